Source: an optimization exercise on an open RTL-to-GDS flow (aim: small area, a short achievable clock period and few clock cycles per item). Production flows keep margins and buffers that such runs may drop. RTL that was checked went through simulation tests only; none was proved equivalent to the original. Runs are listed by start time; runs that overlapped did not see each other's results, and the first one shown may already differ from the original design. Some runs may be left out. An edit can pass the tests and still lose a function that they never use. The RTL of run 4 was laid out without a check of its function.

<file path="flow/design.v">
module ppsb_nstep #(parameter K = 4) (
    input  wire [4:0]   p_in,
    input  wire [K-1:0] bits,
    input  wire [5:0]   s,
    output reg  [4:0]   p_out,
    output reg  [K-1:0] q
);
    integer i, j, d;
    reg [5:0] x, g, pr, gg, pp, gn, pn, bw;
    reg ge;
    always @(*) begin
        p_out = p_in;
        for (i = K - 1; i >= 0; i = i - 1) begin
            x  = {p_out, bits[i]};
            g  = ~x & s;           
            pr = ~(x ^ s);         
            gg = g;
            pp = pr;
            for (d = 1; d < 6; d = d * 2) begin
                gn = gg;
                pn = pp;
                for (j = d; j < 6; j = j + 1) begin
                    gn[j] = gg[j] | (pp[j] & gg[j-d]);
                    pn[j] = pp[j] & pp[j-d];
                end
                gg = gn;
                pp = pn;
            end
            bw = {gg[4:0], 1'b0};
            ge = ~gg[5];
            q[i] = ge;
            for (j = 0; j < 5; j = j + 1)
                p_out[j] = x[j] ^ (ge & (s[j] ^ bw[j]));
        end
    end
endmodule
module ppsb_lzc (
    input  wire [31:0] x,
    output wire [5:0]  n
);
    wire [1:0] l0 [0:15];
    wire [2:0] l1 [0:7];
    wire [3:0] l2 [0:3];
    wire [4:0] l3 [0:1];
    genvar i;
    generate
        for (i = 0; i < 16; i = i + 1) begin : g0
            wire h = x[2*i+1], l = x[2*i];
            assign l0[i] = h ? 2'd0 : (l ? 2'd1 : 2'd2);
        end
        for (i = 0; i < 8; i = i + 1) begin : g1
            wire [1:0] h = l0[2*i+1], l = l0[2*i];
            assign l1[i] = h[1] ? {l[1], ~l[1], l[0]} : {1'b0, h};
        end
        for (i = 0; i < 4; i = i + 1) begin : g2
            wire [2:0] h = l1[2*i+1], l = l1[2*i];
            assign l2[i] = h[2] ? {l[2], ~l[2], l[1:0]} : {1'b0, h};
        end
        for (i = 0; i < 2; i = i + 1) begin : g3
            wire [3:0] h = l2[2*i+1], l = l2[2*i];
            assign l3[i] = h[3] ? {l[3], ~l[3], l[2:0]} : {1'b0, h};
        end
    endgenerate
    wire [4:0] h3 = l3[1], lo3 = l3[0];
    assign n = h3[4] ? {lo3[4], ~lo3[4], lo3[3:0]} : {1'b0, h3};
endmodule
module ppsb_engine (
    input  wire        clk,
    input  wire        rst,           
    input  wire        start,         
    input  wire [7:0]  op,            
    input  wire [31:0] opa,
    input  wire [31:0] opb,
    input  wire [31:0] clk_pwm,       
    input  wire [1:0]  pwm_corr,      
    input  wire        pwm_odd,       
    output reg         busy,
    output reg         done,          
    output reg  [1:0]  err_code,      
    output reg  [31:0] res0,
    output reg  [31:0] res1,
    output reg  [1:0]  psc,           
    output reg  [4:0]  scalar,        
    output reg  [10:0] bound,         
    output reg  [10:0] duty,
    output wire [31:0] ratio,
    output wire [31:0] resid,
    output reg         fallback
);
    localparam [3:0] S_IDLE  = 4'd0,
                     S_SETUP = 4'd1,
                     S_DIV   = 4'd2,
                     S_MUL   = 4'd3,
                     S_CORR  = 4'd4,
                     S_BOOST = 4'd5,
                     S_SCAN  = 4'd6,
                     S_DMUL  = 4'd7,
                     S_DDIV  = 4'd8,
                     S_FIX   = 4'd9,
                     S_ALIGN = 4'd10;
    reg [3:0]  st;
    reg        c_pwm, c_pwmd;
    reg [1:0]  c_corr;
    reg        c_odd;
    reg [6:0]  c_pct;
    reg [32:0] wn;       
    reg [31:0] wd;       
    reg [31:0] wq;       
    reg [4:0]  cnt;
    reg [4:0]  k_r;      
    reg        nltd_r, dz_r;
    reg [5:0]  s_iss;
    reg        dfirst;
    reg [25:0] ratio_r;  
    reg [4:0]  best;     
    assign ratio = {6'd0, ratio_r};
    assign resid = {{27{fallback}}, best | {5{fallback}}};
    wire i_nop  = (op == 8'h00);
    wire i_div  = (op[7:3] == 5'd0) && (op[2:0] != 3'd0) && (op[2:0] <= 3'd4);
    wire i_mul  = (op[7:1] == 7'b0000100);
    wire i_pwm  = (op[7:1] == 7'b0001000);
    reg  [31:0] i_dmask;
    always @(*) begin
        case (op[1:0])
            2'd1:    i_dmask = 32'h0000_00FF;
            2'd2:    i_dmask = 32'h0000_FFFF;
            2'd3:    i_dmask = 32'h00FF_FFFF;
            default: i_dmask = 32'hFFFF_FFFF;
        endcase
    end
    wire [31:0] i_mmask = op[0] ? 32'h0000_FFFF : 32'h0000_00FF;
    wire [31:0] i_tdef  = (clk_pwm[31:4] == 28'd0) ? 32'd1 : {4'd0, clk_pwm[31:4]};
    wire [31:0] i_teff  = (opa == 32'd0) ? i_tdef : opa;
    wire        neg      = wn[32];
    reg         m_div, m_mul, m_inc, m_fix;    
    reg         m_scan, m_ddiv, m_dmul;
    wire        b_en     = m_div | (m_mul & wq[0]) | (m_dmul & c_pct[0]) | (m_fix & neg);
    wire        b_inv    = m_div & ~neg;
    wire [32:0] add_b    = ({1'b0, wd} & {33{b_en}}) ^ {33{b_inv}};
    wire        add_cin  = b_inv | m_inc;
    wire [34:0] sum2     = {1'b0, wn, 1'b1} + {1'b0, add_b, add_cin};
    wire [32:0] sum      = sum2[33:1];
    wire        qbit     = ~sum[32];
    wire [31:0] qfin     = {wq[30:0], qbit};
    wire        div_last = (cnt == 5'd0);
    reg  [31:0] corrq;
    always @(*) begin
        case (c_corr)
            2'd0:    corrq = qfin;
            2'd1:    corrq = {qfin[30:0], 1'b0};
            default: corrq = {1'b0, qfin[31:1]};
        endcase
    end
    wire [5:0] lzn, lzd;
    ppsb_lzc u_lzn (.x(wn[31:0]), .n(lzn));
    ppsb_lzc u_lzd (.x(wd), .n(lzd));
    wire [6:0]  kdiff = {1'b0, lzd} - {1'b0, lzn};
    wire        nltd  = kdiff[6];             
    wire        dzero = lzd[5];
    wire [31:0] wd_al = wd << k_r;
    reg  [1:0]  bst;
    reg  [25:0] rb;
    always @(*) begin
        if (wn[31:0] <= 32'd65504)                 begin bst = 2'd0; rb = wn[25:0]; end
        else if (wn[31:2] <= 30'd65504)      begin bst = 2'd1; rb = {2'd0, wn[25:2]}; end
        else if (wn[31:4] <= 28'd65504)      begin bst = 2'd2; rb = {4'd0, wn[25:4]}; end
        else                                 begin bst = 2'd3; rb = wn[31:6]; end
    end
    wire rb_none = (wn[31:22] != 10'd0) || (wn[31:0] == 32'd0);
    wire [15:0] dsrc   = wq[17:2];
    wire        iss_v  = (m_ddiv & dfirst) | (m_scan & (s_iss <= 6'd32));
    wire [5:0]  iss_s  = s_iss;
    reg         v1, v2, v3, v4, v5;
    reg  [5:0]  s1, s2, s3, s4, s5;
    reg  [4:0]  p1, p2, p3, p4, p5;
    reg  [1:0]  q1;
    reg  [3:0]  q2;
    reg  [5:0]  q3;
    reg  [7:0]  q4;
    reg  [9:0]  q5;
    wire [4:0] pa, pb, pc, pd, pe, pf;
    wire [1:0] qa, qb, qc, qd, qe;
    wire       qf;
    ppsb_nstep #(.K(2)) u_sa (.p_in(dsrc[15:11]), .bits(dsrc[10:9]), .s(iss_s), .p_out(pa), .q(qa));
    ppsb_nstep #(.K(2)) u_sb (.p_in(p1), .bits(dsrc[8:7]), .s(s1), .p_out(pb), .q(qb));
    ppsb_nstep #(.K(2)) u_sc (.p_in(p2), .bits(dsrc[6:5]), .s(s2), .p_out(pc), .q(qc));
    ppsb_nstep #(.K(2)) u_sd (.p_in(p3), .bits(dsrc[4:3]), .s(s3), .p_out(pd), .q(qd));
    ppsb_nstep #(.K(2)) u_se (.p_in(p4), .bits(dsrc[2:1]), .s(s4), .p_out(pe), .q(qe));
    ppsb_nstep #(.K(1)) u_sf (.p_in(p5), .bits(dsrc[0]),   .s(s5), .p_out(pf), .q(qf));
    wire [10:0] qo     = {q5, qf};
    wire        c_ok   = v5 && (qo != 11'd0) && (!c_odd || qf);
    wire        c_acc  = c_ok && (fallback || (pf < best));
    wire        c_zero = c_ok && (pf == 5'd0);
    wire        c_end  = c_zero || (v5 && (s5 == 6'd32));
    wire [10:0] duty_c = (qo > bound) ? bound : qo;
    always @(posedge clk) begin
        s1 <= iss_s;  p1 <= pa;  q1 <= qa;
        s2 <= s1;     p2 <= pb;  q2 <= {q1, qb};
        s3 <= s2;     p3 <= pc;  q3 <= {q2, qc};
        s4 <= s3;     p4 <= pd;  q4 <= {q3, qd};
        s5 <= s4;     p5 <= pe;  q5 <= {q4, qe};
        case (st)
            S_IDLE: begin
                c_pwm  <= i_pwm;
                c_pwmd <= op[0];
                c_corr <= pwm_corr;
                c_odd  <= pwm_odd;
                c_pct  <= (opb[7:0] > 8'd100) ? 7'd100 : opb[6:0];
                wn <= {1'b0, i_pwm ? clk_pwm : (i_mul ? 32'd0 : (opa & i_dmask))};
                wd <= i_pwm ? i_teff : (i_mul ? (opa & i_mmask) : (opb & i_dmask));
                wq <= opb & i_mmask;
            end
            S_SETUP: begin
                k_r    <= kdiff[4:0];
                nltd_r <= nltd;
                dz_r   <= dzero;
            end
            S_ALIGN: begin
                wq  <= 32'd0;
                cnt <= k_r;
                wd  <= wd_al;
                if (nltd_r)
                    wn <= 33'd0;    
            end
            S_DIV: begin
                wn  <= (div_last && c_pwm) ? {1'b0, corrq} : sum;
                wq  <= qfin;
                if (!div_last)
                    wd <= {1'b0, wd[31:1]};
                cnt <= cnt - 5'd1;
            end
            S_MUL: begin
                wn <= sum;
                wd <= {wd[30:0], 1'b0};
                wq <= {1'b0, wq[31:1]};
            end
            S_DMUL: begin
                wn     <= sum;
                wd     <= {wd[30:0], 1'b0};
                c_pct  <= {1'b0, c_pct[6:1]};
                dfirst <= 1'b1;
                s_iss  <= 6'd25;
                if (c_pct[6:1] == 6'd0)
                    wq <= sum[31:0];
            end
            S_CORR: begin
                wn <= sum;
            end
            S_BOOST: begin
                wq    <= {14'd0, rb[15:0], 2'b00};
                wn    <= 33'd50;
                wd    <= 32'd2047;
                s_iss <= {1'b0, rb[15:11]} + 6'd1;
            end
            S_SCAN: begin
                s_iss <= s_iss + 6'd1;
                if (c_acc)
                    wd[10:0] <= qo;
            end
            S_DDIV: begin
                dfirst <= 1'b0;
            end
            default: ;
        endcase
    end
    task automatic go(input [3:0] nx);
        begin
            st    <= nx;
            m_div <= (nx == S_DIV);
            m_mul <= (nx == S_MUL);
            m_dmul <= (nx == S_DMUL);
            m_inc <= (nx == S_CORR);
            m_fix <= (nx == S_FIX);
            m_scan <= (nx == S_SCAN);
            m_ddiv <= (nx == S_DDIV);
        end
    endtask
    task automatic finish(input [1:0] code);
        begin
            go(S_IDLE);
            done     <= 1'b1;
            busy     <= 1'b0;
            err_code <= code;
        end
    endtask
    always @(posedge clk) begin
        if (rst) begin
            go(S_IDLE);
            busy     <= 1'b0;
            done     <= 1'b0;
            err_code <= 2'd0;
            res0     <= 32'd0;
            res1     <= 32'd0;
            psc      <= 2'd0;
            scalar   <= 5'd0;
            bound    <= 11'd0;
            duty     <= 11'd0;
            ratio_r  <= 26'd0;
            best     <= 5'd0;
            fallback <= 1'b0;
            v1 <= 1'b0; v2 <= 1'b0; v3 <= 1'b0; v4 <= 1'b0; v5 <= 1'b0;
        end else begin
            done <= 1'b0;
            v1 <= iss_v;
            v2 <= v1;
            v3 <= v2;
            v4 <= v3;
            v5 <= v4;
            case (st)
                S_IDLE: begin
                    if (start) begin
                        if (i_nop) begin
                            done     <= 1'b1;
                            err_code <= 2'd0;
                        end else if (!(i_div || i_mul || i_pwm)) begin
                            done     <= 1'b1;
                            err_code <= 2'd1;
                        end else begin
                            busy <= 1'b1;
                            go(i_mul ? S_MUL : S_SETUP);
                        end
                    end
                end
                S_SETUP: begin
                    go(S_ALIGN);
                end
                S_ALIGN: begin
                    if (!c_pwm && dz_r) begin
                        finish(2'd2);
                    end else if (nltd_r) begin
                        if (c_pwm) begin
                            go((c_corr == 2'd3) ? S_CORR : S_BOOST);
                        end else begin
                            res0 <= 32'd0;
                            res1 <= wn[31:0];
                            finish(2'd0);
                        end
                    end else begin
                        go(S_DIV);
                    end
                end
                S_DIV: begin
                    if (div_last) begin
                        if (c_pwm) begin
                            go((c_corr == 2'd3) ? S_CORR : S_BOOST);
                        end else begin
                            res0 <= qfin;
                            go(S_FIX);
                        end
                    end
                end
                S_FIX: begin
                    res1 <= sum[31:0];
                    finish(2'd0);
                end
                S_MUL: begin
                    if (wq[31:1] == 31'd0) begin
                        res0 <= sum[31:0];
                        res1 <= 32'd0;
                        finish(2'd0);
                    end
                end
                S_DMUL: begin
                    if (c_pct[6:1] == 6'd0)
                        go(S_DDIV);
                end
                S_CORR: begin
                    go(S_BOOST);
                end
                S_BOOST: begin
                    ratio_r  <= rb;
                    psc      <= bst;
                    scalar   <= 5'd31;
                    bound    <= 11'd2046;
                    fallback <= 1'b1;
                    if (rb_none) begin
                        if (c_pwmd)
                            go(S_DMUL);
                        else
                            finish(2'd0);
                    end else begin
                        go(S_SCAN);
                    end
                end
                S_SCAN: begin
                    if (c_acc) begin
                        best     <= pf;
                        scalar   <= s5[4:0] - 5'd1;
                        bound    <= qo - 11'd1;
                        fallback <= 1'b0;
                    end
                    if (c_end) begin
                        v1 <= 1'b0; v2 <= 1'b0; v3 <= 1'b0; v4 <= 1'b0; v5 <= 1'b0;
                        if (c_pwmd)
                            go(S_DMUL);
                        else
                            finish(2'd0);
                    end
                end
                S_DDIV: begin
                    if (v5) begin
                        duty <= duty_c;
                        finish(2'd0);
                    end
                end
                default: go(S_IDLE);
            endcase
        end
    end
endmodule
</file>
<file path="flow/run.sh">
#!/bin/bash
# synth_recipe.tcl (not shown) runs the flow's synth.tcl, then flattens the netlist and writes it again
# the make line also repeats each setting of config.mk as NAME=value (left out here)
make -C /OpenROAD-flow-scripts/flow DESIGN_CONFIG=/design/flow/config.mk WORK_HOME=/design/flow/orfs CLKGATE_MAP_FILE= SYNTH_SCRIPT=/design/flow/synth_recipe.tcl finish
</file>
<file path="flow/config.mk">
export PLATFORM = sky130hd
export DESIGN_NAME = ppsb_engine
export DESIGN_NICKNAME = ppsb_engine
export VERILOG_FILES = /design/flow/design.v
export SDC_FILE = /design/flow/constraint.sdc
export NUM_CORES = 4
export LEC_CHECK = 0
export CAP_MARGIN = 20
export CORE_MARGIN = 2
export CORE_UTILIZATION = 40
export SETUP_SLACK_MARGIN = 2.2
export SLEW_MARGIN = 20
</file>
<file path="flow/constraint.sdc">
create_clock -name core_clock -period 6.0 [get_ports {clk}]
set_input_delay 1.2000 -clock core_clock [delete_from_list [all_inputs] [get_ports {clk}]]
set_output_delay 1.2000 -clock core_clock [all_outputs]
set_load 0.01 [all_outputs]
</file>
==> results of run 1 <==
## cell families after synthesis
family | count (synthesis) | synth area share (%)
compound gates | 887 | 24.4
flops | 358 | 34.0
other cells | 1 | 0.0151
xor+xnor | 175 | 6.18
simple gates | 880 | 16.4
fa+ha+maj | 118 | 6.01
mux | 132 | 6.61
buf+inv | 369 | 6.35
## layout by cell type (no fill, tap or decap), types with 12 or more instances in the layout
cell type	instances
xor2_2	16
nor4_1	30
a31oi_1	23
nand2b_1	24
clkdlybuf4s50_1	263
nor3_1	59
dfxtp_1	223
nand2_1	296
a222oi_1	45
nand3_1	36
o21ai_0	164
o22ai_1	15
nand4_1	17
a22oi_1	50
xor2_1	87
and2_1	16
clkbuf_16	48
o21ai_1	13
o221ai_1	18
a21oi_4	12
buf_4	149
xnor2_1	61
and3_1	12
nor2_1	268
a21oi_2	16
mux4_2	24
a211oi_1	29
a221oi_1	75
a21oi_1	195
nor2b_1	26
inv_1	107
ha_1	97
mux2i_1	95
a21o_1	58
edfxtp_1	128
## stage by stage
step | setup slack (ns) | cell area (um^2) | std cells | hold slack (ns)
after floorplan | 2.22 | 24900 | 2925 | 0.310
after global placement | 1.29 | 27900 | 3792 | 0.318
after detailed placement | 1.30 | 27900 | 3793 | 0.314
after CTS | 2.10 | 30200 | 3909 | 0.327
after global routing | 2.04 | 31600 | 3982 | 0.330
final | 1.98 | 31600 | 3985 | 0.327
## cell type report
class	count	area share [%]
Tap cell	790	3.13
Clock inverter	18	0.566
Timing Repair Buffer	426	12.4
Inverter	119	1.41
Clock buffer	67	4.25
Antenna cell	5	0.0396
Multi-Input combinational cell	2202	51.4
Sequential cell	358	26.8
## what timing repair did
action,in CTS,in global routing
pin swaps,29,66
cloned,3,2
setup buffers,28,69
endpoints found under the setup margin,176,146
gates resized for setup,96,156
## how the worst max path moves through the flow
| stage | slack (ns) | from | to | cells after the start |
|---|---|---|---|---|
| after floorplan | 2.22 | wq[13] | p1[1] | 18 |
| after global placement | 1.29 | wq[0] | wn[29] | 14 |
| after detailed placement | 1.30 | wq[0] | wn[29] | 14 |
| after CTS | 2.10 | wq[0] | wq[27] | 16 |
| after global routing | 2.04 | wq[0] | wn[29] | 15 |
| final | 1.98 | wq[28] | res1[6] | 7 |
## metal layers
layer	routed length [um]	global-route usage [%]	vias to the layer above
li1	-	-	11300
met1	45700	45.8	12200
met2	48100	50.5	1454
met3	11200	6.18	251
met4	6200	17.0	4
met5	26	0	-
## state kept, by name, summed over array words and instances, names as in the netlist, 7 cells and up
| name | count |
|---|---|
| duty | 11 |
| res1 | 32 |
| q5 | 10 |
| c_pct | 7 |
| q4 | 8 |
| ratio_r | 26 |
| wn | 33 |
| bound | 11 |
| wd | 32 |
| res0 | 32 |
| wq | 32 |
==> flow_metrics.tcl, run 1 <==
set metrics [dict create \
    numClockSinks 358 \
    num_io_pins 272 \
    synth_top_area_cell "dfxtp_1" \
    antenna_found_initial 5 \
    r2r_end "res1[6]" \
    ys_seq_area_share_pct 34.0 \
    htree_levels 2 \
    grt_pass1_wl_um 159000 \
    syn-cell-area_um2 24800 \
    finalSetupViolations 0 \
    drive_gt1_share_pct 15.9 \
    slew_headroom_pct 32.0 \
    start_util_pct 40.4 \
    cp_cell_sequence "nor4_2 > nand4_1 > o21ai_1 > o21ai_1 > a2111o_2 > a221oi_1 > nor2_1" \
    cts_buffers 46 \
    drv_slew 0 \
    synth_cells 2920 \
    finalHoldViolCount 0 \
    place.gp.congestion 1.04 \
    r2r-start "wq[28]" \
    multi_input_area_um2 16200 \
    start_kind "flip-flop" \
    path_class "reg -> reg" \
    whs_path_depth 0 \
    fin_nets 3381 \
    cts_tree "done" \
    post-synth-top-count-cell "nand2_1" \
    grt_usage_pct 33.5 \
    die-area_um2 64100 \
    coreArea_um2 61500 \
    fin_worst_skew_ns 0.0248 \
    postRouteAntennaNets 0 \
    r2r_cells 7 \
    hpwl_um 82400 \
    status "finished clean" \
    clk_pin_slew_ns 0.06 \
    drt-initial-drc-count 3149 \
    worst-path-buf-inv 0 \
    synth_area_leaders "dfxtp_1 19%, edfxtp_1 15%, ha_1 5.8%" \
    fin_setup_tns_ns 0 \
    yosys_most_used_dff "dfxtp_1" \
    slowest_delay_ns 0.72 \
    routed_via_density 6.32 \
    clk_path_buf_depth 3 \
    r2r_setup_slack_ns 1.98 \
    critPathMaxFanout 23 \
    area_delta_synth_final_pct 27.3 \
    synth_seq_cells 358 \
    arrival_ns 4.45 \
    synthArstFlopShare_pct 0 \
    wl_per_cell_um 27.9 \
    cts_hold_buf 0 \
    overflow 0 \
    min_from "q4[1]" \
    wirelength_um 111000 \
    clk_latency_ns 0.60 \
    ys_warn_count 4 \
    yosys-top-cells-count "307 x nand2_1, 280 x nor2_1, 230 x dfxtp_1, 220 x a21oi_1, 172 x o21ai_0" \
    cap_violations 0 \
    ff_latch_area_um2 8460 \
    grt_pass1_vias 23600 \
    worst-endpoint-required_ns 6.43 \
    synth_edf_count 128 \
    fin_crit_ns 4.02 \
    crit_family "compound AO/OA/AOI/OAI gates" \
    fmax_mhz 249 \
    drc 0 \
    rsz0062_at_grt "true" \
    holdPathEnd "q5[3]" \
    rows 91 \
    post-route-period-util_pct 67.0 \
    io_buffers 265 \
    root_buffer "clkbuf_16" \
    utilization_pct 51.4 \
    fillers 5724 \
    first_pass_iters 10 \
    end_kind "flip-flop" \
    worstMarginPinSlew_ns 1.01 \
    syn_avg_cell_area_um2 8.50 \
    die_h_um 253 \
    yosys.area.top_type_share_pct 18.6 \
    min_path_type "reg -> reg" \
    crit_slowest_cell "a221oi_1" \
    ys_types 105 \
    die_x_um 253 \
    crit_top_cell "o21ai_1" \
    vias 25200 \
    grt_start_max_net_pins 66 \
]
Testbench counts, summed over its fixed seeds: cycles 19,104, items 960.
Power of run 1 is not shown: the default activity estimate is doubtful for this run.
==> run 2, diff against run 1 <==
--- a/flow/config.mk
+++ b/flow/config.mk
@@ -10,3 +10,3 @@
 export CORE_UTILIZATION = 40
-export SETUP_SLACK_MARGIN = 2.2
+export SETUP_SLACK_MARGIN = 2.8
 export SLEW_MARGIN = 20
==> run 2 against run 1 <==
  * Via count grew 6.3%
  * Sequential share of layout area shrank 2.4 points
  * Final cell count grew 4.4%
  * Die area is the same
  * Clock-buffer cell count shrank 15
  * Critical path depth grew 9
  * Register-to-register slack gained 0.18 ns
  * Non-clock buffer count grew 183
  * Utilization grew 5.4 points
  * Wire length grew 2.3%
==> flow_metrics.tcl, run 2 <==
set metrics [dict create \
    die-area_um2 64100 \
    numClockSinks 358 \
    syn_avg_cell_area_um2 8.50 \
    stdcell_count 4160 \
    dr_wl_met3_um 13400 \
    slowest_delay_ns 0.46 \
    synth_top_area_cell "dfxtp_1" \
    status "finished clean" \
    slew_headroom_pct 21.7 \
    antenna_found_initial 3 \
    post-route-period-util_pct 63.9 \
    wl_met1_um 43900 \
    dp.cells 3780 \
    r2r_end "wq[25]" \
    mostFrequentLayoutCells "271 x nand2_1, 270 x buf_4, 260 x nor2_1, 258 x clkdlybuf4s50_1, 207 x dfxtp_1" \
    num_io_pins 272 \
    routed_via_density 6.44 \
    rsz0062_at_grt "true" \
    synth_area_leaders "dfxtp_1 19%, edfxtp_1 15%, ha_1 5.8%" \
    r2r_cells 16 \
    yosys_most_used_dff "dfxtp_1" \
    ff_latch_area_um2 8500 \
    end_kind "flip-flop" \
    largest_reg_flops 33 \
    grt_usage_pct 33.0 \
    r2r-start "wn[32]" \
    synthArstFlopShare_pct 0 \
    synth_edf_count 128 \
    clk_path_buf_depth 3 \
    path_class "reg -> reg" \
    cp_cell_sequence "a21oi_4 > buf_4 > nand2_4 > nand2_2 > xor2_2 > ha_4 > o211a_1 > o211ai_1 > nand2_1 > a21oi_1 > o21ba_4 > a221oi_4 > buf_6 > xnor2_4 > a222oi_1 > inv_1" \
    finalSetupViolations 0 \
    htree_levels 2 \
    yosys-top-cells-count "307 x nand2_1, 280 x nor2_1, 230 x dfxtp_1, 220 x a21oi_1, 172 x o21ai_0" \
    fin_ws_ns 2.16 \
    yosys.area.top_type_share_pct 18.6 \
    fmax_mhz 261 \
    coreArea_um2 61500 \
    wirelength_um 114000 \
    drc 0 \
    ys_warn_count 4 \
    io_buffers 265 \
    drive_gt1_share_pct 26.8 \
    cp-endpoint "wq[25]" \
    crit_start "wn[32]" \
    multi_input_area_um2 17800 \
    fin_setup_tns_ns 0 \
    grt_start_max_net_pins 70 \
    synth_cells 2920 \
    start_util_pct 40.4 \
    hpwl_um 79000 \
    die_x_um 253 \
    worstMarginPinSlew_ns 1.17 \
    vias 26800 \
    area_delta_synth_final_pct 40.7 \
    finalHoldViolCount 0 \
    start_kind "flip-flop" \
    place.gp.congestion 1.00 \
    first_pass_iters 9 \
    synth_seq_cells 358 \
    grt_pass1_vias 24500 \
    cts_buffers 42 \
    whs_path_depth 0 \
    drt-initial-drc-count 4045 \
    largest-register "wn" \
    fillers 5307 \
    overflow 0 \
    dpl_worst_slack_ns 1.58 \
    root_buffer "clkbuf_16" \
    cap_violations 0 \
    ys_types 105 \
    arrival_ns 4.19 \
    highest_layer "met4" \
    wl_per_cell_um 27.3 \
    drv_slew 0 \
    syn-cell-area_um2 24800 \
    crit_slowest_cell "edfxtp_1" \
    grt_pass1_wl_um 159000 \
    clk_pin_slew_ns 0.06 \
    postRouteAntennaNets 0 \
    mostFrequentLayoutCell "nand2_1" \
    critPathMaxFanout 16 \
    fin_worst_skew_ns 0.0471 \
    die_h_um 253 \
    worst-endpoint-required_ns 6.36 \
    ys_seq_area_share_pct 34.0 \
    cts_tree "done" \
    rows 91 \
    min_path_type "reg -> reg" \
    hold_slack_ns 0.321 \
    r2r_setup_slack_ns 2.16 \
    post-synth-top-count-cell "nand2_1" \
    clk_latency_ns 0.61 \
    fin_crit_ns 3.84 \
    met2WireLength_um 49500 \
    fin_nets 3563 \
]
[run 2: changes by cell type in the layout (fill, tap and decap cells not counted), sizes merged, moves of 2 or more]
cell / delta
buf: +181
clkbuf: -13
clkdlybuf4s50: -5
clkinv: +5
dlymetal6s2s: +3
inv: -3
bufinv: +2
clkinvlp: +2
diode: -2
[run 2: per-layer routing]
| layer | up-vias | track usage, % |
|---|---|---|
| met1 | 12900 | 44.6 |
| met2 | 1856 | 49.6 |
| li1 | 11600 | - |
| met4 | 0 | 18.0 |
| met3 | 386 | 6.25 |
| met5 | - | 0 |
[run 2: timing repair]
item,in CTS,in global routing
setup buffers,144,142
hold buffers,0,0
endpoints found under the setup margin,295,271
pin swaps,152,187
cloned,9,6
resized for setup,310,270
[run 2: cell families (layout without fill, tap and decap cells)]
logic type      after synthesis  after routing  synth area share (%)
other cells                   1              9                0.0151
mux                         132            132                  6.61
flops                       358            358                  34.0
xor+xnor                    175            175                  6.18
simple gates                880            885                  16.4
buf+inv                     369            804                  6.35
compound gates              887            889                  24.4
fa+ha+maj                   118            118                  6.01
[run 2: critical path, delay by kind of cell, from the launching register on]
family	cells	cell delay (ns)
buffers and inverters	3	0.40
AO/OA/AOI/OAI	7	1.68
adder cells (fa/ha/maj)	1	0.27
AND/OR/NAND/NOR	3	0.41
XOR/XNOR	2	0.35
flip-flops	1	0.46
[run 2: area by class of cell]
class	instances	area share [%]
Multi-Input combinational cell	2205	50.9
Sequential cell	358	24.4
Timing Repair Buffer	609	16.6
Clock buffer	52	3.36
Tap cell	790	2.83
Inverter	119	1.33
Clock inverter	24	0.667
Antenna cell	3	0.0215
[run 2: worst min path at each step]
stage | from | end
floorplan | q1[0] | q2[2]
detailed placement | q3[0] | q4[2]
global placement | q4[5] | q5[7]
finish | q4[2] | q5[4]
global route | q3[3] | q4[5]
CTS | q4[2] | q5[4]
[run 2: per-stage QoR]
stage | instance area (um^2) | utilization (%)
floorplan | 25200 | -
detailed placement | 28100 | 45.7
CTS | 32300 | 52.6
global route | 34900 | 56.8
global placement | 28100 | 45.6
finish | 34900 | 56.8
Power of run 2 is not shown: the default activity estimate is doubtful for this run.
==> run 3, diff against run 2 <==
--- a/flow/config.mk
+++ b/flow/config.mk
@@ -9,4 +9,4 @@
 export CORE_MARGIN = 2
-export CORE_UTILIZATION = 40
-export SETUP_SLACK_MARGIN = 2.8
+export CORE_UTILIZATION = 30
+export SETUP_SLACK_MARGIN = 2.2
 export SLEW_MARGIN = 20
==> run 3 against run 2 <==
  * Critical path depth fell by 8
  * Fmax rose by 0.20%
  * Register-to-register slack about the same
  * Via count fell by 6.8%
  * Synthesized cell count stayed put
  * Utilization fell by 19 points
  * Sequential share of layout area rose by 2.8 points
  * Final cell count increased by 1.2%
  * Wire length is 4.0% lower
  * Critical path type unchanged
  * Critical endpoint is now res0[17]
  * Highest routed layer is now met5
==> flow_metrics.tcl, run 3 <==
set metrics [dict create \
    yosys_most_used_dff "dfxtp_1" \
    yosys-top-cells-count "307 x nand2_1, 280 x nor2_1, 230 x dfxtp_1, 220 x a21oi_1, 172 x o21ai_0" \
    antenna_found_initial 5 \
    place.gp.congestion 0.983 \
    r2r_end "res0[17]" \
    syn-cell-area_um2 24800 \
    post-synth-top-count-cell "nand2_1" \
    htree_levels 2 \
    grt_pass1_wl_um 156000 \
    whs_path_depth 0 \
    synthXorXnorAreaFrac_pct 6.18 \
    hold_slack_ns 0.325 \
    cap_violations 0 \
    mostFrequentLayoutCells "303 x nand2_1, 271 x nor2_1, 264 x clkdlybuf4s50_1, 219 x dfxtp_1, 202 x a21oi_1" \
    worst-path-buf-inv 0 \
    grt_start_max_net_pins 66 \
    vias 25000 \
    io_buffers 265 \
    largest_reg_flops 33 \
    status "finished clean" \
    clk_path_buf_depth 3 \
    root_buffer "clkbuf_16" \
    die-area_um2 85000 \
    slew_headroom_pct 22.3 \
    cp_cell_sequence "nor4_4 > nand4_1 > o21ai_2 > o21ai_1 > nor2_4 > o221ai_1 > o21ai_0 > nor2_1" \
    yosys.area.top_type_share_pct 18.6 \
    num_io_pins 272 \
    area_delta_synth_final_pct 25.5 \
    worstMarginPinSlew_ns 1.16 \
    muxShareOfSynthArea_pct 6.61 \
    grt_pass1_vias 22900 \
    critPathMaxFanout 32 \
    place_area_um2 28200 \
    mostFrequentLayoutCell "nand2_1" \
    ys_warn_count 4 \
    fin_worst_skew_ns 0.0164 \
    stdcell_area_um2 31100 \
    arrival_ns 4.28 \
    die_h_um 292 \
    fin_setup_tns_ns 0 \
    synth_area_leaders "dfxtp_1 19%, edfxtp_1 15%, ha_1 5.8%" \
    numClockSinks 358 \
    synth_cells 2920 \
    drive_gt1_share_pct 13.3 \
    end_kind "flip-flop" \
    synthSimpleGateAreaFrac_pct 16.4 \
    overflow 0 \
    first_pass_iters 10 \
    min_from "q2[0]" \
    drt-initial-drc-count 3571 \
    fin_crit_ns 3.83 \
    cts_buffers 44 \
    rows 105 \
    r2r_cells 8 \
    syn_avg_cell_area_um2 8.50 \
    cts_tree "done" \
    worst-endpoint-required_ns 6.46 \
    hpwl_um 80500 \
    min_path_type "reg -> reg" \
    finalSetupViolations 0 \
    synth_seq_cells 358 \
    start_kind "flip-flop" \
    ys_types 105 \
    crit_slowest_cell "nor2_4" \
    coreArea_um2 82000 \
    wl_per_cell_um 25.9 \
    ys_seq_area_share_pct 34.0 \
    fillers 8300 \
    slowest_delay_ns 0.88 \
    drv_slew 0 \
    r2r_setup_slack_ns 2.17 \
    r2r-start "wq[27]" \
    synth_comb_area_leader "compound AO/OA/AOI/OAI gates" \
    wirelength_um 109000 \
    holdPathEnd "q3[2]" \
    crit_family "simple AND/OR/NAND/NOR gates" \
    synth_top_area_cell "dfxtp_1" \
    clk_latency_ns 0.60 \
    rsz0062_at_grt "true" \
    synth_edf_count 128 \
    synth_compound_area_share_pct 24.4 \
    clk_pin_slew_ns 0.06 \
    path_class "reg -> reg" \
    post-route-period-util_pct 63.8 \
    routed_via_density 5.93 \
    drc 0 \
    postRouteAntennaNets 0 \
    fin_nets 3331 \
    die_x_um 292 \
    synthAdderAreaFrac_pct 6.01 \
    start_util_pct 30.3 \
    synthArstFlopShare_pct 0 \
    finalHoldViolCount 0 \
    largest-register "wn" \
    fmax_mhz 261 \
    grt_usage_pct 24.4 \
]
## run 3: cell counts after synthesis
No cell type changed its count.
## run 3: worst max-delay path by stage
| stage | startpoint | endpoint | slack [ns] | cells past startpoint |
|---|---|---|---|---|
| final | wq[27] | res0[17] | 2.17 | 8 |
| after global routing | wq[13] | p1[1] | 2.09 | 17 |
| after CTS | wq[13] | p1[1] | 2.20 | 17 |
| after detailed placement | wq[0] | wn[31] | 1.19 | 14 |
| after global placement | wq[0] | wn[31] | 1.13 | 14 |
| after floorplan | wq[13] | p1[1] | 2.22 | 18 |
## run 3: routing by layer
metal	share of wire, %	up-vias	GRT usage [%]
met5	0.0064	-	0
met1	40	11900	33.1
met2	42	1618	35.5
li1	-	11200	-
met4	5.3	2	12.0
met3	12	254	6.58
## run 3: what timing repair did
action,CTS,global route
setup buffers,21,34
setup endpoints to repair,179,136
gates cloned,4,2
gates resized for setup,61,116
hold buffers,0,0
pin swaps,13,44
## run 3: final cells by class
type	instances	area, um^2	area share, %
clock buffers	64	1330	4.27
flip-flops and latches	358	8460	27.2
well taps	1070	1340	4.30
inverters	119	447	1.43
clock inverters	18	170	0.547
diodes	1	2.50	0.00804
multi-input cells	2204	15800	50.9
repair buffers	376	3540	11.4
## run 3: cell families (layout without fill, tap and decap cells)
family,after synthesis,after routing
buf+inv,369,577
other cells,1,7
fa+ha+maj,118,118
compound gates,887,890
simple gates,880,883
mux,132,132
xor+xnor,175,175
flops,358,358
## run 3: worst reg2reg max path, delay by kind of cell, from the launching register on
family | cells | cell delay (ns)
AND/OR/NAND/NOR | 4 | 1.77
flip-flops | 1 | 0.66
AO/OA/AOI/OAI | 4 | 1.25
## run 3: metrics by stage
step,util [%],instances,setup WS [ns]
finish,38.0,4210,2.17
global route,38.0,4209,2.09
CTS,36.9,4173,2.20
detailed placement,34.5,4066,1.19
global placement,34.5,4066,1.13
floorplan,-,2925,2.22
Power of run 3 is not shown: the default activity estimate is doubtful for this run.
==> run 4, diff against run 3 <==
--- a/flow/design.v
+++ b/flow/design.v
@@ -1,36 +1,28 @@
-module ppsb_nstep #(parameter K = 4) (
-    input  wire [4:0]   p_in,
-    input  wire [K-1:0] bits,
-    input  wire [5:0]   s,
-    output reg  [4:0]   p_out,
-    output reg  [K-1:0] q
+module ppsb_r4 (
+    input  wire [4:0] p_in,
+    input  wire [1:0] bits,
+    input  wire [5:0] s,
+    input  wire [6:0] s3,       
+    output wire [4:0] p_out,
+    output wire [1:0] q
 );
-    integer i, j, d;
-    reg [5:0] x, g, pr, gg, pp, gn, pn, bw;
-    reg ge;
-    always @(*) begin
-        p_out = p_in;
-        for (i = K - 1; i >= 0; i = i - 1) begin
-            x  = {p_out, bits[i]};
-            g  = ~x & s;           
-            pr = ~(x ^ s);         
-            gg = g;
-            pp = pr;
-            for (d = 1; d < 6; d = d * 2) begin
-                gn = gg;
-                pn = pp;
-                for (j = d; j < 6; j = j + 1) begin
-                    gn[j] = gg[j] | (pp[j] & gg[j-d]);
-                    pn[j] = pp[j] & pp[j-d];
-                end
-                gg = gn;
-                pp = pn;
-            end
-            bw = {gg[4:0], 1'b0};
-            ge = ~gg[5];
-            q[i] = ge;
-            for (j = 0; j < 5; j = j + 1)
-                p_out[j] = x[j] ^ (ge & (s[j] ^ bw[j]));
-        end
-    end
+    wire [6:0] x  = {p_in, bits};
+    wire [7:0] t1 = {1'b0, x} - {2'b0, s};
+    wire [7:0] t2 = {1'b0, x} - {1'b0, s, 1'b0};
+    wire [7:0] t3 = {1'b0, x} - {1'b0, s3};
+    wire g1 = ~t1[7], g2 = ~t2[7], g3 = ~t3[7];
+    assign q = g3 ? 2'd3 : (g2 ? 2'd2 : {1'b0, g1});
+    assign p_out = g3 ? t3[4:0] : (g2 ? t2[4:0] : (g1 ? t1[4:0] : x[4:0]));
+endmodule
+module ppsb_r2 (
+    input  wire [4:0] p_in,
+    input  wire       bit_in,
+    input  wire [5:0] s,
+    output wire [4:0] p_out,
+    output wire       q
+);
+    wire [5:0] x = {p_in, bit_in};
+    wire [6:0] t = {1'b0, x} - {1'b0, s};
+    assign q = ~t[6];
+    assign p_out = q ? t[4:0] : x[4:0];
 endmodule
@@ -99,3 +91,4 @@
                      S_FIX   = 4'd9,
-                     S_ALIGN = 4'd10;
+                     S_ALIGN = 4'd10,
+                     S_DLD   = 4'd11;
     reg [3:0]  st;
@@ -112,3 +105,5 @@
     reg [5:0]  s_iss;
+    reg [6:0]  s3_iss;   
     reg        dfirst;
+    reg        mlast;    
     reg [25:0] ratio_r;  
@@ -172,31 +167,42 @@
     wire [5:0]  iss_s  = s_iss;
-    reg         v1, v2, v3, v4, v5;
-    reg  [5:0]  s1, s2, s3, s4, s5;
-    reg  [4:0]  p1, p2, p3, p4, p5;
-    reg  [1:0]  q1;
-    reg  [3:0]  q2;
-    reg  [5:0]  q3;
-    reg  [7:0]  q4;
-    reg  [9:0]  q5;
-    wire [4:0] pa, pb, pc, pd, pe, pf;
-    wire [1:0] qa, qb, qc, qd, qe;
-    wire       qf;
-    ppsb_nstep #(.K(2)) u_sa (.p_in(dsrc[15:11]), .bits(dsrc[10:9]), .s(iss_s), .p_out(pa), .q(qa));
-    ppsb_nstep #(.K(2)) u_sb (.p_in(p1), .bits(dsrc[8:7]), .s(s1), .p_out(pb), .q(qb));
-    ppsb_nstep #(.K(2)) u_sc (.p_in(p2), .bits(dsrc[6:5]), .s(s2), .p_out(pc), .q(qc));
-    ppsb_nstep #(.K(2)) u_sd (.p_in(p3), .bits(dsrc[4:3]), .s(s3), .p_out(pd), .q(qd));
-    ppsb_nstep #(.K(2)) u_se (.p_in(p4), .bits(dsrc[2:1]), .s(s4), .p_out(pe), .q(qe));
-    ppsb_nstep #(.K(1)) u_sf (.p_in(p5), .bits(dsrc[0]),   .s(s5), .p_out(pf), .q(qf));
-    wire [10:0] qo     = {q5, qf};
-    wire        c_ok   = v5 && (qo != 11'd0) && (!c_odd || qf);
-    wire        c_acc  = c_ok && (fallback || (pf < best));
-    wire        c_zero = c_ok && (pf == 5'd0);
-    wire        c_end  = c_zero || (v5 && (s5 == 6'd32));
-    wire [10:0] duty_c = (qo > bound) ? bound : qo;
+    wire [6:0]  iss_s3 = s3_iss;
+    reg         v1, v2, v3;
+    reg  [5:0]  s1, s2, s3;
+    reg  [6:0]  t1, t2;         
+    reg  [4:0]  p1, p2, p3;
+    reg  [3:0]  q1;
+    reg  [6:0]  q2;
+    reg  [9:0]  q3;
+    wire [4:0] pa0, pa, pb0, pb, pc0, pc;
+    wire [1:0] qa0, qa1, qb0, qc0;
+    wire       qb1, qc1;
+    ppsb_r4 u_a0 (.p_in(dsrc[15:11]), .bits(dsrc[10:9]), .s(iss_s), .s3(iss_s3), .p_out(pa0), .q(qa0));
+    ppsb_r4 u_a1 (.p_in(pa0), .bits(dsrc[8:7]), .s(iss_s), .s3(iss_s3), .p_out(pa), .q(qa1));
+    ppsb_r4 u_b0 (.p_in(p1), .bits(dsrc[6:5]), .s(s1), .s3(t1), .p_out(pb0), .q(qb0));
+    ppsb_r2 u_b1 (.p_in(pb0), .bit_in(dsrc[4]), .s(s1), .p_out(pb), .q(qb1));
+    ppsb_r4 u_c0 (.p_in(p2), .bits(dsrc[3:2]), .s(s2), .s3(t2), .p_out(pc0), .q(qc0));
+    ppsb_r2 u_c1 (.p_in(pc0), .bit_in(dsrc[1]), .s(s2), .p_out(pc), .q(qc1));
+    wire [5:0]  xc     = {p3, dsrc[0]};
+    wire [6:0]  tc     = {1'b0, xc} - {1'b0, s3};
+    wire        qf     = ~tc[6];
+    wire [4:0]  pf     = qf ? tc[4:0] : xc[4:0];
+    wire [6:0]  bps    = {2'b0, best} + {1'b0, s3};
+    wire        qhi_nz = (q3 != 10'd0);
+    wire        ok1    = v3;
+    wire        ok0    = v3 && qhi_nz && !c_odd;
+    wire        lt1    = fallback || ({1'b0, xc} < bps);
+    wire        lt0    = fallback || (xc[4:0] < best);
+    wire        z1     = (xc == s3);
+    wire        z0     = (xc[4:0] == 5'd0);
+    wire [10:0] qo     = {q3, qf};
+    wire        c_acc  = qf ? (ok1 && lt1) : (ok0 && lt0);
+    wire        c_zero = qf ? (ok1 && z1) : (ok0 && z0);
+    wire        c_end  = c_zero || (v3 && (s3 == 6'd32));
+    wire [10:0] bq_c   = bound + 11'd1;
+    wire        dclamp = (q3 == bq_c[10:1]) && (qf == bq_c[0]);
+    wire [10:0] duty_c = dclamp ? bound : qo;
     always @(posedge clk) begin
-        s1 <= iss_s;  p1 <= pa;  q1 <= qa;
-        s2 <= s1;     p2 <= pb;  q2 <= {q1, qb};
-        s3 <= s2;     p3 <= pc;  q3 <= {q2, qc};
-        s4 <= s3;     p4 <= pd;  q4 <= {q3, qd};
-        s5 <= s4;     p5 <= pe;  q5 <= {q4, qe};
+        s1 <= iss_s;  t1 <= iss_s3;  p1 <= pa;  q1 <= {qa0, qa1};
+        s2 <= s1;     t2 <= t1;      p2 <= pb;  q2 <= {q1, qb0, qb1};
+        s3 <= s2;                    p3 <= pc;  q3 <= {q2, qc0, qc1};
         case (st)
@@ -211,2 +217,3 @@
                 wq <= opb & i_mmask;
+                mlast <= ((opb[15:1] & i_mmask[15:1]) == 15'd0);
             end
@@ -232,5 +239,6 @@
             S_MUL: begin
-                wn <= sum;
-                wd <= {wd[30:0], 1'b0};
-                wq <= {1'b0, wq[31:1]};
+                wn    <= sum;
+                wd    <= {wd[30:0], 1'b0};
+                wq    <= {1'b0, wq[31:1]};
+                mlast <= (wq[15:2] == 14'd0);
             end
@@ -242,2 +250,3 @@
                 s_iss  <= 6'd25;
+                s3_iss <= 7'd75;
                 if (c_pct[6:1] == 6'd0)
@@ -250,10 +259,13 @@
                 wq    <= {14'd0, rb[15:0], 2'b00};
-                wn    <= 33'd50;
-                wd    <= 32'd2047;
-                s_iss <= {1'b0, rb[15:11]} + 6'd1;
+                wn    <= {26'd0, c_pct} + 33'd50;
+                wd    <= 32'd2046;
+                s_iss  <= {1'b0, rb[15:11]} + 6'd1;
+                s3_iss <= {2'b0, rb[15:11]} + {1'b0, rb[15:11], 1'b0} + 7'd3;
             end
             S_SCAN: begin
-                s_iss <= s_iss + 6'd1;
-                if (c_acc)
-                    wd[10:0] <= qo;
+                s_iss  <= s_iss + 6'd1;
+                s3_iss <= s3_iss + 7'd3;
+            end
+            S_DLD: begin
+                wd <= {21'd0, bound};
             end
@@ -300,3 +312,3 @@
             fallback <= 1'b0;
-            v1 <= 1'b0; v2 <= 1'b0; v3 <= 1'b0; v4 <= 1'b0; v5 <= 1'b0;
+            v1 <= 1'b0; v2 <= 1'b0; v3 <= 1'b0;
         end else begin
@@ -306,4 +318,2 @@
             v3 <= v2;
-            v4 <= v3;
-            v5 <= v4;
             case (st)
@@ -346,3 +356,2 @@
                         end else begin
-                            res0 <= qfin;
                             go(S_FIX);
@@ -352,2 +361,3 @@
                 S_FIX: begin
+                    res0 <= wq;
                     res1 <= sum[31:0];
@@ -356,3 +366,3 @@
                 S_MUL: begin
-                    if (wq[31:1] == 31'd0) begin
+                    if (mlast) begin
                         res0 <= sum[31:0];
@@ -387,3 +397,3 @@
                         best     <= pf;
-                        scalar   <= s5[4:0] - 5'd1;
+                        scalar   <= s3[4:0] - 5'd1;
                         bound    <= qo - 11'd1;
@@ -392,5 +402,5 @@
                     if (c_end) begin
-                        v1 <= 1'b0; v2 <= 1'b0; v3 <= 1'b0; v4 <= 1'b0; v5 <= 1'b0;
+                        v1 <= 1'b0; v2 <= 1'b0; v3 <= 1'b0;
                         if (c_pwmd)
-                            go(S_DMUL);
+                            go(S_DLD);
                         else
@@ -399,4 +409,7 @@
                 end
+                S_DLD: begin
+                    go(S_DMUL);
+                end
                 S_DDIV: begin
-                    if (v5) begin
+                    if (v3) begin
                         duty <= duty_c;
==> run 4 against run 3 <==
  * Critical path type unchanged
  * Utilization grew 0.55 points
  * Largest cell class unchanged
  * Via count increased by 9.4%
  * Non-clock buffer count rose by 96
  * Area after synthesis up 7.3%
  * Final cell count is 9.6% higher
  * Global-route usage is 0.70 points higher
==> flow_metrics.tcl, run 4 <==
set metrics [dict create \
    drv_slew 0 \
    numClockSinks 347 \
    post-route-period-util_pct 65.2 \
    io_buffers 265 \
    worstSetupPathDepth 20 \
    slew_headroom_pct 27.9 \
    coreArea_um2 88100 \
    clk_path_buf_depth 3 \
    r2r-start "wq[12]" \
    synth_edf_count 136 \
    end_kind "flip-flop" \
    postRouteAntennaNets 0 \
    fin_worst_skew_ns 0.0299 \
    largest_reg_flops 33 \
    worst-endpoint-required_ns 6.49 \
    synth_seq_cells 347 \
    path_class "reg -> reg" \
    post-synth-top-count-cell "nand2_1" \
    crit_family "compound AO/OA/AOI/OAI gates" \
    ys_warn_count 2 \
    clk_pin_slew_ns 0.06 \
    finalHoldViolCount 0 \
    die_h_um 302 \
    syn-cell-area_um2 26600 \
    grt_pass1_vias 25200 \
    cts_tree "done" \
    r2r_setup_slack_ns 2.09 \
    fin_setup_tns_ns 0 \
    cp_cell_sequence "inv_2 > ha_4 > inv_4 > fa_2 > a21o_1 > a21oi_2 > o21ai_4 > nand2b_4 > mux2i_1 > a21o_2 > buf_12 > ha_4 > o21ai_2 > nand2b_1 > a21o_1 > a21o_1 > a21o_4 > o21ai_4 > mux2_4 > mux2i_1" \
    slowest_delay_ns 0.49 \
    r2r_cells 20 \
    rows 109 \
    grt_usage_pct 25.1 \
    dpl_worst_slack_ns 1.43 \
    die_x_um 302 \
    area_delta_synth_final_pct 27.5 \
    cts_hold_buf 0 \
    synth_cells 3167 \
    largest-register "wn" \
    synth_top_area_cell "dfxtp_1" \
    first_pass_iters 12 \
    antenna_found_initial 3 \
    hpwl_um 86700 \
    htree_levels 2 \
    crit_top_cell "a21o_1" \
    num_io_pins 272 \
    rsz0062_at_grt "true" \
    fin_crit_ns 3.91 \
    root_buffer "clkbuf_16" \
    drt-initial-drc-count 3582 \
    start_util_pct 30.2 \
    vias 27300 \
    die-area_um2 91100 \
    mostFrequentLayoutCells "319 x nand2_1, 291 x nor2_1, 264 x clkdlybuf4s50_1, 231 x a21oi_1, 205 x dfxtp_1" \
    overflow 0 \
    drive_gt1_share_pct 16.2 \
    synthArstFlopShare_pct 0 \
    min_path_type "reg -> reg" \
    place_area_um2 30000 \
    worst-path-buf-inv 3 \
    stdcell_area_um2 33900 \
    worstMarginPinSlew_ns 1.08 \
    crit_start "wq[12]" \
    yosys_most_used_dff "dfxtp_1" \
    fmax_mhz 256 \
    status "finished clean" \
    start_kind "flip-flop" \
    routed_via_density 5.92 \
    fin_ws_ns 2.09 \
    wl_per_cell_um 26.2 \
    mostFrequentLayoutCell "nand2_1" \
    finalSetupViolations 0 \
    ys_types 100 \
    ys_seq_area_share_pct 31.2 \
    r2r_end "p1[0]" \
    cap_violations 0 \
    syn_avg_cell_area_um2 8.41 \
    arrival_ns 4.41 \
    wirelength_um 121000 \
    critPathMaxFanout 5 \
    yosys-top-cells-count "325 x nand2_1, 305 x nor2_1, 251 x a21oi_1, 211 x dfxtp_1, 176 x clkbuf_1" \
    drc 0 \
    synth_area_leaders "dfxtp_1 16%, edfxtp_1 15%, ha_1 7.8%" \
    crit_slowest_cell "edfxtp_1" \
    grt_start_max_net_pins 76 \
    yosys.area.top_type_share_pct 15.9 \
    cts_buffers 45 \
    grt_pass1_wl_um 171000 \
    clk_latency_ns 0.60 \
    place.gp.congestion 1.00 \
    fin_nets 3712 \
    cp-endpoint "p1[0]" \
]
## run 4: layout make-up
class	count	area, um^2
inverter	148	566
timing repair buffer	472	4350
tap	1165	1460
antenna	1	2.50
clock inverter	20	297
fill	8920	54200
clock buffer	60	1260
sequential	347	8320
multi-input combinational	2403	17700
## run 4: how the worst min path moves through the flow
stage | startpoint | to | slack [ns] | cells past startpoint
finish | q2[3] | q3[6] | 0.32 | 0
global route | q2[2] | q3[5] | 0.33 | 0
CTS | q2[3] | q3[6] | 0.32 | 0
detailed placement | q2[3] | q3[6] | 0.31 | 0
global placement | q2[3] | q3[6] | 0.31 | 0
floorplan | q1[0] | q2[3] | 0.31 | 0
## run 4: logic make-up after synthesis
logic type | share of synthesized area (%)
DFF | 31.2
adders and majority gates | 9.20
AOI/OAI and AO/OA | 24.3
muxes | 7.14
buffers and inverters | 6.81
xor gates and xnor gates | 4.74
other | 0.0141
and+or+nand+nor | 16.6
## run 4: layer usage
metal / share of wire, % / track usage, % / vias up
li1: - / - / 12100
met1: 38 / 32.1 / 13200
met2: 45 / 40.0 / 1647
met3: 10 / 5.52 / 360
met4: 5.8 / 12.4 / 2
met5: 0.011 / 0 / -
## run 4: stage by stage
step,instances,utilization (%),hold slack [ns]
after CTS,4551,37.1,0.325
after floorplan,3172,-,0.310
after global routing,4615,38.5,0.333
after detailed placement,4371,34.1,0.312
after global placement,4371,34.1,0.313
final,4616,38.5,0.324
## run 4: timing repair
action	in CTS	in global routing
pin swaps	34	70
setup buffers	99	63
resized for setup	87	151
setup endpoints to repair	161	154
cloned	1	1
Power of run 4 is not shown: the default activity estimate is doubtful for this run.
==> run 5, diff against run 4 <==
--- a/flow/design.v
+++ b/flow/design.v
@@ -1,28 +1,36 @@
-module ppsb_r4 (
-    input  wire [4:0] p_in,
-    input  wire [1:0] bits,
-    input  wire [5:0] s,
-    input  wire [6:0] s3,       
-    output wire [4:0] p_out,
-    output wire [1:0] q
+module ppsb_nstep #(parameter K = 4) (
+    input  wire [4:0]   p_in,
+    input  wire [K-1:0] bits,
+    input  wire [5:0]   s,
+    output reg  [4:0]   p_out,
+    output reg  [K-1:0] q
 );
-    wire [6:0] x  = {p_in, bits};
-    wire [7:0] t1 = {1'b0, x} - {2'b0, s};
-    wire [7:0] t2 = {1'b0, x} - {1'b0, s, 1'b0};
-    wire [7:0] t3 = {1'b0, x} - {1'b0, s3};
-    wire g1 = ~t1[7], g2 = ~t2[7], g3 = ~t3[7];
-    assign q = g3 ? 2'd3 : (g2 ? 2'd2 : {1'b0, g1});
-    assign p_out = g3 ? t3[4:0] : (g2 ? t2[4:0] : (g1 ? t1[4:0] : x[4:0]));
-endmodule
-module ppsb_r2 (
-    input  wire [4:0] p_in,
-    input  wire       bit_in,
-    input  wire [5:0] s,
-    output wire [4:0] p_out,
-    output wire       q
-);
-    wire [5:0] x = {p_in, bit_in};
-    wire [6:0] t = {1'b0, x} - {1'b0, s};
-    assign q = ~t[6];
-    assign p_out = q ? t[4:0] : x[4:0];
+    integer i, j, d;
+    reg [5:0] x, g, pr, gg, pp, gn, pn, bw;
+    reg ge;
+    always @(*) begin
+        p_out = p_in;
+        for (i = K - 1; i >= 0; i = i - 1) begin
+            x  = {p_out, bits[i]};
+            g  = ~x & s;           
+            pr = ~(x ^ s);         
+            gg = g;
+            pp = pr;
+            for (d = 1; d < 6; d = d * 2) begin
+                gn = gg;
+                pn = pp;
+                for (j = d; j < 6; j = j + 1) begin
+                    gn[j] = gg[j] | (pp[j] & gg[j-d]);
+                    pn[j] = pp[j] & pp[j-d];
+                end
+                gg = gn;
+                pp = pn;
+            end
+            bw = {gg[4:0], 1'b0};
+            ge = ~gg[5];
+            q[i] = ge;
+            for (j = 0; j < 5; j = j + 1)
+                p_out[j] = x[j] ^ (ge & (s[j] ^ bw[j]));
+        end
+    end
 endmodule
@@ -91,4 +99,3 @@
                      S_FIX   = 4'd9,
-                     S_ALIGN = 4'd10,
-                     S_DLD   = 4'd11;
+                     S_ALIGN = 4'd10;
     reg [3:0]  st;
@@ -105,3 +112,2 @@
     reg [5:0]  s_iss;
-    reg [6:0]  s3_iss;   
     reg        dfirst;
@@ -167,42 +173,31 @@
     wire [5:0]  iss_s  = s_iss;
-    wire [6:0]  iss_s3 = s3_iss;
-    reg         v1, v2, v3;
-    reg  [5:0]  s1, s2, s3;
-    reg  [6:0]  t1, t2;         
-    reg  [4:0]  p1, p2, p3;
-    reg  [3:0]  q1;
-    reg  [6:0]  q2;
-    reg  [9:0]  q3;
-    wire [4:0] pa0, pa, pb0, pb, pc0, pc;
-    wire [1:0] qa0, qa1, qb0, qc0;
-    wire       qb1, qc1;
-    ppsb_r4 u_a0 (.p_in(dsrc[15:11]), .bits(dsrc[10:9]), .s(iss_s), .s3(iss_s3), .p_out(pa0), .q(qa0));
-    ppsb_r4 u_a1 (.p_in(pa0), .bits(dsrc[8:7]), .s(iss_s), .s3(iss_s3), .p_out(pa), .q(qa1));
-    ppsb_r4 u_b0 (.p_in(p1), .bits(dsrc[6:5]), .s(s1), .s3(t1), .p_out(pb0), .q(qb0));
-    ppsb_r2 u_b1 (.p_in(pb0), .bit_in(dsrc[4]), .s(s1), .p_out(pb), .q(qb1));
-    ppsb_r4 u_c0 (.p_in(p2), .bits(dsrc[3:2]), .s(s2), .s3(t2), .p_out(pc0), .q(qc0));
-    ppsb_r2 u_c1 (.p_in(pc0), .bit_in(dsrc[1]), .s(s2), .p_out(pc), .q(qc1));
-    wire [5:0]  xc     = {p3, dsrc[0]};
-    wire [6:0]  tc     = {1'b0, xc} - {1'b0, s3};
-    wire        qf     = ~tc[6];
-    wire [4:0]  pf     = qf ? tc[4:0] : xc[4:0];
-    wire [6:0]  bps    = {2'b0, best} + {1'b0, s3};
-    wire        qhi_nz = (q3 != 10'd0);
-    wire        ok1    = v3;
-    wire        ok0    = v3 && qhi_nz && !c_odd;
-    wire        lt1    = fallback || ({1'b0, xc} < bps);
-    wire        lt0    = fallback || (xc[4:0] < best);
-    wire        z1     = (xc == s3);
-    wire        z0     = (xc[4:0] == 5'd0);
-    wire [10:0] qo     = {q3, qf};
-    wire        c_acc  = qf ? (ok1 && lt1) : (ok0 && lt0);
-    wire        c_zero = qf ? (ok1 && z1) : (ok0 && z0);
-    wire        c_end  = c_zero || (v3 && (s3 == 6'd32));
-    wire [10:0] bq_c   = bound + 11'd1;
-    wire        dclamp = (q3 == bq_c[10:1]) && (qf == bq_c[0]);
-    wire [10:0] duty_c = dclamp ? bound : qo;
+    reg         v1, v2, v3, v4, v5;
+    reg  [5:0]  s1, s2, s3, s4, s5;
+    reg  [4:0]  p1, p2, p3, p4, p5;
+    reg  [1:0]  q1;
+    reg  [3:0]  q2;
+    reg  [5:0]  q3;
+    reg  [7:0]  q4;
+    reg  [9:0]  q5;
+    wire [4:0] pa, pb, pc, pd, pe, pf;
+    wire [1:0] qa, qb, qc, qd, qe;
+    wire       qf;
+    ppsb_nstep #(.K(2)) u_sa (.p_in(dsrc[15:11]), .bits(dsrc[10:9]), .s(iss_s), .p_out(pa), .q(qa));
+    ppsb_nstep #(.K(2)) u_sb (.p_in(p1), .bits(dsrc[8:7]), .s(s1), .p_out(pb), .q(qb));
+    ppsb_nstep #(.K(2)) u_sc (.p_in(p2), .bits(dsrc[6:5]), .s(s2), .p_out(pc), .q(qc));
+    ppsb_nstep #(.K(2)) u_sd (.p_in(p3), .bits(dsrc[4:3]), .s(s3), .p_out(pd), .q(qd));
+    ppsb_nstep #(.K(2)) u_se (.p_in(p4), .bits(dsrc[2:1]), .s(s4), .p_out(pe), .q(qe));
+    ppsb_nstep #(.K(1)) u_sf (.p_in(p5), .bits(dsrc[0]),   .s(s5), .p_out(pf), .q(qf));
+    wire [10:0] qo     = {q5, qf};
+    wire        c_ok   = v5 && (qo != 11'd0) && (!c_odd || qf);
+    wire        c_acc  = c_ok && (fallback || (pf < best));
+    wire        c_zero = c_ok && (pf == 5'd0);
+    wire        c_end  = c_zero || (v5 && (s5 == 6'd32));
+    wire [10:0] duty_c = (qo > bound) ? bound : qo;
     always @(posedge clk) begin
-        s1 <= iss_s;  t1 <= iss_s3;  p1 <= pa;  q1 <= {qa0, qa1};
-        s2 <= s1;     t2 <= t1;      p2 <= pb;  q2 <= {q1, qb0, qb1};
-        s3 <= s2;                    p3 <= pc;  q3 <= {q2, qc0, qc1};
+        s1 <= iss_s;  p1 <= pa;  q1 <= qa;
+        s2 <= s1;     p2 <= pb;  q2 <= {q1, qb};
+        s3 <= s2;     p3 <= pc;  q3 <= {q2, qc};
+        s4 <= s3;     p4 <= pd;  q4 <= {q3, qd};
+        s5 <= s4;     p5 <= pe;  q5 <= {q4, qe};
         case (st)
@@ -250,3 +245,2 @@
                 s_iss  <= 6'd25;
-                s3_iss <= 7'd75;
                 if (c_pct[6:1] == 6'd0)
@@ -259,13 +253,10 @@
                 wq    <= {14'd0, rb[15:0], 2'b00};
-                wn    <= {26'd0, c_pct} + 33'd50;
-                wd    <= 32'd2046;
-                s_iss  <= {1'b0, rb[15:11]} + 6'd1;
-                s3_iss <= {2'b0, rb[15:11]} + {1'b0, rb[15:11], 1'b0} + 7'd3;
+                wn    <= 33'd50;
+                wd    <= 32'd2047;
+                s_iss <= {1'b0, rb[15:11]} + 6'd1;
             end
             S_SCAN: begin
-                s_iss  <= s_iss + 6'd1;
-                s3_iss <= s3_iss + 7'd3;
-            end
-            S_DLD: begin
-                wd <= {21'd0, bound};
+                s_iss <= s_iss + 6'd1;
+                if (c_acc)
+                    wd[10:0] <= qo;
             end
@@ -312,3 +303,3 @@
             fallback <= 1'b0;
-            v1 <= 1'b0; v2 <= 1'b0; v3 <= 1'b0;
+            v1 <= 1'b0; v2 <= 1'b0; v3 <= 1'b0; v4 <= 1'b0; v5 <= 1'b0;
         end else begin
@@ -318,2 +309,4 @@
             v3 <= v2;
+            v4 <= v3;
+            v5 <= v4;
             case (st)
@@ -397,3 +390,3 @@
                         best     <= pf;
-                        scalar   <= s3[4:0] - 5'd1;
+                        scalar   <= s5[4:0] - 5'd1;
                         bound    <= qo - 11'd1;
@@ -402,5 +395,5 @@
                     if (c_end) begin
-                        v1 <= 1'b0; v2 <= 1'b0; v3 <= 1'b0;
+                        v1 <= 1'b0; v2 <= 1'b0; v3 <= 1'b0; v4 <= 1'b0; v5 <= 1'b0;
                         if (c_pwmd)
-                            go(S_DLD);
+                            go(S_DMUL);
                         else
@@ -409,7 +402,4 @@
                 end
-                S_DLD: begin
-                    go(S_DMUL);
-                end
                 S_DDIV: begin
-                    if (v3) begin
+                    if (v5) begin
                         duty <= duty_c;
--- a/flow/config.mk
+++ b/flow/config.mk
@@ -12 +12,2 @@
 export SLEW_MARGIN = 20
+export TNS_END_PERCENT = 5
==> run 5 against run 4 <==
  * Largest cell class unchanged
  * Highest routed layer unchanged
  * Sequential share of layout area rose by 3.0 points
  * Critical endpoint is now nltd_r
  * Setup slack lost 0.044 ns
  * Area after synthesis shrank 6.6%
  * Via count shrank 8.2%
  * Critical path type unchanged
  * Clock skew increased by 0.0054 ns
  * Register-to-register slack got worse by 0.04 ns
  * Utilization down 0.88 points
==> flow_metrics.tcl, run 5 <==
set metrics [dict create \
    yosys.area.top_type_share_pct 18.5 \
    syn_avg_cell_area_um2 8.35 \
    overflow 0 \
    clk_latency_ns 0.61 \
    insertedDiodeCount 0 \
    drc 0 \
    synth_cells 2980 \
    mostFrequentLayoutCell "nand2_1" \
    cts_tree "done" \
    numClockSinks 359 \
    min_from "q2[2]" \
    cts_hold_buf 0 \
    wl_per_cell_um 25.2 \
    hold_slack_ns 0.327 \
    drive_gt1_share_pct 11.2 \
    start_kind "flip-flop" \
    drt-initial-drc-count 3370 \
    antenna_found_initial 3 \
    end_kind "flip-flop" \
    start_util_pct 30.3 \
    mostFrequentLayoutCells "318 x nand2_1, 276 x nor2_1, 264 x clkdlybuf4s50_1, 249 x a21oi_1, 224 x dfxtp_1" \
    clk_pin_slew_ns 0.06 \
    dpl_worst_slack_ns 1.03 \
    finalSetupViolations 0 \
    synth_area_leaders "dfxtp_1 19%, edfxtp_1 16%, ha_1 5.8%" \
    min_path_type "reg -> reg" \
    ys_seq_area_share_pct 34.1 \
    area_delta_synth_final_pct 24.3 \
    finalHoldViolCount 0 \
    fmax_mhz 253 \
    fin_ws_ns 2.04 \
    worst-endpoint-required_ns 6.43 \
    postRouteAntennaNets 0 \
    num_io_pins 272 \
    drv_slew 0 \
    synth_edf_count 129 \
    clk_path_buf_depth 3 \
    fin_setup_tns_ns 0 \
    hpwl_um 79500 \
    post-synth-top-count-cell "nand2_1" \
    slew_headroom_pct 21.6 \
    path_class "reg -> reg" \
    status "finished clean" \
    grt_start_max_net_pins 72 \
    stdcell_area_um2 30900 \
    ys_warn_count 4 \
    vias 25100 \
    synth_seq_cells 359 \
    syn-cell-area_um2 24900 \
    place_area_um2 28200 \
    wirelength_um 107000 \
    fillers 8283 \
    ys_types 89 \
    worstMarginPinSlew_ns 1.17 \
    whs_path_depth 0 \
    rsz0062_at_grt "true" \
    r2r_setup_slack_ns 2.04 \
    grt_pass1_wl_um 155000 \
    die_h_um 292 \
    root_buffer "clkbuf_16" \
    yosys_most_used_dff "dfxtp_1" \
    first_pass_iters 7 \
    holdPathEnd "q3[4]" \
    io_buffers 265 \
    grt_pass1_vias 22900 \
    die-area_um2 85200 \
    synth_top_area_cell "dfxtp_1" \
    yosys-top-cells-count "321 x nand2_1, 284 x nor2_1, 260 x a21oi_1, 230 x dfxtp_1, 192 x clkbuf_1" \
    r2r-start "wn[24]" \
    r2r_end "nltd_r" \
    post-route-period-util_pct 65.9 \
    fin_nets 3365 \
    cts_buffers 43 \
    routed_via_density 5.91 \
    arrival_ns 4.38 \
    r2r_cells 12 \
    grt_usage_pct 23.9 \
    critPathMaxFanout 6 \
    die_x_um 292 \
    fin_crit_ns 3.96 \
    place.gp.congestion 1.01 \
    rows 105 \
    cap_violations 0 \
    largest-register "wn" \
    htree_levels 2 \
    coreArea_um2 82100 \
    fin_worst_skew_ns 0.0353 \
    synthArstFlopShare_pct 0 \
    largest_reg_flops 33 \
]
-- run 5: critical path: stages (launching register included) --
cell      delay [ns]
edfxtp_1        0.63
nor4_4          0.52
nor4bb_1        0.92
o31a_1          0.27
nor3_1          0.07
a21o_1          0.25
inv_1           0.10
fa_1            0.20
inv_1           0.05
a21o_1          0.17
a21oi_1         0.26
o21bai_1        0.11
a21oi_1         0.22
-- run 5: cells by family after synthesis --
group | count (synthesis) | synth area share [%]
XOR/XNOR | 172 | 6.11
AND/OR/NAND/NOR | 934 | 17.3
AO/OA/AOI/OAI | 914 | 24.7
other | 1 | 0.0151
flip-flops | 359 | 34.1
multiplexers | 120 | 5.70
buffers and inverters | 362 | 6.05
adder cells (fa/ha/maj) | 118 | 6.00
-- run 5: metrics by stage --
| step | utilization [%] | cells |
|---|---|---|
| 4_1_cts | 36.9 | 4221 |
| 6_report | 37.6 | 4241 |
| 3_3_place_gp | 34.4 | 4107 |
| 3_5_place_dp | 34.4 | 4107 |
| 2_1_floorplan | - | 2985 |
| 5_1_grt | 37.6 | 4241 |
-- run 5: worst max-delay path by stage --
| stage | from | to | slack (ns) | depth (start not counted) |
|---|---|---|---|---|
| after floorplan | wq[13] | p1[1] | 2.17 | 19 |
| after global placement | wq[2] | bound[4] | 1.05 | 15 |
| after detailed placement | wq[2] | bound[4] | 1.03 | 15 |
| after CTS | c_pct[0] | wq[0] | 2.08 | 16 |
| after global routing | s1[1] | p2[1] | 1.93 | 18 |
| final | wn[24] | nltd_r | 2.04 | 12 |
-- run 5: routing by layer --
layer	up-vias	track usage [%]	routed length [um]
li1	11300	-	-
met1	12100	32.6	44100
met2	1475	36.8	46700
met3	252	4.74	10900
met4	2	10.0	4990
met5	-	0	13
-- run 5: final cells by class --
type | count | area, um^2 | share of cell area (%)
Clock buffer | 60 | 1240 | 4.02
Clock inverter | 19 | 200 | 0.648
Inverter | 106 | 398 | 1.29
Multi-Input combinational cell | 2266 | 15800 | 51.3
Sequential cell | 359 | 8490 | 27.5
Tap cell | 1070 | 1340 | 4.33
Timing Repair Buffer | 361 | 3390 | 11.0
-- run 5: timing repair --
| item | CTS | global route |
|---|---|---|
| setup buffers | 34 | 18 |
| pin swaps | 20 | 43 |
| endpoints found under the setup margin | 198 | 187 |
| resized for setup | 80 | 85 |
| gates cloned | 1 | 1 |
Testbench counts for the RTL of run 5, summed over its fixed seeds: cycles 19,104, items 960.
Power of run 5 is not shown: the default activity estimate is doubtful for this run.
==> run 6, diff against run 5 <==
--- a/flow/config.mk
+++ b/flow/config.mk
@@ -10,2 +10,3 @@
 export CORE_UTILIZATION = 30
+export CTS_CLUSTER_SIZE = 18
 export SETUP_SLACK_MARGIN = 2.2
==> run 6 against run 5 <==
  * Still clean
  * Worst hold slack did not move
  * Via count did not move
  * Clock skew did not move
  * Fmax did not move
  * First-iteration DRC count did not move
  * Clock-buffer cell count did not move
  * Synthesized cell count did not move
  * Critical path depth did not move
  * Die area did not move
  * Area after synthesis did not move
==> flow_metrics.tcl, run 6 <==
set metrics [dict create \
    vias 25100 \
    worst-path-buf-inv 2 \
    arrival_ns 4.38 \
    clk_latency_ns 0.61 \
    r2r_cells 12 \
    first_pass_iters 7 \
    end_kind "flip-flop" \
    post-synth-top-count-cell "nand2_1" \
    ys_seq_area_share_pct 34.1 \
    place.gp.congestion 1.01 \
    use_met3_pct 4.74 \
    synth_cells 2980 \
    finalSetupViolations 0 \
    slew_headroom_pct 21.6 \
    io_buffers 265 \
    cts_buffers 43 \
    clk_path_buf_depth 3 \
    grt_use_met1_pct 32.6 \
    ys_types 89 \
    critPathMaxFanout 6 \
    largest-register "wn" \
    r2r_setup_slack_ns 2.04 \
    grt_use_met2_pct 36.8 \
    fillers 8283 \
    yosys-top-cells-count "321 x nand2_1, 284 x nor2_1, 260 x a21oi_1, 230 x dfxtp_1, 192 x clkbuf_1" \
    min_from "q2[2]" \
    largest_reg_flops 33 \
    worstMarginPinSlew_ns 1.17 \
    top_usage_layer "met2" \
    synthArstFlopShare_pct 0 \
    drc 0 \
    yosys.area.top_type_share_pct 18.5 \
    drt-initial-drc-count 3370 \
    coreArea_um2 82100 \
    status "finished clean" \
    holdPathEnd "q3[4]" \
    path_class "reg -> reg" \
    grt_pass1_wl_um 155000 \
    synth_top_area_cell "dfxtp_1" \
    grt_start_max_net_pins 72 \
    antenna_found_initial 3 \
    rows 105 \
    syn-cell-area_um2 24900 \
    grt_usage_pct 23.9 \
    fin_worst_skew_ns 0.0353 \
    die_x_um 292 \
    die_h_um 292 \
    start_util_pct 30.3 \
    yosys_most_used_dff "dfxtp_1" \
    fin_nets 3365 \
    htree_levels 2 \
    post-route-period-util_pct 65.9 \
    synth_edf_count 129 \
    synth_seq_cells 359 \
    min_path_type "reg -> reg" \
    insertedDiodeCount 0 \
    slowest_delay_ns 0.92 \
    die-area_um2 85200 \
    routed_via_density 5.91 \
    fin_crit_ns 3.96 \
    overflow 0 \
    wl_per_cell_um 25.2 \
    clk_pin_slew_ns 0.06 \
    area_delta_synth_final_pct 24.3 \
    crit_family "simple AND/OR/NAND/NOR gates" \
    num_io_pins 272 \
    ys_warn_count 4 \
    r2r_end "nltd_r" \
    cts_hold_buf 0 \
    rsz0062_at_grt "true" \
    cap_violations 0 \
    cts_tree "done" \
    grt_pass1_vias 22900 \
    cp_cell_sequence "nor4_4 > nor4bb_1 > o31a_1 > nor3_1 > a21o_1 > inv_1 > fa_1 > inv_1 > a21o_1 > a21oi_1 > o21bai_1 > a21oi_1" \
    hpwl_um 79500 \
    root_buffer "clkbuf_16" \
    syn_avg_cell_area_um2 8.35 \
    drive_gt1_share_pct 11.2 \
    mostFrequentLayoutCell "nand2_1" \
    whs_path_depth 0 \
    worst-endpoint-required_ns 6.43 \
    fin_setup_tns_ns 0 \
    numClockSinks 359 \
    fmax_mhz 253 \
    synth_area_leaders "dfxtp_1 19%, edfxtp_1 16%, ha_1 5.8%" \
    postRouteAntennaNets 0 \
    finalHoldViolCount 0 \
    drv_slew 0 \
    mostFrequentLayoutCells "318 x nand2_1, 276 x nor2_1, 264 x clkdlybuf4s50_1, 249 x a21oi_1, 224 x dfxtp_1" \
    wirelength_um 107000 \
    start_kind "flip-flop" \
    r2r-start "wn[24]" \
    crit_slowest_cell "nor4bb_1" \
]
==> run 6: cell counts in the layout (fill, tap and decap cells not counted) <==
No cell type changed its count.
==> run 6: layout make-up <==
cell class,count,area (um^2),share of cell area [%]
multi-input cells,2266,15800,51.3
flip-flops and latches,359,8490,27.5
repair buffers,361,3390,11.0
well taps,1070,1340,4.33
clock buffers,60,1240,4.02
inverters,106,398,1.29
clock inverters,19,200,0.648
==> run 6: how the worst max path moves through the flow <==
| stage | startpoint | end | depth (start not counted) |
|---|---|---|---|
| floorplan | wq[13] | p1[1] | 19 |
| finish | wn[24] | nltd_r | 12 |
| global route | s1[1] | p2[1] | 18 |
| global placement | wq[2] | bound[4] | 15 |
| CTS | c_pct[0] | wq[0] | 16 |
| detailed placement | wq[2] | bound[4] | 15 |
==> run 6: kinds of logic after synthesis <==
kind of cell,count (synthesis),share of synthesized area (%)
AND/OR/NAND/NOR,934,17.3
AO/OA/AOI/OAI,914,24.7
buffers and inverters,362,6.05
flip-flops,359,34.1
XOR/XNOR,172,6.11
multiplexers,120,5.70
adder cells (fa/ha/maj),118,6.00
other,1,0.0151
==> run 6: through the flow <==
stage | cells | hold slack, ns | worst slack [ns] | area [um^2] | utilization [%]
floorplan | 2985 | 0.310 | 2.17 | 24900 | -
global placement | 4107 | 0.314 | 1.05 | 28200 | 34.4
detailed placement | 4107 | 0.312 | 1.03 | 28200 | 34.4
CTS | 4221 | 0.326 | 2.08 | 30300 | 36.9
global route | 4241 | 0.339 | 1.93 | 30900 | 37.6
finish | 4241 | 0.327 | 2.04 | 30900 | 37.6
==> run 6: metal layers <==
layer	up-vias	wire length, um
li1	11300	-
met1	12100	44100
met2	1475	46700
met3	252	10900
met4	2	4990
met5	-	13
==> run 6: timing repair <==
item,in CTS,in global routing
pin swaps,20,43
resized for setup,80,85
setup endpoints to repair,198,187
gates cloned,1,1
setup buffers,34,18
Power of run 6 is not shown: the default activity estimate is doubtful for this run.
==> run 7, diff against run 6 <==
--- a/flow/config.mk
+++ b/flow/config.mk
@@ -10,5 +10,3 @@
 export CORE_UTILIZATION = 30
-export CTS_CLUSTER_SIZE = 18
 export SETUP_SLACK_MARGIN = 2.2
 export SLEW_MARGIN = 20
-export TNS_END_PERCENT = 5
==> run 7 against run 6 <==
  * Critical path depth up 5
  * Setup slack better by 0.014 ns
  * Wire length is 4.8% higher
  * Sequential share of layout area decreased by 1.3 points
  * Global-route usage up 0.54 points
  * Critical endpoint is now res1[29]
  * Register-to-register slack hardly changed
  * Clock skew fell by 0.011 ns
  * Worst hold slack lost 0.00066 ns
  * Flip-flop and latch count unchanged
  * Via count is 3.0% higher
==> flow_metrics.tcl, run 7 <==
set metrics [dict create \
    routed_via_density 5.93 \
    synth_compound_area_share_pct 24.7 \
    synth_edf_count 129 \
    fin_crit_ns 3.94 \
    start_kind "flip-flop" \
    syn-cell-area_um2 24900 \
    ys_warn_count 4 \
    grt_pass1_vias 23000 \
    slew_headroom_pct 23.9 \
    grt_start_max_net_pins 66 \
    drc 0 \
    end_kind "flip-flop" \
    post-synth-top-count-cell "nand2_1" \
    r2r_end "res1[29]" \
    synth_seq_cells 359 \
    htree_levels 2 \
    post-route-period-util_pct 65.7 \
    yosys-top-cells-count "321 x nand2_1, 284 x nor2_1, 260 x a21oi_1, 230 x dfxtp_1, 192 x clkbuf_1" \
    drv_slew 0 \
    ys_types 89 \
    synth_area_leaders "dfxtp_1 19%, edfxtp_1 16%, ha_1 5.8%" \
    wirelength_um 112000 \
    fmax_mhz 254 \
    crit_family "compound AO/OA/AOI/OAI gates" \
    die-area_um2 85200 \
    slowest_delay_ns 0.44 \
    fin_ws_ns 2.06 \
    worst-endpoint-required_ns 6.45 \
    status "finished clean" \
    largest_reg_flops 33 \
    syn_avg_cell_area_um2 8.35 \
    root_buffer "clkbuf_16" \
    numClockSinks 359 \
    yosys.area.top_type_share_pct 18.5 \
    area_delta_synth_final_pct 30.7 \
    crit_slowest_cell "ha_1" \
    fin_setup_tns_ns 0 \
    synth_cells 2980 \
    min_path_type "reg -> reg" \
    cp_cell_sequence "a22oi_2 > nand2_4 > buf_12 > buf_4 > nand2_1 > xor2_1 > ha_1 > o21ai_0 > o21ai_0 > nand3_1 > a211oi_2 > a2111oi_4 > o31ai_1 > a21oi_1 > xnor2_2 > buf_4 > a211oi_2" \
    r2r_cells 17 \
    drive_gt1_share_pct 17.1 \
    whs_path_depth 0 \
    drt-initial-drc-count 3622 \
    num_io_pins 272 \
    finalSetupViolations 0 \
    largest-register "wn" \
    die_x_um 292 \
    rows 105 \
    wl_per_cell_um 25.7 \
    mostFrequentLayoutCells "307 x nand2_1, 272 x nor2_1, 264 x clkdlybuf4s50_1, 235 x a21oi_1, 217 x dfxtp_1" \
    synth_comb_area_leader "compound AO/OA/AOI/OAI gates" \
    cts_buffers 45 \
    synthXorXnorAreaFrac_pct 6.11 \
    holdPathEnd "q5[4]" \
    utilization_pct 39.6 \
    finalHoldViolCount 0 \
    fillers 8115 \
    cts_tree "done" \
    hold_slack_ns 0.326 \
    r2r_setup_slack_ns 2.06 \
    clk_path_buf_depth 3 \
    dpl_worst_slack_ns 1.08 \
    fin_worst_skew_ns 0.0246 \
    synthAdderAreaFrac_pct 6.00 \
    synthSimpleGateAreaFrac_pct 17.3 \
    first_pass_iters 7 \
    grt_usage_pct 24.5 \
    worstMarginPinSlew_ns 1.14 \
    hpwl_um 80600 \
    worst-path-buf-inv 3 \
    start_util_pct 30.3 \
    path_class "reg -> reg" \
    r2r-start "wq[0]" \
    critPathMaxFanout 8 \
    vias 25800 \
    mostFrequentLayoutCell "nand2_1" \
    rsz0062_at_grt "true" \
    clk_latency_ns 0.61 \
    fin_nets 3472 \
    synthArstFlopShare_pct 0 \
    antenna_found_initial 1 \
    min_from "q4[2]" \
    die_h_um 292 \
    place.gp.congestion 0.985 \
    cts_hold_buf 0 \
    overflow 0 \
    grt_pass1_wl_um 158000 \
    io_buffers 265 \
    coreArea_um2 82100 \
    ys_seq_area_share_pct 34.1 \
    cap_violations 0 \
    arrival_ns 4.40 \
    muxShareOfSynthArea_pct 5.70 \
    postRouteAntennaNets 0 \
    synth_top_area_cell "dfxtp_1" \
    yosys_most_used_dff "dfxtp_1" \
    clk_pin_slew_ns 0.06 \
]
## run 7: per-stage QoR
step / cells / instance area [um^2]
floorplan: 2985 / 25000
global placement: 4112 / 28300
detailed placement: 4113 / 28300
CTS: 4263 / 30900
global route: 4351 / 32500
finish: 4352 / 32500
## run 7: layer usage
layer  vias to the layer above  GRT usage (%)  routed length (um)
met4                         4           9.91                5320
li1                      11500              -                   -
met3                       284           5.01               11900
met2                      1638           37.4               48600
met1                     12400           33.6               46000
met5                         -              0                 118
## run 7: cells by family (layout without fill, tap and decap cells)
logic type / count (synthesis) / count (layout)
xor gates and xnor gates: 172 / 172
and+or+nand+nor: 934 / 939
buffers and inverters: 362 / 650
muxes: 120 / 120
DFF: 359 / 359
AOI/OAI and AO/OA: 914 / 917
other: 1 / 7
adders and majority gates: 118 / 118
## run 7: how the worst max path moves through the flow
stage	startpoint	end	slack, ns	cells past startpoint
after floorplan	wq[13]	p1[1]	2.17	19
after global placement	wn[32]	wn[31]	1.12	12
after detailed placement	wn[32]	wn[31]	1.08	12
after CTS	wq[13]	p1[1]	2.10	18
after global routing	wq[0]	res1[29]	1.98	16
final	wq[0]	res1[29]	2.06	17
## run 7: cell type report
| type | count | area, um^2 | share of cell area [%] |
|---|---|---|---|
| multi-input combinational | 2272 | 16500 | 50.8 |
| sequential | 359 | 8510 | 26.2 |
| timing repair buffer | 460 | 4180 | 12.9 |
| tap | 1070 | 1340 | 4.12 |
| clock buffer | 60 | 1280 | 3.95 |
| inverter | 106 | 400 | 1.23 |
| clock inverter | 24 | 270 | 0.831 |
| antenna | 1 | 2.50 | 0.00770 |
## run 7: timing repair
item,CTS,global route
pin swaps,65,141
setup endpoints to repair,205,192
setup buffers,63,79
hold endpoints to repair,0,0
gates resized for setup,118,176
cloned,3,8
Power of run 7 is not shown: the default activity estimate is doubtful for this run.
==> run 8, diff against run 7 <==
--- a/flow/config.mk
+++ b/flow/config.mk
@@ -10,2 +10,4 @@
 export CORE_UTILIZATION = 30
+export CTS_CLUSTER_DIAMETER = 80
+export CTS_CLUSTER_SIZE = 20
 export SETUP_SLACK_MARGIN = 2.2
==> run 8 against run 7 <==
  * Critical path type unchanged
  * Critical path depth down 2
  * Synthesized cell count is the same
  * Setup slack lost 0.035 ns
  * Critical endpoint is now wq[0]
  * Via count shrank 0.32%
  * Design area down 1.0%
  * Global-route usage fell by 0.33 points
  * Flip-flop and latch count unchanged
  * Fmax decreased by 0.87%
==> flow_metrics.tcl, run 8 <==
set metrics [dict create \
    status "finished clean" \
    arrival_ns 4.32 \
    min_path_type "reg -> reg" \
    yosys.area.top_type_share_pct 18.5 \
    drc 0 \
    ys_warn_count 4 \
    syn_avg_cell_area_um2 8.35 \
    die_x_um 292 \
    finalSetupViolations 0 \
    wirelength_um 111000 \
    synth_top_area_cell "dfxtp_1" \
    numClockSinks 359 \
    clk_path_buf_depth 3 \
    overflow 0 \
    r2r_end "wq[0]" \
    worstMarginPinSlew_ns 1.14 \
    cts_tree "done" \
    stdcell_area_um2 32200 \
    root_buffer "clkbuf_16" \
    critPathMaxFanout 9 \
    r2r-start "wn[32]" \
    fin_worst_skew_ns 0.0201 \
    cts_hold_buf 0 \
    synth_seq_cells 359 \
    post-route-period-util_pct 66.3 \
    drt-initial-drc-count 3437 \
    drv_slew 0 \
    grt_usage_pct 24.1 \
    vias 25700 \
    synth_cells 2980 \
    wl_per_cell_um 25.6 \
    path_class "reg -> reg" \
    cp_cell_sequence "a21oi_4 > nand2_8 > buf_4 > clkbuf_16 > nand2_1 > xor2_1 > ha_1 > inv_1 > o21ai_0 > a221oi_2 > o41ai_2 > buf_4 > xor2_4 > a222oi_1 > a21oi_1" \
    first_pass_iters 9 \
    ys_types 89 \
    die-area_um2 85200 \
    syn-cell-area_um2 24900 \
    slowest_delay_ns 0.48 \
    utilization_pct 39.2 \
    yosys_most_used_dff "dfxtp_1" \
    rsz0062_at_grt "true" \
    worst-endpoint-required_ns 6.34 \
    clk_pin_slew_ns 0.09 \
    fillers 8127 \
    place.gp.congestion 0.985 \
    place_area_um2 28300 \
    insertedDiodeCount 0 \
    worstSetupPathDepth 15 \
    synthArstFlopShare_pct 0 \
    grt_pass1_wl_um 156000 \
    synth_area_leaders "dfxtp_1 19%, edfxtp_1 16%, ha_1 5.8%" \
    fin_nets 3466 \
    start_kind "flip-flop" \
    htree_levels 1 \
    grt_start_max_net_pins 66 \
    crit_start "wn[32]" \
    r2r_setup_slack_ns 2.02 \
    die_h_um 292 \
    num_io_pins 272 \
    antenna_found_initial 2 \
    fin_setup_tns_ns 0 \
    slew_headroom_pct 23.6 \
    r2r_cells 15 \
    fmax_mhz 251 \
    crit_top_cell "buf_4" \
    start_util_pct 30.3 \
    cap_violations 0 \
    ys_seq_area_share_pct 34.1 \
    cts_buffers 29 \
    synth_edf_count 129 \
    drive_gt1_share_pct 17.2 \
    post-synth-top-count-cell "nand2_1" \
    end_kind "flip-flop" \
    mostFrequentLayoutCells "303 x nand2_1, 269 x nor2_1, 264 x clkdlybuf4s50_1, 239 x a21oi_1, 216 x dfxtp_1" \
    grt_pass1_vias 22800 \
    finalHoldViolCount 0 \
    hpwl_um 80600 \
    crit_family "compound AO/OA/AOI/OAI gates" \
    fin_crit_ns 3.98 \
    routed_via_density 5.94 \
    mostFrequentLayoutCell "nand2_1" \
    worst-path-buf-inv 4 \
    largest_reg_flops 33 \
    clk_latency_ns 0.62 \
    io_buffers 265 \
    postRouteAntennaNets 0 \
    cp-endpoint "wq[0]" \
    crit_slowest_cell "edfxtp_1" \
    largest-register "wn" \
    coreArea_um2 82100 \
    rows 105 \
    yosys-top-cells-count "321 x nand2_1, 284 x nor2_1, 260 x a21oi_1, 230 x dfxtp_1, 192 x clkbuf_1" \
    area_delta_synth_final_pct 29.3 \
]
run 8: worst min-delay path by stage:
| stage | to | depth (start not counted) | slack, ns | startpoint |
|---|---|---|---|---|
| final | q5[2] | 0 | 0.33 | q4[0] |
| after global routing | q5[4] | 0 | 0.33 | q4[2] |
| after CTS | q5[2] | 0 | 0.33 | q4[0] |
| after detailed placement | q5[3] | 0 | 0.31 | q4[1] |
| after global placement | q5[4] | 0 | 0.31 | q4[2] |
| after floorplan | q2[2] | 0 | 0.31 | q1[0] |
run 8: routing by layer:
metal | track usage, % | wire length (um) | vias up
met5 | 0 | 31 | -
met3 | 4.67 | 11900 | 276
li1 | - | - | 11500
met1 | 33.5 | 45500 | 12300
met2 | 36.9 | 48300 | 1640
met4 | 9.01 | 5150 | 4
run 8: repair_timing:
| action | CTS | global route |
|---|---|---|
| endpoints found under the setup margin | 206 | 177 |
| setup buffers | 59 | 94 |
| pin swaps | 65 | 149 |
| cloned | 2 | 9 |
| gates resized for setup | 137 | 182 |
| hold endpoints to repair | 0 | 0 |
run 8: per-stage QoR:
step | hold WS, ns | std cells | worst slack (ns)
floorplan | 0.310 | 2985 | 2.17
global placement | 0.314 | 4112 | 1.12
detailed placement | 0.312 | 4113 | 1.08
CTS | 0.330 | 4228 | 2.10
global route | 0.335 | 4331 | 1.99
finish | 0.331 | 4331 | 2.02
run 8: logic make-up after synthesis:
logic type	synth area share, %
AOI/OAI and AO/OA	24.7
and+or+nand+nor	17.3
xor gates and xnor gates	6.11
other	0.0151
adders and majority gates	6.00
buffers and inverters	6.05
muxes	5.70
DFF	34.1
run 8: final cells by class:
class / instances / area [um^2] / area share, %
clock inverters: 17 / 195 / 0.607
flip-flops and latches: 359 / 8510 / 26.4
multi-input cells: 2272 / 16600 / 51.7
repair buffers: 470 / 4290 / 13.3
well taps: 1070 / 1340 / 4.16
clock buffers: 37 / 817 / 2.54
inverters: 106 / 400 / 1.24
Power of run 8 is not shown: the default activity estimate is doubtful for this run.
==> run 9, diff against run 8 <==
--- a/flow/config.mk
+++ b/flow/config.mk
@@ -10,5 +10,3 @@
 export CORE_UTILIZATION = 30
-export CTS_CLUSTER_DIAMETER = 80
-export CTS_CLUSTER_SIZE = 20
-export SETUP_SLACK_MARGIN = 2.2
+export SETUP_SLACK_MARGIN = 1.8
 export SLEW_MARGIN = 20
==> run 9 against run 8 <==
  * Non-clock buffer count shrank 138
  * Setup slack lost 0.066 ns
  * Largest cell class unchanged
  * Die area is the same
  * Wire length shrank 3.3%
  * Design area shrank 5.9%
  * Fmax shrank 1.6%
  * Clock-buffer cell count grew 27
  * Register-to-register slack lost 0.07 ns
==> flow_metrics.tcl, run 9 <==
set metrics [dict create \
    status "finished clean" \
    fin_setup_tns_ns 0 \
    r2r_end "res1[15]" \
    worstMarginPinSlew_ns 1.16 \
    cap_violations 0 \
    drv_slew 0 \
    vias 24900 \
    wirelength_um 107000 \
    grt_pass1_wl_um 156000 \
    die_h_um 292 \
    slew_headroom_pct 22.4 \
    finalHoldViolCount 0 \
    crit_slowest_cell "or4_1" \
    grt_usage_pct 24.1 \
    postRouteAntennaNets 0 \
    ys_seq_area_share_pct 34.1 \
    start_util_pct 30.3 \
    yosys-top-cells-count "321 x nand2_1, 284 x nor2_1, 260 x a21oi_1, 230 x dfxtp_1, 192 x clkbuf_1" \
    grt_pass1_vias 23000 \
    rsz0062_at_grt "true" \
    r2r-start "m_div" \
    fin_nets 3335 \
    fmax_mhz 247 \
    cts_hold_buf 0 \
    numClockSinks 359 \
    clk_latency_ns 0.61 \
    root_buffer "clkbuf_16" \
    drive_gt1_share_pct 8.28 \
    synth_area_leaders "dfxtp_1 19%, edfxtp_1 16%, ha_1 5.8%" \
    worst-endpoint-required_ns 6.48 \
    min_path_type "reg -> reg" \
    cts_buffers 44 \
    drc 0 \
    synthArstFlopShare_pct 0 \
    grt_start_max_net_pins 72 \
    die-area_um2 85200 \
    r2r_cells 15 \
    synth_top_area_cell "dfxtp_1" \
    r2r_setup_slack_ns 1.96 \
    holdPathEnd "q5[5]" \
    stdcell_area_um2 30300 \
    yosys.area.top_type_share_pct 18.5 \
    io_buffers 265 \
    fin_worst_skew_ns 0.0419 \
    overflow 0 \
    cp_cell_sequence "a21oi_1 > nand2_1 > buf_6 > nand2_1 > xor2_1 > ha_1 > a21o_1 > a221oi_4 > or4_1 > nand3b_1 > a21o_1 > a21oi_1 > xnor2_1 > a221oi_1 > nor2_1" \
    synth_seq_cells 359 \
    stdcell_count 4212 \
    clk_pin_slew_ns 0.06 \
    hpwl_um 80700 \
    path_class "reg -> reg" \
    drt-initial-drc-count 3961 \
    largest_reg_flops 33 \
    place_area_um2 28200 \
    htree_levels 2 \
    place.gp.congestion 0.987 \
    area_delta_synth_final_pct 21.7 \
    rows 105 \
    yosys_most_used_dff "dfxtp_1" \
    post-route-period-util_pct 67.4 \
    synth_edf_count 129 \
    dp.cells 4109 \
    fillers 8405 \
    post-synth-top-count-cell "nand2_1" \
    critPathMaxFanout 32 \
    cts_tree "done" \
    whs_path_depth 0 \
    finalSetupViolations 0 \
    mostFrequentLayoutCell "nand2_1" \
    syn-cell-area_um2 24900 \
    largest-register "wn" \
    first_pass_iters 10 \
    start_kind "flip-flop" \
    wl_per_cell_um 25.5 \
    ys_types 89 \
    die_x_um 292 \
    antenna_found_initial 1 \
    min_from "q4[3]" \
    routed_via_density 5.92 \
    arrival_ns 4.52 \
    coreArea_um2 82100 \
    ys_warn_count 4 \
    end_kind "flip-flop" \
    num_io_pins 272 \
    clk_path_buf_depth 3 \
    slowest_delay_ns 0.59 \
    fin_crit_ns 4.04 \
    syn_avg_cell_area_um2 8.35 \
    mostFrequentLayoutCells "321 x nand2_1, 278 x nor2_1, 264 x clkdlybuf4s50_1, 253 x a21oi_1, 226 x dfxtp_1" \
    synth_cells 2980 \
]
[run 9: cell counts after synthesis]
No cell type changed its count.
[run 9: cell type report]
type / instances / area [um^2] / area share, %
inverters: 106 / 398 / 1.31
diodes: 1 / 2.50 / 0.00827
repair buffers: 332 / 3180 / 10.5
multi-input cells: 2264 / 15400 / 50.8
clock inverters: 16 / 198 / 0.653
flip-flops and latches: 359 / 8480 / 28.0
clock buffers: 64 / 1310 / 4.32
well taps: 1070 / 1340 / 4.42
[run 9: worst max-delay path by stage]
stage                     endpoint  cells after the start    from  slack, ns
final                     res1[15]                     15   m_div       1.96
after global placement       wn[0]                     13  wn[32]       1.20
after global routing         p4[1]                     19   p3[0]       1.80
after detailed placement     wn[0]                     13  wn[32]       1.17
after CTS                   wn[29]                     15   wq[0]       1.80
after floorplan              p1[1]                     19  wq[13]       1.88
[run 9: routing by layer]
layer	track usage (%)	share of wire [%]
met1	33.0	42
met2	36.5	43
met3	5.15	11
met4	10.7	4.9
met5	0	0.012
[run 9: cells by family (layout without fill, tap and decap cells)]
group	Yosys count	after routing	synth area share, %
buffers and inverters	362	518	6.05
muxes	120	120	5.70
xor gates and xnor gates	172	172	6.11
adders and majority gates	118	118	6.00
DFF	359	359	34.1
other	1	7	0.0151
and+or+nand+nor	934	934	17.3
AOI/OAI and AO/OA	914	914	24.7
[run 9: metrics by stage]
stage | worst slack [ns] | util, % | hold WS (ns)
floorplan | 1.88 | - | 0.310
global placement | 1.20 | 34.4 | 0.313
detailed placement | 1.17 | 34.4 | 0.312
finish | 1.96 | 36.9 | 0.326
global route | 1.80 | 36.9 | 0.330
CTS | 1.80 | 36.4 | 0.325
[run 9: critical path: cells and delay by family (launching register included)]
family	cells	cell delay [ns]
and+or+nand+nor	5	1.15
AOI/OAI and AO/OA	6	1.26
DFF	1	0.47
adders and majority gates	1	0.42
xor gates and xnor gates	2	0.40
buffers and inverters	1	0.22
[run 9: repair_timing]
| action | in CTS | in global routing |
|---|---|---|
| resized for setup | 18 | 52 |
| pin swaps | 2 | 8 |
| endpoints found under the setup margin | 115 | 101 |
| setup buffers | 10 | 11 |
Power of run 9 is not shown: the default activity estimate is doubtful for this run.
==> run 10, diff against run 9 <==
--- a/flow/config.mk
+++ b/flow/config.mk
@@ -10,3 +10,3 @@
 export CORE_UTILIZATION = 30
-export SETUP_SLACK_MARGIN = 1.8
+export SETUP_SLACK_MARGIN = 2.5
 export SLEW_MARGIN = 20
==> run 10 against run 9 <==
  * Setup slack got worse by 0.062 ns
  * Synthesized cell count unchanged
  * Design area increased by 17%
  * Final cell count rose by 6.6%
  * Via count increased by 8.5%
  * Area after synthesis unchanged
  * Flip-flop and latch count is the same
  * First-iteration DRC count shrank 16%
  * Clock-buffer cell count unchanged
  * Sequential share of layout area decreased by 3.9 points
  * Worst hold slack got worse by 0.0028 ns
==> flow_metrics.tcl, run 10 <==
set metrics [dict create \
    arrival_ns 4.43 \
    wirelength_um 118000 \
    yosys_most_used_dff "dfxtp_1" \
    end_kind "flip-flop" \
    start_util_pct 30.3 \
    fin_worst_skew_ns 0.0275 \
    yosys-top-cells-count "321 x nand2_1, 284 x nor2_1, 260 x a21oi_1, 230 x dfxtp_1, 192 x clkbuf_1" \
    synth_cells 2980 \
    rows 105 \
    dp.cells 4109 \
    critPathMaxFanout 14 \
    stdcell_count 4492 \
    fin_nets 3614 \
    synthArstFlopShare_pct 0 \
    coreArea_um2 82100 \
    synth_seq_cells 359 \
    mostFrequentLayoutCell "nand2_1" \
    overflow 0 \
    post-synth-top-count-cell "nand2_1" \
    path_class "reg -> reg" \
    num_io_pins 272 \
    hpwl_um 80200 \
    grt_usage_pct 25.8 \
    ys_seq_area_share_pct 34.1 \
    cap_violations 0 \
    min_from "q2[2]" \
    start_kind "flip-flop" \
    insertedDiodeCount 0 \
    finalHoldViolCount 0 \
    cts_hold_buf 0 \
    crit_start "wq[0]" \
    syn-cell-area_um2 24900 \
    fmax_mhz 244 \
    grt_pass1_wl_um 166000 \
    routed_via_density 6.02 \
    finalSetupViolations 0 \
    syn_avg_cell_area_um2 8.35 \
    io_buffers 265 \
    first_pass_iters 7 \
    drt-initial-drc-count 3338 \
    min_path_type "reg -> reg" \
    place_area_um2 28400 \
    numClockSinks 359 \
    place.gp.congestion 1.01 \
    die_h_um 292 \
    die_x_um 292 \
    grt_start_max_net_pins 84 \
    area_delta_synth_final_pct 42.0 \
    grt_pass1_vias 24600 \
    synth_edf_count 129 \
    ys_types 89 \
    clk_path_buf_depth 3 \
    antenna_found_initial 3 \
    cts_buffers 44 \
    clk_pin_slew_ns 0.06 \
    post-route-period-util_pct 68.4 \
    postRouteAntennaNets 0 \
    drv_slew 0 \
    cts_tree "done" \
    stdcell_area_um2 35300 \
    synth_area_leaders "dfxtp_1 19%, edfxtp_1 16%, ha_1 5.8%" \
    fin_crit_ns 4.10 \
    ys_warn_count 4 \
    slew_headroom_pct 29.5 \
    fin_ws_ns 1.90 \
    drive_gt1_share_pct 25.8 \
    r2r-start "wq[0]" \
    mostFrequentLayoutCells "269 x nand2_1, 264 x clkdlybuf4s50_1, 256 x buf_4, 250 x nor2_1, 225 x a21oi_1" \
    fin_setup_tns_ns 0 \
    synth_top_area_cell "dfxtp_1" \
    yosys.area.top_type_share_pct 18.5 \
    wl_per_cell_um 26.3 \
    largest-register "wn" \
    worstMarginPinSlew_ns 1.06 \
    htree_levels 2 \
    drc 0 \
    root_buffer "clkbuf_16" \
    die-area_um2 85200 \
    clk_latency_ns 0.61 \
    largest_reg_flops 33 \
    rsz0062_at_grt "true" \
    vias 27000 \
    worst-endpoint-required_ns 6.33 \
    status "finished clean" \
    dpl_worst_slack_ns 1.28 \
]
run 10: cell counts after synthesis:
Identical to the previous run, type by type.
run 10: logic make-up after synthesis:
group | after synthesis | share of synthesized area (%)
compound gates | 914 | 24.7
simple gates | 934 | 17.3
xor+xnor | 172 | 6.11
fa+ha+maj | 118 | 6.00
other cells | 1 | 0.0151
buf+inv | 362 | 6.05
flops | 359 | 34.1
mux | 120 | 5.70
run 10: path summary, 6_finish.rpt:
check / end / slack [ns] / depth (start not counted)
max: wn[1] / 1.90 / 18
min: q3[4] / 0.32 / 0
max reg2reg: wn[1] / 1.90 / 18
min reg2reg: q3[4] / 0.32 / 0
run 10: per-stage QoR:
step / hold WS (ns) / util [%]
detailed placement: 0.312 / 34.6
global route: 0.334 / 43.0
global placement: 0.313 / 34.6
CTS: 0.325 / 40.1
floorplan: 0.310 / -
finish: 0.323 / 43.0
run 10: critical path: stages, from the launching register on:
cell and delay, ns:
edfxtp_1 0.40, a22oi_2 0.22, buf_6 0.19, nand2_8 0.07
buf_6 0.13, buf_12 0.14, nand2_1 0.08, xor2_1 0.23
ha_2 0.25, a21o_1 0.15, a211o_1 0.23, o22ai_1 0.15
o21ai_1 0.26, a31oi_4 0.15, o41ai_4 0.46, xor2_2 0.20
buf_4 0.18, a221oi_2 0.21, o22ai_1 0.11
run 10: routing by layer:
| layer | vias to the layer above | share of wire [%] | track usage (%) |
|---|---|---|---|
| li1 | 11800 | - | - |
| met1 | 13000 | 39 | 33.7 |
| met2 | 1844 | 43 | 39.1 |
| met3 | 439 | 12 | 6.86 |
| met4 | 6 | 6.6 | 13.2 |
| met5 | - | 0.035 | 0 |
run 10: what timing repair did:
action,4_1_cts,5_1_grt
setup buffers,167,122
cloned,10,2
setup endpoints to repair,256,209
pin swaps,150,178
gates resized for setup,321,295
run 10: layout make-up:
class | instances | area (um^2)
clock inverters | 18 | 225
repair inverters | 1 | 8.76
inverters | 106 | 415
multi-input cells | 2274 | 17800
repair buffers | 600 | 5570
clock buffers | 64 | 1390
fillers | 7881 | 46800
flip-flops and latches | 359 | 8530
well taps | 1070 | 1340
Power of run 10 is not shown: the default activity estimate is doubtful for this run.
==> run 11, diff against run 10 <==
--- a/flow/config.mk
+++ b/flow/config.mk
@@ -10,3 +10,3 @@
 export CORE_UTILIZATION = 30
-export SETUP_SLACK_MARGIN = 2.5
+export SETUP_SLACK_MARGIN = 1.4
 export SLEW_MARGIN = 20
==> run 11 against run 10 <==
  * Still clean on timing, DRC and antenna
  * Die area is the same
  * Final cell count shrank 6.6%
  * Design area shrank 15%
==> flow_metrics.tcl, run 11 <==
set metrics [dict create \
    drt-initial-drc-count 4061 \
    synthArstFlopShare_pct 0 \
    start_kind "flip-flop" \
    io_buffers 265 \
    clk_pin_slew_ns 0.06 \
    coreArea_um2 82100 \
    start_util_pct 30.3 \
    post-route-period-util_pct 72.9 \
    drv_slew 0 \
    cap_violations 0 \
    slowest_delay_ns 0.51 \
    r2r_end "wq[0]" \
    synth_cells 2980 \
    post-synth-top-count-cell "nand2_1" \
    r2r_setup_slack_ns 1.62 \
    postRouteAntennaNets 0 \
    first_pass_iters 10 \
    r2r_cells 16 \
    finalHoldViolCount 0 \
    worstMarginPinSlew_ns 1.15 \
    finalSetupViolations 0 \
    overflow 0 \
    place.gp.congestion 0.987 \
    yosys_most_used_dff "dfxtp_1" \
    ys_warn_count 4 \
    fin_setup_tns_ns 0 \
    grt_pass1_wl_um 155000 \
    holdPathEnd "q5[5]" \
    min_path_type "reg -> reg" \
    mostFrequentLayoutCell "nand2_1" \
    synth_edf_count 129 \
    vias 24900 \
    fin_nets 3321 \
    die_h_um 292 \
    antenna_found_initial 1 \
    end_kind "flip-flop" \
    synth_seq_cells 359 \
    cp_cell_sequence "a22oi_1 > nand2_1 > buf_4 > nand2_1 > xor2_1 > ha_2 > nand4_1 > a2111oi_1 > o31ai_1 > o2111ai_1 > a31oi_4 > o41ai_4 > buf_4 > xor2_2 > a222oi_1 > a21oi_1" \
    die_x_um 292 \
    crit_slowest_cell "edfxtp_1" \
    mostFrequentLayoutCells "321 x nand2_1, 278 x nor2_1, 264 x clkdlybuf4s50_1, 255 x a21oi_1, 230 x dfxtp_1" \
    root_buffer "clkbuf_16" \
    wirelength_um 107000 \
    synthAdderAreaFrac_pct 6.00 \
    grt_usage_pct 24.1 \
    ys_types 89 \
    syn_avg_cell_area_um2 8.35 \
    largest_reg_flops 33 \
    synth_top_area_cell "dfxtp_1" \
    num_io_pins 272 \
    grt_pass1_vias 22900 \
    drc 0 \
    die-area_um2 85200 \
    path_class "reg -> reg" \
    synthXorXnorAreaFrac_pct 6.11 \
    ys_seq_area_share_pct 34.1 \
    drive_gt1_share_pct 6.97 \
    synth_compound_area_share_pct 24.7 \
    hpwl_um 80700 \
    fin_crit_ns 4.38 \
    cts_tree "done" \
    fillers 8433 \
    syn-cell-area_um2 24900 \
    wl_per_cell_um 25.5 \
    rows 105 \
    r2r-start "wq[0]" \
    yosys-top-cells-count "321 x nand2_1, 284 x nor2_1, 260 x a21oi_1, 230 x dfxtp_1, 192 x clkbuf_1" \
    crit_family "compound AO/OA/AOI/OAI gates" \
    clk_path_buf_depth 3 \
    synth_area_leaders "dfxtp_1 19%, edfxtp_1 16%, ha_1 5.8%" \
    fmax_mhz 228 \
    slew_headroom_pct 23.5 \
    insertedDiodeCount 0 \
    fin_worst_skew_ns 0.0470 \
    htree_levels 2 \
    status "finished clean" \
    numClockSinks 359 \
    whs_path_depth 0 \
    worst-endpoint-required_ns 6.32 \
    synthSimpleGateAreaFrac_pct 17.3 \
    yosys.area.top_type_share_pct 18.5 \
    critPathMaxFanout 32 \
    worst-path-buf-inv 2 \
    rsz0062_at_grt "false" \
    area_delta_synth_final_pct 20.3 \
    clk_latency_ns 0.61 \
    grt_start_max_net_pins 72 \
    cts_hold_buf 0 \
    arrival_ns 4.69 \
    cts_buffers 44 \
    synth_comb_area_leader "compound AO/OA/AOI/OAI gates" \
    muxShareOfSynthArea_pct 5.70 \
    routed_via_density 5.92 \
    largest-register "wn" \
    min_from "q4[3]" \
]
==> run 11: layout make-up <==
type / instances / area, um^2 / area share [%]
Clock buffer: 64 / 1310 / 4.37
Sequential cell: 359 / 8480 / 28.3
Timing Repair Buffer: 318 / 3070 / 10.3
Multi-Input combinational cell: 2264 / 15100 / 50.6
Tap cell: 1070 / 1340 / 4.47
Inverter: 106 / 398 / 1.33
Clock inverter: 16 / 198 / 0.661
==> run 11: worst max path at each step <==
| stage | start | to | cells past startpoint |
|---|---|---|---|
| floorplan | wq[13] | p1[1] | 19 |
| global placement | wn[32] | wn[0] | 13 |
| detailed placement | wn[32] | wn[0] | 13 |
| CTS | wq[13] | p1[1] | 18 |
| global route | wq[0] | wn[30] | 15 |
| finish | wq[0] | wq[0] | 16 |
==> run 11: cells by family after synthesis <==
logic type,Yosys count
adders and majority gates,118
xor gates and xnor gates,172
and+or+nand+nor,934
AOI/OAI and AO/OA,914
other,1
buffers and inverters,362
DFF,359
muxes,120
==> run 11: what timing repair did <==
item | CTS | global route
setup buffers | 0 | 7
endpoints found under the setup margin | 11 | 66
pin swaps | 0 | 2
resized for setup | 3 | 21
==> run 11: per-layer routing <==
metal | GRT usage, % | vias up | routed length (um)
li1 | - | 11200 | -
met1 | 32.9 | 11800 | 44300
met2 | 36.3 | 1563 | 45500
met3 | 5.08 | 319 | 11500
met4 | 10.9 | 2 | 5560
met5 | 0 | - | 13
==> run 11: metrics by stage <==
stage | hold slack (ns) | setup WS, ns | std cells | instance area, um^2 | utilization (%)
finish | 0.326 | 1.62 | 4197 | 29900 | 36.4
global route | 0.330 | 1.41 | 4197 | 29900 | 36.4
CTS | 0.325 | 1.40 | 4189 | 29700 | 36.2
detailed placement | 0.312 | 1.17 | 4109 | 28200 | 34.4
global placement | 0.313 | 1.20 | 4109 | 28200 | 34.4
floorplan | 0.310 | 1.88 | 2985 | 24900 | -
Power of run 11 is not shown: the default activity estimate is doubtful for this run.
==> run 12, diff against run 11 <==
--- a/flow/config.mk
+++ b/flow/config.mk
@@ -10,3 +10,3 @@
 export CORE_UTILIZATION = 30
-export SETUP_SLACK_MARGIN = 1.4
+export SETUP_SLACK_MARGIN = 1.0
 export SLEW_MARGIN = 20
==> run 12 against run 11 <==
  * First-iteration DRC count fell by 2.4%
  * Wire length is 0.23% lower
  * Critical path type unchanged
  * Highest routed layer unchanged
  * Largest cell class unchanged
  * Critical path depth is 2 higher
  * Global-route usage barely moved
  * Final cell count fell by 0.14%
  * Design area fell by 0.51%
  * Area after synthesis unchanged
  * Fmax decreased by 5.4%
  * Die area unchanged
  * Sequential share of layout area grew 0.15 points
  * Non-clock buffer count decreased by 7
==> flow_metrics.tcl, run 12 <==
set metrics [dict create \
    io_buffers 265 \
    clk_pin_slew_ns 0.06 \
    rows 105 \
    fin_crit_ns 4.62 \
    hold_slack_ns 0.326 \
    drive_gt1_share_pct 6.31 \
    ys_warn_count 4 \
    start_kind "flip-flop" \
    synth_seq_cells 359 \
    place.gp.congestion 0.987 \
    fmax_mhz 216 \
    fin_nets 3314 \
    multi_input_area_um2 15000 \
    start_util_pct 30.3 \
    postRouteAntennaNets 0 \
    grt_start_max_net_pins 72 \
    synthAdderAreaFrac_pct 6.00 \
    syn-cell-area_um2 24900 \
    slew_headroom_pct 24.5 \
    cts_tree "done" \
    yosys.area.top_type_share_pct 18.5 \
    routed_via_density 5.93 \
    end_kind "flip-flop" \
    grt_pass1_wl_um 155000 \
    drv_slew 0 \
    drt-initial-drc-count 3963 \
    post-route-period-util_pct 77.1 \
    fin_setup_tns_ns 0 \
    antenna_found_initial 1 \
    synth_area_leaders "dfxtp_1 19%, edfxtp_1 16%, ha_1 5.8%" \
    area_delta_synth_final_pct 19.7 \
    synthSimpleGateAreaFrac_pct 17.3 \
    ys_types 89 \
    yosys-top-cells-count "321 x nand2_1, 284 x nor2_1, 260 x a21oi_1, 230 x dfxtp_1, 192 x clkbuf_1" \
    fillers 8453 \
    path_class "reg -> reg" \
    mostFrequentLayoutCell "nand2_1" \
    min_path_type "reg -> reg" \
    finalSetupViolations 0 \
    critPathMaxFanout 8 \
    grt_pass1_vias 22900 \
    ys_seq_area_share_pct 34.1 \
    die_x_um 292 \
    cts_buffers 44 \
    cap_violations 0 \
    hpwl_um 80700 \
    worst-endpoint-required_ns 6.49 \
    rsz0062_at_grt "false" \
    overflow 0 \
    die-area_um2 85200 \
    wirelength_um 107000 \
    clk_latency_ns 0.60 \
    finalHoldViolCount 0 \
    yosys_most_used_dff "dfxtp_1" \
    drc 0 \
    ff_latch_area_um2 8480 \
    synth_top_area_cell "dfxtp_1" \
    muxShareOfSynthArea_pct 5.70 \
    synth_compound_area_share_pct 24.7 \
    synth_cells 2980 \
    root_buffer "clkbuf_16" \
    vias 24900 \
    wl_per_cell_um 25.5 \
    coreArea_um2 82100 \
    htree_levels 2 \
    syn_avg_cell_area_um2 8.35 \
    synthXorXnorAreaFrac_pct 6.11 \
    synth_edf_count 129 \
    mostFrequentLayoutCells "321 x nand2_1, 279 x nor2_1, 264 x clkdlybuf4s50_1, 258 x a21oi_1, 230 x dfxtp_1" \
    arrival_ns 5.12 \
    synthArstFlopShare_pct 0 \
    cts_post_setup_buffers_inserted 0 \
    clk_path_buf_depth 3 \
    grt_usage_pct 24.1 \
    status "finished clean" \
    first_pass_iters 7 \
    synth_comb_area_leader "compound AO/OA/AOI/OAI gates" \
    post-synth-top-count-cell "nand2_1" \
    worstMarginPinSlew_ns 1.13 \
    largest_reg_flops 33 \
    largest-register "wn" \
    die_h_um 292 \
    numClockSinks 359 \
    fin_worst_skew_ns 0.0453 \
    num_io_pins 272 \
]
-- run 12: layout make-up --
cell class / count / area share [%]
Clock buffer: 64 / 4.40
Multi-Input combinational cell: 2264 / 50.5
Inverter: 106 / 1.34
Timing Repair Buffer: 311 / 10.1
Antenna cell: 1 / 0.00840
Sequential cell: 359 / 28.5
Tap cell: 1070 / 4.50
Clock inverter: 16 / 0.664
-- run 12: worst paths after layout --
check             startpoint  endpoint  slack, ns  cells after the start
setup / recovery      wq[13]     p1[1]       1.38                     18
hold / removal         q4[3]     q5[5]       0.33                      0
setup reg to reg      wq[13]     p1[1]       1.38                     18
hold reg to reg        q4[3]     q5[5]       0.33                      0
-- run 12: critical path, stage by stage, from the launching register on --
cell	delay (ns)
edfxtp_1	0.58
inv_1	0.13
ha_1	0.31
a21o_1	0.19
a21o_1	0.21
a21o_1	0.20
a21o_1	0.20
a21oi_2	0.33
nand2_1	0.11
xor2_1	0.16
ha_1	0.29
a31o_2	0.26
a21o_1	0.20
a21o_1	0.20
a21o_1	0.20
a2111oi_0	0.48
mux2i_1	0.15
o211ai_1	0.21
xor2_1	0.15
-- run 12: per-layer routing --
| metal | routed length, um | global-route usage, % | vias up |
|---|---|---|---|
| li1 | - | - | 11200 |
| met1 | 44200 | 32.9 | 11800 |
| met2 | 45500 | 36.3 | 1621 |
| met3 | 11600 | 5.05 | 303 |
| met4 | 5450 | 10.8 | 2 |
| met5 | 13 | 0 | - |
-- run 12: cell families after synthesis --
family | count (synthesis)
buffers and inverters | 362
AND/OR/NAND/NOR | 934
other | 1
multiplexers | 120
adder cells (fa/ha/maj) | 118
flip-flops | 359
XOR/XNOR | 172
AO/OA/AOI/OAI | 914
-- run 12: timing repair --
action,in CTS,in global routing
hold buffers,0,0
resized for setup,0,3
endpoints found under the setup margin,0,6
-- run 12: per-stage QoR --
stage | setup WS [ns] | utilization, % | cells | cell area [um^2]
after floorplan | 1.88 | - | 2985 | 24900
after global routing | 1.11 | 36.3 | 4190 | 29800
after global placement | 1.20 | 34.4 | 4109 | 28200
after detailed placement | 1.17 | 34.4 | 4109 | 28200
final | 1.38 | 36.3 | 4191 | 29800
after CTS | 1.15 | 36.2 | 4189 | 29700
Power of run 12 is not shown: the default activity estimate is doubtful for this run.

[separate check: timing with driven ports]
The results above use ideal ports. As a check the final layouts listed here were re-extracted and re-timed, cells and wires unchanged. Step 1: set_driving_cell puts a clkbuf_16 on clk and a buf_2 on each other input, an assumption about the parent block. Step 2 adds t to the input delays and takes it off the output delays; t is the mean of the earliest and latest rising clock arrival at the registers after step 1. Input paths then give back, and output paths get back, about the clock's delay inside the block. Three values: no drivers, after step 1, after step 2; two values: the first two.
| run | shift t [ns] | setup slack, ns | worst setup path at the end | worst data-port slew with drivers (ns) | pins driven straight from the clock port |
|---|---|---|---|---|---|
| run 1 | 0.643 | 1.982 / 1.982 / 1.667 | input to register | 0.08 | 1 |
| run 2 | 0.641 | 2.165 / 2.165 / 2.165 | register to register | 0.08 | 1 |
| run 3 | 0.651 | 2.172 / 2.172 / 1.687 | input to register | 0.05 | 1 |
| run 4 | 0.645 | 2.087 / 2.087 / 1.680 | input to register | 0.10 | 1 |
| run 5 | 0.662 | 2.043 / 2.043 / 1.502 | input to register | 0.11 | 1 |
| run 6 | 0.662 | 2.043 / 2.043 / 1.502 | input to register | 0.11 | 1 |
| run 7 | 0.667 | 2.058 / 2.058 / 1.634 | input to register | 0.08 | 1 |
| run 8 | 0.674 | 2.023 / 2.023 / 1.670 | input to register | 0.09 | 1 |
| run 9 | 0.653 | 1.957 / 1.957 / 1.408 | input to register | 0.07 | 1 |
| run 10 | 0.667 | 1.895 / 1.895 / 1.858 | input to register | 0.08 | 1 |
| run 11 | 0.651 | 1.623 / 1.623 / 1.433 | input to register | 0.07 | 1 |
| run 12 | 0.649 | 1.375 / 1.375 / 1.375 | register to register | 0.07 | 1 |
After both steps setup and hold are still met in every run listed. The setup slack of run 9, which loses most, moves by 0.000 ns with the drivers and by -0.549 ns with both steps.
